What follows belongs to an exercise in optimizing a design on an open flow for a short achievable clock period and few clock cycles; a production flow would make more cautious choices.
Only simulation tests tie the RTL to the original design; equivalence was not proved.
The runs stand in the order in which they began. Some may have run side by side, so a run need not build on the results above it, and the first need not be the original design.
The series may have gaps, and a smaller design here may also do less where the tests do not look.
Power and IR drop assume default switching activity.

==> flow/constraint.sdc <==
create_clock -name core_clock -period 10.0 [get_ports {clk}]
set_input_delay 2.0000 -clock core_clock [delete_from_list [all_inputs] [get_ports {clk}]]
set_output_delay 2.0000 -clock core_clock [all_outputs]
set_load 0.01 [all_outputs]
==> flow/design.v <==
module rast1 (
    input             clk,
    input             rst,
    input             host_valid,
    input             host_we,
    input      [2:0]  host_addr,       
    input      [31:0] host_wdata,
    output reg        host_ready,
    output reg [31:0] host_rdata,
    output reg        mem_valid,
    output reg        mem_we,
    output reg [31:0] mem_addr,
    output reg [7:0]  mem_wdata,
    input             mem_ready,
    input      [7:0]  mem_rdata,
    input             mem_err
);
    localparam SW = 640;
    localparam SH = 400;
    localparam ST_IDLE = 2'd0;
    localparam ST_DEC  = 2'd1;
    localparam ST_RUN  = 2'd2;
    localparam PH_BM = 2'd0;
    localparam PH_RD = 2'd1;
    localparam PH_WR = 2'd2;
    reg [31:0] fb_base, bm_base, arg0, arg1, cmd;
    reg [7:0]  status;
    reg [1:0]  st;
    reg [1:0]  pv;              
    wire signed [17:0] ox  = {{2{arg0[15]}}, arg0[15:0]};
    wire signed [17:0] ox2 = {{2{arg0[31]}}, arg0[31:16]};
    wire signed [17:0] oy  = {{2{arg1[15]}}, arg1[15:0]};
    wire signed [17:0] oh  = {{2{arg1[31]}}, arg1[31:16]};
    wire signed [17:0] c_yf   = (oy < 0) ? 18'sd0 : oy;
    wire signed [17:0] c_hlo0 = (ox < ox2) ? ox : ox2;
    wire signed [17:0] c_hhi0 = (ox < ox2) ? ox2 : ox;
    wire signed [17:0] c_hlo  = (c_hlo0 < 0) ? 18'sd0 : c_hlo0;
    wire signed [17:0] c_hhi  = (c_hhi0 > SW - 1) ? SW - 1 : c_hhi0;
    wire               c_xon  = (ox >= 0) && (ox < SW);
    wire               c_yon  = (oy >= 0) && (oy < SH);
    reg               p1_xon, p1_yon, p1_x2ge1, p1_hge1, p1_ylt400, p1_xlt640;
    reg               p1_hlok, p1_left;
    reg signed [17:0] p1_yend, p1_rcxe, p1_yf;
    reg [9:0]         p1_x, p1_hlo, p1_hhi;
    reg [8:0]         p1_y;
    reg [14:0]        p1_o80, p1_o80p;
    reg [16:0]        p1_skip;
    reg [2:0]         p1_xgtw, p1_right, p1_two;
    reg [4:0]         p1_m0, p1_m1, p1_m2;
    reg [6:0]         p1_off0, p1_off1, p1_off2;
    function [13:0] blgeo;       
        input [1:0]  w;
        input [17:0] x;
        reg          left, right;
        reg [4:0]    m;
        reg [6:0]    off;
        reg [5:0]    wb;
        reg [2:0]    nb;
        begin
            wb    = (w == 2'd0) ? 6'd8 : (w == 2'd1) ? 6'd16 : 6'd32;
            nb    = (w == 2'd0) ? 3'd1 : (w == 2'd1) ? 3'd2 : 3'd4;
            left  = x[17];
            right = !left && (x > (18'd640 - {12'd0, wb}));
            m     = left ? (5'd0 - x[4:0]) : (x[4:0] & (wb[4:0] - 5'd1));
            off   = left ? 7'd0 : right ? (7'd80 - {4'd0, nb}) :
                    (x[9:3] & ~({4'd0, nb} - 7'd1));
            blgeo = {right, !left && !right && (m != 5'd0), m, off};
        end
    endfunction
    wire [13:0] g0 = blgeo(2'd0, ox);
    wire [13:0] g1 = blgeo(2'd1, ox);
    wire [13:0] g2 = blgeo(2'd2, ox);
    always @(posedge clk) begin
        p1_xon    <= c_xon;
        p1_yon    <= c_yon;
        p1_x2ge1  <= (ox2 >= 1);
        p1_hge1   <= (oh >= 1);
        p1_ylt400 <= (oy < SH);
        p1_xlt640 <= (ox < SW);
        p1_hlok   <= c_yon && !(c_hhi0 < 0) && !(c_hlo0 >= SW);
        p1_left   <= (ox < 0);
        p1_yend   <= oy + oh - 18'sd1;
        p1_rcxe   <= ox + ox2 - 18'sd1;
        p1_yf     <= c_yf;
        p1_x      <= ox[9:0];
        p1_hlo    <= c_hlo[9:0];
        p1_hhi    <= c_hhi[9:0];
        p1_y      <= oy[8:0];
        p1_o80    <= {c_yf[8:0], 6'd0} + {2'd0, c_yf[8:0], 4'd0};
        p1_o80p   <= {c_yf[8:0], 6'd0} + {2'd0, c_yf[8:0], 4'd0} + 15'd80;
        p1_skip   <= (oy < 0) ? (17'd0 - oy[16:0]) : 17'd0;
        p1_xgtw   <= {(ox > -18'sd32), (ox > -18'sd16), (ox > -18'sd8)};
        p1_right  <= {g2[13], g1[13], g0[13]};
        p1_two    <= {g2[12], g1[12], g0[12]};
        p1_m0     <= g0[11:7];
        p1_m1     <= g1[11:7];
        p1_m2     <= g2[11:7];
        p1_off0   <= g0[6:0];
        p1_off1   <= g1[6:0];
        p1_off2   <= g2[6:0];
    end
    wire signed [17:0] d_yl   = (p1_yend > SH - 1) ? SH - 1 : p1_yend;
    wire signed [17:0] d_rchi = (p1_rcxe > SW - 1) ? SW - 1 : p1_rcxe;
    wire               d_blyok = p1_hge1 && p1_ylt400 && (p1_yend >= p1_yf);
    function [23:0] spgeo;       
        input [9:0] lo, hi;
        reg   [7:0] ma, mb;
        begin
            ma = 8'hFF >> lo[2:0];
            mb = 8'hFF << (3'd7 - hi[2:0]);
            if (lo[9:3] == hi[9:3]) ma = ma & mb;
            spgeo = {hi[9:3] - lo[9:3], ma, mb, ma == 8'hFF};
        end
    endfunction
    reg        p2_plok, p2_hlok, p2_rcok;
    reg [2:0]  p2_blok;
    reg [8:0]  p2_rows_rc, p2_rows_bl;
    reg [23:0] p2_sg_pl, p2_sg_hl, p2_sg_rc;
    reg [31:0] p2_a_x, p2_a_x80, p2_a_h, p2_a_h80;
    reg [31:0] p2_tw0, p2_tw1, p2_tw2, p2_tw80_0, p2_tw80_1, p2_tw80_2;
    reg [31:0] p2_bm0, p2_bm1, p2_bm2;
    reg        p2_left;
    reg [2:0]  p2_two;
    reg [4:0]  p2_m0, p2_m1, p2_m2;
    always @(posedge clk) begin
        p2_plok    <= p1_xon && p1_yon;
        p2_hlok    <= p1_hlok;
        p2_rcok    <= p1_xon && p1_yon && p1_x2ge1 && p1_hge1;
        p2_blok    <= {3{d_blyok && p1_xlt640}} & p1_xgtw;
        p2_rows_rc <= d_yl[8:0] - p1_y;
        p2_rows_bl <= d_yl[8:0] - p1_yf[8:0];
        p2_sg_pl   <= spgeo(p1_x, p1_x);
        p2_sg_hl   <= spgeo(p1_hlo, p1_hhi);
        p2_sg_rc   <= spgeo(p1_x, d_rchi[9:0]);
        p2_a_x     <= fb_base + {17'd0, p1_o80}  + {25'd0, p1_x[9:3]};
        p2_a_x80   <= fb_base + {17'd0, p1_o80p} + {25'd0, p1_x[9:3]};
        p2_a_h     <= fb_base + {17'd0, p1_o80}  + {25'd0, p1_hlo[9:3]};
        p2_a_h80   <= fb_base + {17'd0, p1_o80p} + {25'd0, p1_hlo[9:3]};
        p2_tw0     <= fb_base + {17'd0, p1_o80}  + {25'd0, p1_off0};
        p2_tw1     <= fb_base + {17'd0, p1_o80}  + {25'd0, p1_off1};
        p2_tw2     <= fb_base + {17'd0, p1_o80}  + {25'd0, p1_off2};
        p2_tw80_0  <= fb_base + {17'd0, p1_o80p} + {25'd0, p1_off0};
        p2_tw80_1  <= fb_base + {17'd0, p1_o80p} + {25'd0, p1_off1};
        p2_tw80_2  <= fb_base + {17'd0, p1_o80p} + {25'd0, p1_off2};
        p2_bm0     <= bm_base + {15'd0, p1_skip};
        p2_bm1     <= bm_base + {14'd0, p1_skip, 1'b0};
        p2_bm2     <= bm_base + {13'd0, p1_skip, 2'b0};
        p2_left    <= p1_left;
        p2_two     <= p1_two & {3{!p1_left}} & ~p1_right;
        p2_m0      <= p1_m0;
        p2_m1      <= p1_m1;
        p2_m2      <= p1_m2;
    end
    wire [3:0] op    = cmd[3:0];
    wire [1:0] wsel  = cmd[5:4];
    wire       legal = (cmd[31:8] == 24'd0) &&
                       ((op <= 4'd4 && cmd[7:4] == 4'd0) ||
                        (op == 4'd5 && wsel != 2'd3) ||
                        (op == 4'd6 && wsel != 2'd3 && cmd[7:6] == 2'd0));
    wire       is_span = (op == 4'd1) || (op == 4'd2) || (op == 4'd3) || (op == 4'd4);
    wire       is_blit = (op == 4'd5) || (op == 4'd6);
    wire       sp_ok   = (op == 4'd1) ? p2_plok : (op == 4'd2) ? p2_hlok : p2_rcok;
    wire       bl_ok   = (wsel == 2'd0) ? p2_blok[0] : (wsel == 2'd1) ? p2_blok[1] : p2_blok[2];
    wire [23:0] dsg    = (op == 4'd1) ? p2_sg_pl : (op == 4'd2) ? p2_sg_hl : p2_sg_rc;
    reg        blit;            
    reg [1:0]  ph;              
    reg        tg;              
    reg [1:0]  bi;              
    reg [1:0]  nb1;             
    reg [1:0]  ws_l;            
    reg        two;
    reg        left;
    reg [4:0]  m;
    reg        alpha, destr, inv;
    reg [8:0]  rr;              
    reg [31:0] rA80;            
    reg [31:0] tw;              
    reg [31:0] ws;              
    reg [31:0] bmn;             
    reg [31:0] s;               
    reg [7:0]  fq0, fq1, fq2, fq3;    
    reg        sset;
    reg [6:0]  bc, bcinit;      
    reg [7:0]  mkA, mkB, cur_mk;
    reg        fullA, fullB;
    wire [5:0]  wbits = (ws_l == 2'd0) ? 6'd8 : (ws_l == 2'd1) ? 6'd16 : 6'd32;
    wire [31:0] win   = (ws_l == 2'd0) ? 32'hFF000000 :
                        (ws_l == 2'd1) ? 32'hFFFF0000 : 32'hFFFFFFFF;
    wire [31:0] sm    = s & win;
    wire [5:0]  wmm   = wbits - {1'b0, m};
    reg  [31:0] SS1, SS2, F1, F2;
    always @(posedge clk) begin
        SS1 <= left ? (sm << m) : (sm >> m);
        SS2 <= sm << wmm;
        F1  <= left ? (win << m) : (win >> m);
        F2  <= win << wmm;
    end
    wire [7:0] s8   = s[31:24];
    wire [7:0] S8_1 = left ? (s8 << m[2:0]) : (s8 >> m[2:0]);
    wire [7:0] S8_2 = s8 << (4'd8 - {1'b0, m[2:0]});
    function [7:0] mrg;
        input [7:0] fb, sb, fm;
        input       al, de, iv;
        reg   [7:0] a, b;
        begin
            if (al) begin
                a = ~sb; b = 8'h00;
            end else case ({de, iv})
                2'b00: begin a = 8'hFF;               b = sb;       end
                2'b01: begin a = ~sb;                 b = sb;       end
                2'b10: begin a = ~fm | sb;            b = sb;       end
                default: begin a = ~fm | (sb ^ fm);   b = sb ^ fm;  end
            endcase
            mrg = (fb & a) | (~fb & b);
        end
    endfunction
    function [7:0] bsel;
        input [31:0] v;
        input [1:0]  k;
        case (k)
            2'd0: bsel = v[31:24];
            2'd1: bsel = v[23:16];
            2'd2: bsel = v[15:8];
            default: bsel = v[7:0];
        endcase
    endfunction
    wire [1:0] bi1   = bi + 2'd1;
    wire [7:0] fqk   = (bi1 == 2'd1) ? fq1 : (bi1 == 2'd2) ? fq2 : fq3;
    wire [7:0] w_next = mrg(fqk, bsel(tg ? SS2 : SS1, bi1), bsel(tg ? F2 : F1, bi1),
                            alpha, destr, inv);
    wire [7:0] w_first_n = mrg(fq0, tg ? SS2[31:24] : SS1[31:24],
                               tg ? F2[31:24] : F1[31:24], alpha, destr, inv);
    wire [7:0] w_first_1 = mrg(mem_rdata, tg ? S8_2 : S8_1,
                               tg ? F2[31:24] : F1[31:24], alpha, destr, inv);
    wire [7:0] w_rmw = sset ? (mem_rdata | cur_mk) : (mem_rdata & ~cur_mk);
    wire [31:0] addr_inc = mem_addr + 32'd1;
    wire [7:0] sfill = sset ? 8'hFF : 8'h00;
    always @(posedge clk) begin
        if (rst) begin
            fb_base    <= 32'd0;
            bm_base    <= 32'd0;
            arg0       <= 32'd0;
            arg1       <= 32'd0;
            cmd        <= 32'd0;
            status     <= 8'd0;
            st         <= ST_IDLE;
            host_ready <= 1'b0;
            mem_valid  <= 1'b0;
            pv         <= 2'b00;
        end else begin
            host_ready <= 1'b0;
            pv         <= {pv[0], 1'b1};
            case (st)
                ST_IDLE: begin
                    if (host_valid && !host_ready) begin
                        if (host_we) begin
                            case (host_addr)
                                3'd0: begin fb_base <= host_wdata; pv <= 2'b00; end
                                3'd1: begin bm_base <= host_wdata; pv <= 2'b00; end
                                3'd2: begin arg0    <= host_wdata; pv <= 2'b00; end
                                3'd3: begin arg1    <= host_wdata; pv <= 2'b00; end
                                default: ;
                            endcase
                            if (host_addr == 3'd4) begin
                                cmd <= host_wdata;
                                st  <= ST_DEC;
                            end else begin
                                host_ready <= 1'b1;
                            end
                        end else begin
                            case (host_addr)
                                3'd0:    host_rdata <= fb_base;
                                3'd1:    host_rdata <= bm_base;
                                3'd2:    host_rdata <= arg0;
                                3'd3:    host_rdata <= arg1;
                                3'd4:    host_rdata <= cmd;
                                3'd5:    host_rdata <= {24'd0, status};
                                3'd6:    host_rdata <= {16'd400, 16'd640};
                                default: host_rdata <= 32'd0;
                            endcase
                            host_ready <= 1'b1;
                        end
                    end
                end
                ST_DEC: begin
                    if (pv[1]) begin
                        alpha <= (op == 4'd6);
                        destr <= cmd[6];
                        inv   <= cmd[7];
                        ws_l  <= wsel;
                        if (!legal) begin
                            status     <= 8'h11;
                            host_ready <= 1'b1;
                            st         <= ST_IDLE;
                        end else if (is_span && sp_ok) begin
                            blit      <= 1'b0;
                            sset      <= (op != 4'd4);
                            mem_valid <= 1'b1;
                            mem_addr  <= (op == 4'd2) ? p2_a_h : p2_a_x;
                            rA80      <= (op == 4'd2) ? p2_a_h80 : p2_a_x80;
                            rr        <= (op == 4'd3 || op == 4'd4) ? p2_rows_rc : 9'd0;
                            bc        <= dsg[23:17];
                            bcinit    <= dsg[23:17];
                            mkA       <= dsg[16:9];
                            mkB       <= dsg[8:1];
                            fullA     <= dsg[0];
                            fullB     <= (dsg[8:1] == 8'hFF);
                            cur_mk    <= dsg[16:9];
                            mem_we    <= dsg[0];
                            mem_wdata <= (op != 4'd4) ? 8'hFF : 8'h00;
                            st        <= ST_RUN;
                        end else if (is_blit && bl_ok) begin
                            blit      <= 1'b1;
                            ph        <= PH_BM;
                            bi        <= 2'd0;
                            tg        <= 1'b0;
                            nb1       <= (wsel == 2'd0) ? 2'd0 : (wsel == 2'd1) ? 2'd1 : 2'd3;
                            left      <= p2_left;
                            two       <= (wsel == 2'd0) ? p2_two[0] : (wsel == 2'd1) ? p2_two[1] : p2_two[2];
                            m         <= (wsel == 2'd0) ? p2_m0 : (wsel == 2'd1) ? p2_m1 : p2_m2;
                            rr        <= p2_rows_bl;
                            mem_valid <= 1'b1;
                            mem_we    <= 1'b0;
                            mem_addr  <= (wsel == 2'd0) ? p2_bm0 : (wsel == 2'd1) ? p2_bm1 : p2_bm2;
                            tw        <= (wsel == 2'd0) ? p2_tw0 : (wsel == 2'd1) ? p2_tw1 : p2_tw2;
                            rA80      <= (wsel == 2'd0) ? p2_tw80_0 : (wsel == 2'd1) ? p2_tw80_1 : p2_tw80_2;
                            st        <= ST_RUN;
                        end else begin
                            status     <= 8'h00;
                            host_ready <= 1'b1;
                            st         <= ST_IDLE;
                        end
                    end
                end
                ST_RUN: begin
                    if (mem_ready) begin
                        if (mem_err) begin
                            status     <= 8'h21;
                            host_ready <= 1'b1;
                            mem_valid  <= 1'b0;
                            st         <= ST_IDLE;
                        end else if (!blit) begin
                            if (!mem_we) begin
                                mem_we    <= 1'b1;
                                mem_wdata <= w_rmw;
                            end else if (bc != 7'd0) begin
                                mem_addr  <= addr_inc;
                                bc        <= bc - 7'd1;
                                cur_mk    <= (bc == 7'd1) ? mkB : 8'hFF;
                                mem_we    <= (bc == 7'd1) ? fullB : 1'b1;
                                mem_wdata <= sfill;
                            end else if (rr != 9'd0) begin
                                mem_addr  <= rA80;
                                rA80      <= rA80 + 32'd80;
                                rr        <= rr - 9'd1;
                                bc        <= bcinit;
                                cur_mk    <= mkA;
                                mem_we    <= fullA;
                                mem_wdata <= sfill;
                            end else begin
                                status     <= 8'h00;
                                host_ready <= 1'b1;
                                mem_valid  <= 1'b0;
                                st         <= ST_IDLE;
                            end
                        end else begin
                            case (ph)
                                PH_BM: begin
                                    case (bi)
                                        2'd0: s[31:24] <= mem_rdata;
                                        2'd1: s[23:16] <= mem_rdata;
                                        2'd2: s[15:8]  <= mem_rdata;
                                        default: s[7:0] <= mem_rdata;
                                    endcase
                                    bmn <= addr_inc;
                                    if (bi != nb1) begin
                                        bi       <= bi + 2'd1;
                                        mem_addr <= addr_inc;
                                    end else begin
                                        bi       <= 2'd0;
                                        ph       <= PH_RD;
                                        tg       <= 1'b0;
                                        mem_addr <= tw;
                                        ws       <= tw;
                                    end
                                end
                                PH_RD: begin
                                    case (bi)
                                        2'd0: fq0 <= mem_rdata;
                                        2'd1: fq1 <= mem_rdata;
                                        2'd2: fq2 <= mem_rdata;
                                        default: fq3 <= mem_rdata;
                                    endcase
                                    if (bi != nb1) begin
                                        bi       <= bi + 2'd1;
                                        mem_addr <= addr_inc;
                                    end else begin
                                        bi        <= 2'd0;
                                        ph        <= PH_WR;
                                        mem_we    <= 1'b1;
                                        mem_addr  <= ws;
                                        mem_wdata <= (nb1 == 2'd0) ? w_first_1 : w_first_n;
                                    end
                                end
                                default: begin   
                                    if (bi != nb1) begin
                                        bi        <= bi + 2'd1;
                                        mem_addr  <= addr_inc;
                                        mem_wdata <= w_next;
                                    end else if (!tg && two) begin
                                        bi       <= 2'd0;
                                        tg       <= 1'b1;
                                        ph       <= PH_RD;
                                        mem_we   <= 1'b0;
                                        mem_addr <= addr_inc;
                                        ws       <= addr_inc;
                                    end else if (rr != 9'd0) begin
                                        bi       <= 2'd0;
                                        ph       <= PH_BM;
                                        mem_we   <= 1'b0;
                                        mem_addr <= bmn;
                                        tw       <= rA80;
                                        rA80     <= rA80 + 32'd80;
                                        rr       <= rr - 9'd1;
                                    end else begin
                                        status     <= 8'h00;
                                        host_ready <= 1'b1;
                                        mem_valid  <= 1'b0;
                                        st         <= ST_IDLE;
                                    end
                                end
                            endcase
                        end
                    end
                end
                default: st <= ST_IDLE;
            endcase
        end
    end
endmodule
==> flow/config.mk <==
export PLATFORM = sky130hd
export DESIGN_NAME = rast1
export DESIGN_NICKNAME = rast1
export VERILOG_FILES = /design/flow/design.v
export SDC_FILE = /design/flow/constraint.sdc
export NUM_CORES = 4
export LEC_CHECK = 0
export CAP_MARGIN = 20
export CORE_MARGIN = 2
export CORE_UTILIZATION = 40
export PLACE_DENSITY = 0.6
export SLEW_MARGIN = 20
==> flow/run.sh <==
#!/bin/bash
# synth_recipe.tcl (not shown) runs the flow's synth.tcl, then flattens the netlist and writes it again
# the make line also repeats each setting of config.mk as NAME=value (left out here)
make -C /OpenROAD-flow-scripts/flow DESIGN_CONFIG=/design/flow/config.mk WORK_HOME=/design/flow/orfs CLKGATE_MAP_FILE= SYNTH_SCRIPT=/design/flow/synth_recipe.tcl finish
==> results of run 1 <==
-- per-layer routing --
| layer | share of wire [%] | routed length, µm |
|---|---|---|
| met1 | 41 | 101000 |
| met2 | 45 | 109000 |
| met3 | 7.5 | 18200 |
| met4 | 6.2 | 15100 |
| met5 | 0.0070 | 17 |
-- logic make-up after synthesis --
| family | synth area share, % |
|---|---|
| xor gates and xnor gates | 7.29 |
| AOI/OAI and AO/OA | 17.0 |
| buffers and inverters | 4.52 |
| and+or+nand+nor | 17.3 |
| adders and majority gates | 5.64 |
| other | 0.00554 |
| muxes | 5.16 |
| DFF | 43.1 |
-- stage by stage --
step	area [µm²]	hold WS (ns)	util (%)	setup WS (ns)	total power, mW
CTS	76100	0.326	45.4	5.23	11.9
global placement	71100	0.311	42.4	4.91	6.36
global route	76100	0.332	45.4	4.74	12.2
detailed placement	71100	0.312	42.4	4.89	6.38
floorplan	67700	0.310	-	3.69	6.11
finish	76100	0.325	45.4	5.15	11.8
-- power groups by stage --
stage               Combinational (mW)  Clock [mW]  Sequential [mW]
detailed placement               0.687           0             5.69
global placement                 0.673           0             5.69
finish                           0.698        5.57             5.58
global route                     0.761        5.83             5.59
floorplan                        0.454           0             5.66
CTS                              0.690        5.61             5.58
-- worst paths after layout --
kind / start / to / slack [ns] / depth (start not counted)
worst max-delay path: arg1[5] / p1_o80p[14] / 5.15 / 17
worst min-delay path: p1_m0[4] / p2_m0[4] / 0.33 / 0
worst max register to register: arg1[5] / p1_o80p[14] / 5.15 / 17
worst min register to register: p1_m0[4] / p2_m0[4] / 0.33 / 0
-- cell type report --
cell class              instances  area share, %
multi-input cells            5609           46.8
flip-flops and latches       1289           38.3
clock buffers                 200           5.48
well taps                    2204           3.62
repair buffers                265           3.03
inverters                     347           1.71
clock inverters                61           1.02
diodes                          3        0.00986
-- cells in the final DEF, fill, tap and decap left out, types with 52 or more instances in the layout --
master,instances
a211oi_1,78
a21o_1,79
a21oi_1,676
a22oi_1,52
a31oi_1,82
and2_1,81
and3_1,60
buf_4,140
clkbuf_16,151
clkdlybuf4s50_1,119
dfxtp_1,953
edfxtp_1,334
ha_1,277
inv_1,340
mux2_2,65
mux2i_1,242
nand2_1,1055
nand3_1,226
nand4_1,79
nor2_1,636
nor2b_1,69
nor3_1,107
o211ai_1,85
o21ai_0,406
o22ai_1,88
xnor2_1,336
xor2_1,205
==> key figures, run 1 <==
Run status
  • Status: finished clean

CTS
  • Clk Latency, worst-skew pair: between 0.8 and 0.9 ns
  • Post-CTS sizing: 0
  • # H-tree levels: 4
  • Maximum clock path buffer count: 3
  • CTS sink cnt: roughly 1300
  • Clk root buf: clkbuf_16
  • CTS Hold Bufs: 0
  • Post-CTS Setup Bufs: 0
  • Reg clk slew, reported paths: around 0.060 ns
  • CTS Buf Count: around 150
  • CTS tree: built

Finish
  • # fillers: ~16000
  • Sequential Area: a little under 30000 µm²
  • Fin nets: 8000
  • Layout area overhead: 12.5%
  • Multi-input logic area: 35700 µm²
  • Final non-filler cell total: around 10000
  • Share of cells above drive strength 1: around 7.4%

Pwr
  • Psw: roughly 2.8 mW
  • Switching Share: approximately a quarter
  • Clock network fraction of design power: a little under half
  • Int Power: 9.06 mW
  • Pwr/cell area: 156 nW/µm²
  • Combinational power share: under 10%
  • Leak: approximately 29 nW
  • Worst vdd ir: around 0.14 mV
  • Register share of total power: 47.1%

Logic synthesis
  • Yosys warning total: 1
  • Mean Syn Cell Area: 8.79 µm²
  • Top-area cell type share of the netlist area: between 20 and 30%
  • Post-synth EDFFs: 334
  • Sequential area share after synthesis: between 40 and 50%
  • Cell taking the most area after synthesis: dfxtp_1
  • Yosys reg bits: ~1300
  • Cells after synthesis: 7700
  • Async SR Flop Fraction: 0%
  • Top cells by area, synth: dfxtp_1, edfxtp_1, nand2_1
  • Post-synthesis cell type count: about 110
  • Most frequent cell after synthesis: nand2_1
  • Post-synth net total: between 8000 and 9000
  • Synth cell count leaders: nand2_1, dfxtp_1, a21oi_1
  • Synth Flop Type: dfxtp_1
  • Mapped Area: slightly below 70000 µm²

Worst setup path
  • Worst setup path category: reg2reg
  • Arrival time worst endpoint: 5.52 ns
  • Critical path buffers and inverters: 1
  • Peak per-stage delay on the critical path: approximately 0.59 ns
  • Crit path max fanout: 17
  • Kind of start point of the critical path: flop
  • CP most frequent cell: a21o_1
  • Largest delay contributor family on the critical path: simple AND/OR/NAND/NOR gates
  • Kind of end point of the critical path: flop
  • Cell Chain, Critical Path: nor4_1 > nand2_1 > nor3_1 > and3_1 > ha_1 > a21o_1 > nand2_1 > inv_1 > ha_1 > a21o_1 > a21oi_1 > o21bai_1 > a21o_1 > xor2_1 > and3_1 > nand4_1 > xnor2_1
  • CP max-delay cell: nor4_1
  • Critical Path RT: about 11 ns

Route
  • Pre-antenna DRT Iters: 6
  • Vias: 57700
  • Vias per cell: between 5 and 6
  • Remaining DRCs: 0
  • 1st-iter DRT viols: ~6500
  • WL per Instance: between 20 and 25 µm
  • Antenna Violating Nets Remaining: 0
  • Total wire length: 243000 µm

STA
  • Setup violators final: 0
  • Setup_tns: 0 ns
  • RSZ-0062 raised after global routing: false
  • Final Hold Viols: 0
  • Final setup skew: roughly 0.034 ns
  • Fmax: 0.206 GHz
  • Final slew viol count: 0
  • Period utilization: between 40% and 50%
  • Period minus WS final: 4.85 ns
  • Worst slew margin: 18.9%
  • Actual slew at the worst max-slew pin: 1.21 ns

Floorplanning
  • Num rows: 150
  • Ports: between 100 and 150
  • Die W: roughly 420 µm
  • Die Y-Extent: about 420 µm
  • Initial Util: between 40% and 50%
  • Die area: ~170000 µm²
  • Core ar.: 168000 µm²

GRT
  • Layer with the highest usage: met2
  • Met3 usage: 4.06%
  • Largest net degree at the start of global routing: 90
  • Met1 Use GR: 35.6%
  • Global Route Usage Sum: between 20% and 30%
  • First-pass GRT wire length: between 300000 and 400000 µm
  • Grt met2 use: 43.1%
  • GRT overflow: 0
  • Initial antenna violation count: 8
  • Vias in the first global route: 53900

Placed design
  • Routability congestion estimate from global placement: ~1
  • Dpl cells: ~9700
  • Hpwl dp: around 180000 µm
  • Port Buf Inserts: around 120

Run
  • # Max-Cap Violations: 0

Worst hold path
  • Worst min path class: reg2reg
Testbench counts, summed over its fixed seeds: cycles 175,830.
==> inputs of run 2 (changes only) <==
==> flow/design.v (replaced) <==
module rast1 (
    input             clk,
    input             rst,
    input             host_valid,
    input             host_we,
    input      [2:0]  host_addr,       
    input      [31:0] host_wdata,
    output reg        host_ready,
    output reg [31:0] host_rdata,
    output reg        mem_valid,
    output reg        mem_we,
    output reg [31:0] mem_addr,
    output reg [7:0]  mem_wdata,
    input             mem_ready,
    input      [7:0]  mem_rdata,
    input             mem_err
);
    localparam SW = 640;
    localparam SH = 400;
    localparam PH_BM = 2'd0;
    localparam PH_RD = 2'd1;
    localparam PH_WR = 2'd2;
    reg [31:0] fb_base, bm_base, arg0, arg1, cmd;
    reg [7:0]  status;
    reg        run;             
    reg [1:0]  ax;              
    reg        ay;              
    wire signed [17:0] ox  = {{2{arg0[15]}}, arg0[15:0]};
    wire signed [17:0] ox2 = {{2{arg0[31]}}, arg0[31:16]};
    wire signed [17:0] c_hlo0 = (ox < ox2) ? ox : ox2;
    wire signed [17:0] c_hhi0 = (ox < ox2) ? ox2 : ox;
    wire signed [17:0] c_hlo  = (c_hlo0 < 0) ? 18'sd0 : c_hlo0;
    wire signed [17:0] c_hhi  = (c_hhi0 > SW - 1) ? SW - 1 : c_hhi0;
    function [13:0] blgeo;       
        input [1:0]  w;
        input [17:0] x;
        reg          left, right;
        reg [4:0]    m;
        reg [6:0]    off;
        reg [5:0]    wb;
        reg [2:0]    nb;
        begin
            wb    = (w == 2'd0) ? 6'd8 : (w == 2'd1) ? 6'd16 : 6'd32;
            nb    = (w == 2'd0) ? 3'd1 : (w == 2'd1) ? 3'd2 : 3'd4;
            left  = x[17];
            right = !left && (x > (18'd640 - {12'd0, wb}));
            m     = left ? (5'd0 - x[4:0]) : (x[4:0] & (wb[4:0] - 5'd1));
            off   = left ? 7'd0 : right ? (7'd80 - {4'd0, nb}) :
                    (x[9:3] & ~({4'd0, nb} - 7'd1));
            blgeo = {right, !left && !right && (m != 5'd0), m, off};
        end
    endfunction
    wire [13:0] g0 = blgeo(2'd0, ox);
    wire [13:0] g1 = blgeo(2'd1, ox);
    wire [13:0] g2 = blgeo(2'd2, ox);
    reg               x1_xon, x1_x2ge1, x1_hlok, x1_left, x1_xlt640;
    reg signed [17:0] x1_rcxe;
    reg [9:0]         x1_x, x1_hlo, x1_hhi;
    reg [7:0]         x1_jx80;
    reg [2:0]         x1_xgtw, x1_two;
    reg [4:0]         x1_m0, x1_m1, x1_m2;
    reg [6:0]         x1_off0, x1_off1, x1_off2;
    always @(posedge clk) begin
        x1_xon    <= (ox >= 0) && (ox < SW);
        x1_x2ge1  <= (ox2 >= 1);
        x1_hlok   <= !(c_hhi0 < 0) && !(c_hlo0 >= SW);
        x1_left   <= (ox < 0);
        x1_xlt640 <= (ox < SW);
        x1_rcxe   <= ox + ox2 - 18'sd1;
        x1_x      <= ox[9:0];
        x1_hlo    <= c_hlo[9:0];
        x1_hhi    <= c_hhi[9:0];
        x1_jx80   <= {1'b0, ox[9:3]} + 8'd80;
        x1_xgtw   <= {(ox > -18'sd32), (ox > -18'sd16), (ox > -18'sd8)};
        x1_two    <= {g2[12], g1[12], g0[12]};
        x1_m0     <= g0[11:7];
        x1_m1     <= g1[11:7];
        x1_m2     <= g2[11:7];
        x1_off0   <= g0[6:0];
        x1_off1   <= g1[6:0];
        x1_off2   <= g2[6:0];
    end
    function [23:0] spgeo;       
        input [9:0] lo, hi;
        reg   [7:0] ma, mb;
        begin
            ma = 8'hFF >> lo[2:0];
            mb = 8'hFF << (3'd7 - hi[2:0]);
            if (lo[9:3] == hi[9:3]) ma = ma & mb;
            spgeo = {hi[9:3] - lo[9:3], ma, mb, ma == 8'hFF};
        end
    endfunction
    wire [9:0] d_rchi = (x1_rcxe > SW - 1) ? 10'd639 : x1_rcxe[9:0];
    reg        x2_xon, x2_x2ge1, x2_hlok, x2_left, x2_xlt640;
    reg [2:0]  x2_xgtw, x2_two;
    reg [4:0]  x2_m0, x2_m1, x2_m2;
    reg [23:0] x2_sg_pl, x2_sg_hl, x2_sg_rc;
    reg [31:0] x2_fx, x2_fx80, x2_fh, x2_ft0, x2_ft1, x2_ft2;
    always @(posedge clk) begin
        x2_xon    <= x1_xon;
        x2_x2ge1  <= x1_x2ge1;
        x2_hlok   <= x1_hlok;
        x2_left   <= x1_left;
        x2_xlt640 <= x1_xlt640;
        x2_xgtw   <= x1_xgtw;
        x2_two    <= x1_two;
        x2_m0     <= x1_m0;
        x2_m1     <= x1_m1;
        x2_m2     <= x1_m2;
        x2_sg_pl  <= spgeo(x1_x, x1_x);
        x2_sg_hl  <= spgeo(x1_hlo, x1_hhi);
        x2_sg_rc  <= spgeo(x1_x, d_rchi);
        x2_fx     <= fb_base + {25'd0, x1_x[9:3]};
        x2_fx80   <= fb_base + {24'd0, x1_jx80};
        x2_fh     <= fb_base + {25'd0, x1_hlo[9:3]};
        x2_ft0    <= fb_base + {25'd0, x1_off0};
        x2_ft1    <= fb_base + {25'd0, x1_off1};
        x2_ft2    <= fb_base + {25'd0, x1_off2};
    end
    wire signed [17:0] oy  = {{2{arg1[15]}}, arg1[15:0]};
    wire signed [17:0] oh  = {{2{arg1[31]}}, arg1[31:16]};
    wire        yneg  = arg1[15];
    wire [8:0]  yf    = yneg ? 9'd0 : arg1[8:0];
    wire [31:0] y64   = {17'd0, yf, 6'd0};
    wire [31:0] y16   = {19'd0, yf, 4'd0};
    wire        yon   = !yneg && (oy < SH);
    wire        hge1  = (oh >= 1);
    wire signed [17:0] yh = oy + oh;
    wire        yhbig = (yh > SH);                  
    wire [8:0]  rows0 = yhbig ? (9'd399 - arg1[8:0]) : (arg1[24:16] - 9'd1);
    wire [8:0]  rowsn = yhbig ? 9'd399 : (yh[8:0] - 9'd1);
    wire        ybl   = hge1 && (oy < SH) && (!yneg || (yh >= 1));
    wire [16:0] ny    = ~{arg1[15], arg1[15:0]};    
    reg        y1_plok, y1_hlok, y1_rcok;
    reg [2:0]  y1_blok;
    reg [8:0]  y1_rows_rc, y1_rows_bl;
    reg [31:0] y1_ax, y1_ax80, y1_ah, y1_tw0, y1_tw1, y1_tw2, y1_bm0, y1_bm1, y1_bm2;
    always @(posedge clk) begin
        y1_plok    <= x2_xon && yon;
        y1_hlok    <= x2_hlok && yon;
        y1_rcok    <= x2_xon && x2_x2ge1 && yon && hge1;
        y1_blok    <= {3{ybl && x2_xlt640}} & x2_xgtw;
        y1_rows_rc <= rows0;
        y1_rows_bl <= yneg ? rowsn : rows0;
        y1_ax      <= x2_fx   + y64 + y16;
        y1_ax80    <= x2_fx80 + y64 + y16;
        y1_ah      <= x2_fh   + y64 + y16;
        y1_tw0     <= x2_ft0  + y64 + y16;
        y1_tw1     <= x2_ft1  + y64 + y16;
        y1_tw2     <= x2_ft2  + y64 + y16;
        y1_bm0     <= yneg ? (bm_base + {15'd0, ny}        + 32'd1) : bm_base;
        y1_bm1     <= yneg ? (bm_base + {14'd0, ny, 1'b0}  + 32'd2) : bm_base;
        y1_bm2     <= yneg ? (bm_base + {13'd0, ny, 2'b00} + 32'd4) : bm_base;
    end
    wire [3:0] h_op   = host_wdata[3:0];
    wire [1:0] h_wsel = host_wdata[5:4];
    wire       h_legal = (host_wdata[31:8] == 24'd0) &&
                         ((h_op <= 4'd4 && host_wdata[7:4] == 4'd0) ||
                          (h_op == 4'd5 && h_wsel != 2'd3) ||
                          (h_op == 4'd6 && h_wsel != 2'd3 && host_wdata[7:6] == 2'd0));
    wire       h_blit = (h_op == 4'd5) || (h_op == 4'd6);
    wire       h_ok   = (h_op == 4'd1) ? y1_plok :
                        (h_op == 4'd2) ? y1_hlok :
                        (h_op == 4'd3 || h_op == 4'd4) ? y1_rcok :
                        h_blit ? ((h_wsel == 2'd0) ? y1_blok[0] :
                                  (h_wsel == 2'd1) ? y1_blok[1] : y1_blok[2]) :
                        1'b0;
    wire [23:0] h_sg  = (h_op == 4'd1) ? x2_sg_pl : (h_op == 4'd2) ? x2_sg_hl : x2_sg_rc;
    wire        h_set = (h_op != 4'd4);
    wire [1:0]  h_nb1 = (h_wsel == 2'd0) ? 2'd0 : (h_wsel == 2'd1) ? 2'd1 : 2'd3;
    wire [4:0]  h_m   = (h_wsel == 2'd0) ? x2_m0 : (h_wsel == 2'd1) ? x2_m1 : x2_m2;
    wire [5:0]  h_wb  = (h_wsel == 2'd0) ? 6'd8 : (h_wsel == 2'd1) ? 6'd16 : 6'd32;
    wire        cmd_go = host_valid && !host_ready && host_we && (host_addr == 3'd4) &&
                         (ax == 2'd3) && ay;
    reg        blit;            
    reg        first;           
    reg [1:0]  ph;              
    reg        tg;              
    reg [1:0]  bi;              
    reg        bz;              
    reg [1:0]  nb1;             
    reg        two;
    reg        left;
    reg [4:0]  m;
    reg [5:0]  wmm;             
    reg [31:0] win;             
    reg        alpha, destr, inv;
    reg [8:0]  rr;              
    reg        rz;              
    reg [31:0] rA80;            
    reg [31:0] ws;              
    reg [31:0] bmn;             
    reg [31:0] s;               
    reg [31:0] fq;              
    reg [31:0] ab_a, ab_b;      
    reg [31:0] ab_a2, ab_b2;    
    reg        sset;
    reg [6:0]  bc, bcinit;      
    reg        bcz, bcinitz;
    reg [7:0]  mkA, mkB;
    reg        fullA, fullB;
    reg [7:0]  sp_a, sp_b;      
    reg [31:0] F1, F2;
    always @(posedge clk) begin
        F1 <= left ? (win << m) : (win >> m);
        F2 <= win << wmm;
    end
    wire [31:0] S1 = left ? (s << m) : (s >> m);
    wire [31:0] S2 = s << wmm;
    function [63:0] abf;
        input [31:0] sv, fv;
        input        al, de, iv;
        begin
            if (al)
                abf = {~sv, 32'd0};
            else case ({de, iv})
                2'b00:   abf = {32'hFFFFFFFF, sv};
                2'b01:   abf = {~sv, sv};
                2'b10:   abf = {~fv | sv, sv};
                default: abf = {~fv | (sv ^ fv), sv ^ fv};
            endcase
        end
    endfunction
    wire [63:0] ab1c = abf(S1, F1, alpha, destr, inv);
    wire [63:0] ab2c = abf(S2, F2, alpha, destr, inv);
    wire [7:0]  s8   = s[31:24];
    wire [7:0]  S8   = left ? (s8 << m[2:0]) : (s8 >> m[2:0]);
    wire [63:0] ab8c = abf({S8, 24'd0}, F1, alpha, destr, inv);
    wire        n1     = (nb1 == 2'd0);
    wire [7:0]  wf_fb  = n1 ? mem_rdata : fq[31:24];
    wire [7:0]  wf_a   = (n1 && !tg) ? ab8c[63:56] : ab_a[31:24];
    wire [7:0]  wf_b   = (n1 && !tg) ? ab8c[31:24] : ab_b[31:24];
    wire [7:0]  w_first = (wf_fb & wf_a) | (~wf_fb & wf_b);
    wire [7:0]  w_next  = (fq[31:24] & ab_a[31:24]) | (~fq[31:24] & ab_b[31:24]);
    wire [7:0]  w_rmw   = (mem_rdata & sp_a) | (~mem_rdata & sp_b);
    wire [7:0]  sfill   = sset ? 8'hFF : 8'h00;
    wire [31:0] addr_inc = mem_addr + 32'd1;
    wire        xfer     = run && mem_ready;
    reg  [31:0] fq_w;
    always @(*) begin
        fq_w = fq;
        case (bi)
            2'd0: fq_w[31:24] = mem_rdata;
            2'd1: fq_w[23:16] = mem_rdata;
            2'd2: fq_w[15:8]  = mem_rdata;
            default: fq_w[7:0] = mem_rdata;
        endcase
    end
    always @(posedge clk) begin
        if (rst) begin
            fb_base    <= 32'd0;
            bm_base    <= 32'd0;
            arg0       <= 32'd0;
            arg1       <= 32'd0;
            cmd        <= 32'd0;
            status     <= 8'd0;
            run        <= 1'b0;
            host_ready <= 1'b0;
            mem_valid  <= 1'b0;
            ax         <= 2'd0;
            ay         <= 1'b0;
        end else begin
            host_ready <= 1'b0;
            if (ax != 2'd3) ax <= ax + 2'd1;
            ay    <= 1'b1;
            first <= 1'b0;
            if (!run) begin
                blit      <= h_blit;
                first     <= 1'b1;
                mem_we    <= !h_blit && h_sg[0];
                mem_addr  <= h_blit ? ((h_wsel == 2'd0) ? y1_bm0 : (h_wsel == 2'd1) ? y1_bm1 : y1_bm2) :
                             (h_op == 4'd2) ? y1_ah : y1_ax;
                mem_wdata <= h_set ? 8'hFF : 8'h00;
                sset      <= h_set;
                bc        <= h_sg[23:17];
                bcinit    <= h_sg[23:17];
                bcz       <= (h_sg[23:17] == 7'd0);
                bcinitz   <= (h_sg[23:17] == 7'd0);
                mkA       <= h_sg[16:9];
                mkB       <= h_sg[8:1];
                fullA     <= h_sg[0];
                fullB     <= (h_sg[8:1] == 8'hFF);
                sp_a      <= h_set ? 8'hFF : ~h_sg[16:9];
                sp_b      <= h_set ? h_sg[16:9] : 8'h00;
                rA80      <= y1_ax80;
                rr        <= h_blit ? y1_rows_bl : (h_op == 4'd3 || h_op == 4'd4) ? y1_rows_rc : 9'd0;
                rz        <= h_blit ? (y1_rows_bl == 9'd0) :
                             (h_op == 4'd3 || h_op == 4'd4) ? (y1_rows_rc == 9'd0) : 1'b1;
                ph        <= PH_BM;
                bi        <= 2'd0;
                bz        <= (h_wsel == 2'd0);
                nb1       <= h_nb1;
                tg        <= 1'b0;
                left      <= x2_left;
                two       <= (h_wsel == 2'd0) ? x2_two[0] : (h_wsel == 2'd1) ? x2_two[1] : x2_two[2];
                m         <= h_m;
                wmm       <= h_wb - {1'b0, h_m};
                win       <= (h_wsel == 2'd0) ? 32'hFF000000 :
                             (h_wsel == 2'd1) ? 32'hFFFF0000 : 32'hFFFFFFFF;
                ws        <= (h_wsel == 2'd0) ? y1_tw0 : (h_wsel == 2'd1) ? y1_tw1 : y1_tw2;
                alpha     <= (h_op == 4'd6);
                destr     <= host_wdata[6];
                inv       <= host_wdata[7];
                if (host_valid && !host_ready) begin
                    if (host_we) begin
                        case (host_addr)
                            3'd0: begin fb_base <= host_wdata; ax <= 2'd0; end
                            3'd1: begin bm_base <= host_wdata; ay <= 1'b0; end
                            3'd2: begin arg0    <= host_wdata; ax <= 2'd0; end
                            3'd3: begin arg1    <= host_wdata; ay <= 1'b0; end
                            default: ;
                        endcase
                        if (host_addr != 3'd4)
                            host_ready <= 1'b1;
                    end else begin
                        case (host_addr)
                            3'd0:    host_rdata <= fb_base;
                            3'd1:    host_rdata <= bm_base;
                            3'd2:    host_rdata <= arg0;
                            3'd3:    host_rdata <= arg1;
                            3'd4:    host_rdata <= cmd;
                            3'd5:    host_rdata <= {24'd0, status};
                            3'd6:    host_rdata <= {16'd400, 16'd640};
                            default: host_rdata <= 32'd0;
                        endcase
                        host_ready <= 1'b1;
                    end
                end
                if (cmd_go) begin
                    cmd <= host_wdata;
                    if (h_legal && h_ok) begin
                        run       <= 1'b1;
                        mem_valid <= 1'b1;
                    end else begin
                        status     <= h_legal ? 8'h00 : 8'h11;
                        host_ready <= 1'b1;
                    end
                end
            end else begin
                if (first)
                    rA80 <= blit ? (ws + 32'd80) : rA80;
                if (blit && ph == PH_RD && !tg) begin
                    ab_a2 <= ab2c[63:32];
                    ab_b2 <= ab2c[31:0];
                    if (!(mem_ready && bz)) begin
                        ab_a <= ab1c[63:32];
                        ab_b <= ab1c[31:0];
                    end
                end
                if (mem_ready) begin
                    if (mem_err) begin
                        status     <= 8'h21;
                        host_ready <= 1'b1;
                        mem_valid  <= 1'b0;
                        run        <= 1'b0;
                    end else if (!blit) begin
                        if (!mem_we) begin
                            mem_we    <= 1'b1;
                            mem_wdata <= w_rmw;
                        end else if (!bcz) begin
                            mem_addr  <= addr_inc;
                            bc        <= bc - 7'd1;
                            bcz       <= (bc == 7'd1);
                            mem_we    <= (bc == 7'd1) ? fullB : 1'b1;
                            sp_a      <= sset ? 8'hFF : ~mkB;
                            sp_b      <= sset ? mkB : 8'h00;
                            mem_wdata <= sfill;
                        end else if (!rz) begin
                            mem_addr  <= rA80;
                            rA80      <= rA80 + 32'd80;
                            rr        <= rr - 9'd1;
                            rz        <= (rr == 9'd1);
                            bc        <= bcinit;
                            bcz       <= bcinitz;
                            mem_we    <= fullA;
                            sp_a      <= sset ? 8'hFF : ~mkA;
                            sp_b      <= sset ? mkA : 8'h00;
                            mem_wdata <= sfill;
                        end else begin
                            status     <= 8'h00;
                            host_ready <= 1'b1;
                            mem_valid  <= 1'b0;
                            run        <= 1'b0;
                        end
                    end else begin
                        case (ph)
                            PH_BM: begin
                                case (bi)
                                    2'd0: s <= {mem_rdata, 24'd0};
                                    2'd1: s[23:16] <= mem_rdata;
                                    2'd2: s[15:8]  <= mem_rdata;
                                    default: s[7:0] <= mem_rdata;
                                endcase
                                bmn <= addr_inc;
                                if (!bz) begin
                                    bi       <= bi + 2'd1;
                                    bz       <= (bi + 2'd1 == nb1);
                                    mem_addr <= addr_inc;
                                end else begin
                                    bi       <= 2'd0;
                                    bz       <= n1;
                                    ph       <= PH_RD;
                                    mem_addr <= ws;
                                end
                            end
                            PH_RD: begin
                                if (!bz) begin
                                    fq       <= fq_w;
                                    bi       <= bi + 2'd1;
                                    bz       <= (bi + 2'd1 == nb1);
                                    mem_addr <= addr_inc;
                                end else begin
                                    fq        <= fq_w << 8;
                                    ab_a      <= ab_a << 8;
                                    ab_b      <= ab_b << 8;
                                    bi        <= 2'd0;
                                    bz        <= n1;
                                    ph        <= PH_WR;
                                    mem_we    <= 1'b1;
                                    mem_addr  <= ws;
                                    mem_wdata <= w_first;
                                end
                            end
                            default: begin   
                                fq   <= fq << 8;
                                ab_a <= ab_a << 8;
                                ab_b <= ab_b << 8;
                                if (!bz) begin
                                    bi        <= bi + 2'd1;
                                    bz        <= (bi + 2'd1 == nb1);
                                    mem_addr  <= addr_inc;
                                    mem_wdata <= w_next;
                                end else if (!tg && two) begin
                                    bi       <= 2'd0;
                                    bz       <= n1;
                                    tg       <= 1'b1;
                                    ph       <= PH_RD;
                                    mem_we   <= 1'b0;
                                    mem_addr <= addr_inc;
                                    ws       <= addr_inc;
                                    ab_a     <= ab_a2;
                                    ab_b     <= ab_b2;
                                end else if (!rz) begin
                                    bi       <= 2'd0;
                                    bz       <= n1;
                                    tg       <= 1'b0;
                                    ph       <= PH_BM;
                                    mem_we   <= 1'b0;
                                    mem_addr <= bmn;
                                    ws       <= rA80;
                                    rA80     <= rA80 + 32'd80;
                                    rr       <= rr - 9'd1;
                                    rz       <= (rr == 9'd1);
                                end else begin
                                    status     <= 8'h00;
                                    host_ready <= 1'b1;
                                    mem_valid  <= 1'b0;
                                    run        <= 1'b0;
                                end
                            end
                        endcase
                    end
                end
            end
        end
    end
endmodule
--- a/flow/config.mk
+++ b/flow/config.mk
@@ -7,2 +7,3 @@
 export LEC_CHECK = 0
+export ABC_CLOCK_PERIOD_IN_PS = 3000
 export CAP_MARGIN = 20
@@ -11,2 +12,4 @@
 export PLACE_DENSITY = 0.6
+export SETUP_SLACK_MARGIN = 5
 export SLEW_MARGIN = 20
+export TNS_END_PERCENT = 100
==> key figures, run 2 <==
Logic synthesis
  • Sequential area share after synthesis: 43.1% (about the same)
  • Yosys warning total: 1 (unchanged)
  • Synth cell count leaders: nand2_1, dfxtp_1, a21oi_1
  • Async SR Flop Fraction: 0% (unchanged)
  • Mapped Area: 72500 µm² (+7.1%)
  • Post-synthesis cell type count: 93 (-17%)
  • Post-synth net total: 8303 (+3.2%)
  • Top cells by area, synth: dfxtp_1, edfxtp_1, ha_1
  • Synth Flop Type: dfxtp_1
  • Most frequent cell after synthesis: nand2_1
  • Top-area cell type share of the netlist area: 24.6% (-3.6 points)
  • Mean Syn Cell Area: 9.21 µm² (+4.8%)
  • Post-synth EDFFs: 446 (+34%)
  • Yosys reg bits: 1337 (+3.7%)
  • Cell taking the most area after synthesis: dfxtp_1
  • Cells after synthesis: 7870 (+2.2%)

Worst setup path
  • CP startpoint: host_wdata[1]
  • Kind of start point of the critical path: input port
  • Reg2reg path depth: 11 (-6)
  • Kind of end point of the critical path: flop
  • Worst reg2reg startpoint: arg0[9]
  • Worst setup path category: in2reg
  • Crit path max fanout: 51 (+34)
  • Critical Path RT: 10.63 ns (-0.04 ns)
  • Arrival time worst endpoint: 5.40 ns (-0.12 ns)

CTS
  • CTS Hold Bufs: 0 (unchanged)
  • Maximum clock path buffer count: 3 (unchanged)
  • CTS tree: built
  • CTS sink cnt: 1337 (+3.7%)
  • Reg clk slew, reported paths: 0.06 ns (about the same)
  • Clk Latency, worst-skew pair: 0.79 ns (-0.03 ns)
  • # H-tree levels: 4 (unchanged)
  • Post-CTS sizing: 0 (unchanged)
  • Post-CTS Setup Bufs: 0 (unchanged)
  • Clk root buf: clkbuf_16
  • CTS Buf Count: 151 (+4.1%)

Run
  • # Max-Cap Violations: 0 (unchanged)

Worst hold path
  • Worst min path class: reg2reg
  • Hold Crit Start: x2_ft0[2]
  • Hold depth: 0 (unchanged)

GRT
  • Global Route Usage Sum: 27.4% (+0.13 points)
  • Largest net degree at the start of global routing: 101 (+12%)
  • Initial antenna violation count: 13 (+5)
  • First-pass GRT wire length: 382000 µm (+7.1%)
  • GRT overflow: 0 (unchanged)
  • Vias in the first global route: 57600 (+6.8%)

Route
  • Total wire length: 261000 µm (+7.5%)
  • Vias: 60400 (+4.6%)
  • Pre-antenna DRT Iters: 9 (+3)
  • WL per Instance: 25.3 µm (+4.1%)
  • Antenna Violating Nets Remaining: 0 (unchanged)
  • Remaining DRCs: 0 (unchanged)
  • 1st-iter DRT viols: 6939 (+6.2%)
  • Vias per cell: 5.86 (+1.3%)

STA
  • WHS: 0.310 ns (-0.0148 ns)
  • Setup_tns: 0 ns (unchanged)
  • RSZ-0062 raised after global routing: false
  • Actual slew at the worst max-slew pin: 1.27 ns (+0.0582 ns)
  • Worst slew margin: 14.4% (-4.5 points)
  • Period utilization: 47.7% (-0.80 points)
  • Final setup skew: 0.0541 ns (+0.0202 ns)
  • PnR worst setup slack: 5.23 ns (+0.0805 ns)
  • Final Hold Viols: 0 (unchanged)
  • Fmax: 0.210 GHz (+1.7%)
  • Final slew viol count: 0 (unchanged)
  • Period minus WS final: 4.77 ns (-0.0805 ns)
  • Setup violators final: 0 (unchanged)

Floorplanning
  • Initial Util: 40.2% (-0.19 points)
  • Core ar.: 180000 µm² (+7.6%)
  • Ports: 124 (unchanged)
  • Die area: 185000 µm² (+7.0%)
  • Die W: 430 µm (+3.5%)
  • Die Y-Extent: 430 µm (+3.5%)
  • Num rows: 156 (+4.0%)

Pwr
  • Pwr/cell area: 160 nW/µm² (+3.1%)
  • Register share of total power: 45.6% (-1.5 points)
  • Worst vdd ir: 0.196 mV (+40%)
  • Combinational power share: 10.6% (+4.7 points)
  • Leak: 31.6 nW (+11%)
  • Int Power: 9.65 mW (+6.5%)
  • Clock network fraction of design power: 43.8% (-3.2 points)
  • Overall power: 13.0 mW (+10%)
  • Psw: 3.39 mW (+22%)
  • Switching Share: 26.0% (+2.5 points)

Finish
  • Final instance area: 81300 µm² (+6.8%)
  • Layout area overhead: 12.1%
  • Commonest non-fill, non-tap cell in the layout: nand2_1
  • Fin nets: 8246 (+3.1%)
  • Commonest non-fill, non-tap cells in the layout: nand2_1, dfxtp_1, a21oi_1, nor2_1
  • Final non-filler cell total: 10300 (+3.3%)
  • Util after Layout: 45.1% (-0.36 points)
  • Share of cells above drive strength 1: 8.47% (+1.0 points)

Placed design
  • Dpl cells: 10000 (+3.2%)
  • Hpwl dp: 191000 µm (+5.6%)
  • Post-Place Cell Area: 76200 µm² (+7.1%)
  • Routability congestion estimate from global placement: 0.969 (-0.77%)
  • Port Buf Inserts: 123 (unchanged)
  • Pre-CTS WS: 4.46 ns (-0.433 ns)

Run status
  • Status: finished clean
-- run 2: cell types whose count changed after synthesis, moves of 37 or more --
cell / before / now
ha_1: 277 / 324
dfxtp_1: 955 / 891
fa_1: 17 / 60
edfxtp_1: 334 / 446
a31o_2: 0 / 52
xor2_1: 207 / 249
mux4_2: 15 / 95
o21ai_0: 408 / 446
nand3_1: 226 / 134
clkbuf_1: 350 / 387
-- run 2: layer usage --
layer | global-route usage (%) | vias up | part of all wire [%]
met5 | 0 | - | 0.010
met4 | 13.4 | 4 | 5.4
met3 | 4.69 | 515 | 7.8
met2 | 43.4 | 2821 | 45
met1 | 36.1 | 29300 | 42
li1 | - | 27800 | -
-- run 2: cell type report --
cell class,count,area (µm²)
fillers,17300,99100
repair buffers,274,2410
diodes,3,7.51
multi-input cells,5732,38400
flip-flops and latches,1337,31200
clock buffers,222,4420
inverters,317,1190
well taps,2370,2970
clock inverters,52,629
-- run 2: worst max-delay path: stages --
cell,delay [ns]
clkdlybuf4s50_1,0.88
nand2b_1,0.26
or3_2,0.46
buf_4,0.32
nand2_1,0.16
a21oi_1,0.11
or4_1,0.57
nor4_1,0.32
nor2_1,0.09
a31oi_1,0.20
-- run 2: worst paths after layout --
check / endpoint / slack [ns]
max: bcz / 5.23
min: y1_tw0[2] / 0.31
max reg2reg: x1_hhi[0] / 5.39
min reg2reg: y1_tw0[2] / 0.31
-- run 2: power groups by stage --
stage / Combinational (mW) / Sequential [mW] / Clock, mW
after detailed placement: 1.35 / 6.06 / 0
after global routing: 1.48 / 5.96 / 5.99
after global placement: 1.33 / 6.06 / 0
after CTS: 1.35 / 5.95 / 5.76
final: 1.38 / 5.95 / 5.71
after floorplan: 0.905 / 6.00 / 0
-- run 2: cell families after synthesis --
family                   Yosys count  synth area share, %
other                              1              0.00517
AND/OR/NAND/NOR                 2429                 14.7
buffers and inverters            801                 4.23
adder cells (fa/ha/maj)          384                 7.25
AO/OA/AOI/OAI                   1956                 16.7
multiplexers                     374                 6.91
flip-flops                      1337                 43.1
XOR/XNOR                         588                 7.10
Testbench counts for the RTL of run 2, summed over its fixed seeds: cycles 174,630.
==> inputs of run 3 (changes only) <==
==> flow/flow/run.sh (new file) <==
#!/bin/bash
set -euo pipefail
bash standard.sh SETUP_SLACK_MARGIN=6.5 finish > flow_make.log 2>&1
==> flow/standard.sh (new file) <==
#!/bin/bash
# synth_recipe.tcl (not shown) runs the flow's synth.tcl, then flattens the netlist and writes it again
# the make line also repeats each setting of config.mk as NAME=value (left out here)
make -C /OpenROAD-flow-scripts/flow DESIGN_CONFIG=/design/flow/config.mk WORK_HOME=/design/flow/orfs CLKGATE_MAP_FILE= SYNTH_SCRIPT=/design/flow/synth_recipe.tcl "${@:-finish}"
--- a/flow/config.mk
+++ b/flow/config.mk
@@ -12,3 +12,2 @@
 export PLACE_DENSITY = 0.6
-export SETUP_SLACK_MARGIN = 5
 export SLEW_MARGIN = 20
removed: flow/run.sh
==> key figures, run 3 <==
Floorplanning
  • Num rows: 156 (unchanged)
  • Initial Util: 40.2% (unchanged)
  • Die area: 185000 µm² (unchanged)
  • Ports: 124 (unchanged)
  • Core ar.: 180000 µm² (unchanged)
  • Die W: 430 µm (unchanged)
  • Die Y-Extent: 430 µm (unchanged)

Logic synthesis
  • Async SR Flop Fraction: 0% (unchanged)
  • Cells after synthesis: 7870 (unchanged)
  • Top-area cell type share of the netlist area: 24.6% (unchanged)
  • Mean Syn Cell Area: 9.21 µm² (unchanged)
  • Most frequent cell after synthesis: nand2_1
  • Sequential area share after synthesis: 43.1% (unchanged)
  • Top cells by area, synth: dfxtp_1, edfxtp_1, ha_1
  • Synth Flop Type: dfxtp_1
  • Yosys warning total: 1 (unchanged)
  • Cell taking the most area after synthesis: dfxtp_1
  • Synth cell count leaders: nand2_1, dfxtp_1, a21oi_1
  • Mapped Area: 72500 µm² (unchanged)
  • Post-synth net total: 8303 (unchanged)
  • Post-synth EDFFs: 446 (unchanged)
  • Post-synthesis cell type count: 93 (unchanged)
  • Yosys reg bits: 1337 (unchanged)

Finish
  • Share of cells above drive strength 1: 13.7% (+5.2 points)
  • Final non-filler cell total: 10500 (+1.8%)
  • Commonest non-fill, non-tap cell in the layout: nand2_1
  • Commonest non-fill, non-tap cells in the layout: nand2_1, dfxtp_1, nor2_1, a21oi_1, edfxtp_1
  • Fin nets: 8428 (+2.2%)
  • Layout area overhead: 16.4%

CTS
  • Clk root buf: clkbuf_16
  • CTS Hold Bufs: 0 (unchanged)
  • Clk Latency, worst-skew pair: 0.83 ns (+0.04 ns)
  • CTS tree: built
  • Reg clk slew, reported paths: 0.06 ns (about the same)
  • # H-tree levels: 4 (unchanged)
  • CTS Buf Count: 149 (-1.3%)
  • Maximum clock path buffer count: 3 (unchanged)
  • CTS sink cnt: 1337 (unchanged)

STA
  • Final setup skew: 0.0421 ns (-0.0120 ns)
  • RSZ-0062 raised after global routing: true
  • Setup_tns: 0 ns (unchanged)
  • Setup violators final: 0 (unchanged)
  • Period minus WS final: 3.57 ns (-1.19 ns)
  • Final slew viol count: 0 (unchanged)
  • Actual slew at the worst max-slew pin: 1.16 ns (-0.107 ns)
  • Fmax: 0.280 GHz (+33%)
  • Period utilization: 35.7% (-12 points)
  • Worst slew margin: 22.4% (+8.0 points)
  • Final Hold Viols: 0 (unchanged)

GRT
  • GRT overflow: 0 (unchanged)
  • Vias in the first global route: 58200 (+0.96%)
  • Initial antenna violation count: 16 (+3)
  • First-pass GRT wire length: 390000 µm (+2.0%)
  • Global Route Usage Sum: 27.9% (+0.53 points)
  • Largest net degree at the start of global routing: 97 (-4.0%)

Pwr
  • Pwr/cell area: 155 nW/µm² (-3.2%)
  • Leak: 33.1 nW (+4.7%)
  • Clock network fraction of design power: 43.3% (-0.5 points)
  • Int Power: 9.59 mW (-0.63%)
  • Switching Share: 26.8% (+0.83 points)
  • Psw: 3.51 mW (+3.7%)
  • Worst vdd ir: 0.176 mV (-10%)
  • Combinational power share: 11.3% (+0.7 points)
  • Register share of total power: 45.4% (-0.2 points)

Route
  • WL per Instance: 25.5 µm (+0.61%)
  • Antenna Violating Nets Remaining: 0 (unchanged)
  • 1st-iter DRT viols: 7554 (+8.9%)
  • Pre-antenna DRT Iters: 7 (-2)
  • Vias: 61700 (+2.2%)
  • Vias per cell: 5.88 (+0.40%)
  • Total wire length: 267000 µm (+2.4%)
  • Remaining DRCs: 0 (unchanged)

Worst setup path
  • CP max-delay cell: o221ai_1
  • Peak per-stage delay on the critical path: 0.65 ns (-0.23 ns)
  • Critical Path RT: 10.52 ns (-0.11 ns)
  • R2r setup slk: 6.43 ns (+1.04 ns)
  • Reg-to-reg endpoint: ab_a[2]
  • Arrival time worst endpoint: 4.10 ns (-1.30 ns)
  • Crit path max fanout: 27 (-47%)
  • Worst reg2reg startpoint: m[4]
  • Kind of end point of the critical path: flop
  • Reg2reg path depth: 11 (unchanged)
  • Cell Chain, Critical Path: buf_4 > clkinv_1 > buf_4 > nand2_1 > nor2_1 > buf_4 > a22oi_1 > o221ai_1 > a21oi_1 > a31oi_1 > o21ai_0
  • Kind of start point of the critical path: flop
  • CP most frequent cell: buf_4
  • Worst setup path category: reg2reg

Worst hold path
  • Hold depth: 0 (unchanged)
  • Hold Crit Start: x1_xgtw[2]
  • Hold Path Sink: x2_xgtw[2]
  • Worst min path class: reg2reg

Run
  • # Max-Cap Violations: 0 (unchanged)

Placed design
  • Dpl cells: 10000 (-0.080%)
  • Hpwl dp: 187000 µm (-2.0%)
  • Routability congestion estimate from global placement: 0.948 (-2.2%)
  • Port Buf Inserts: 123 (unchanged)

Run status
  • Status: finished clean
## run 3: cell count changes in the layout (fill, tap and decap cells not counted), sizes merged, moves of 3 or more
cell,before,now
clkdlybuf4s50,118,12
clkbuf,222,226
buf,156,369
clkinv,36,41
diode,3,6
clkdlybuf4s15,0,25
dlygate4sd2,0,15
dlymetal6s2s,0,12
## run 3: repair_timing
item / 4_1_cts / 5_1_grt
pin swaps: 30 / 76
setup buffers: 102 / 74
endpoints found under the setup margin: 942 / 519
resized for setup: 455 / 161
cloned: 15 / 3
## run 3: stage by stage
| stage | total power, mW | worst slack [ns] | instance area (µm²) | util, % | hold slack (ns) |
|---|---|---|---|---|---|
| 2_1_floorplan | 6.92 | 5.03 | 73000 | - | 0.310 |
| 3_3_place_gp | 7.39 | 4.76 | 76400 | 42.4 | 0.310 |
| 3_5_place_dp | 7.41 | 4.76 | 76400 | 42.4 | 0.312 |
| 4_1_cts | 13.1 | 6.30 | 83100 | 46.1 | 0.313 |
| 5_1_grt | 13.5 | 6.39 | 84400 | 46.8 | 0.326 |
| 6_report | 13.1 | 6.43 | 84400 | 46.8 | 0.316 |
## run 3: routing by layer
metal	track usage (%)	routed length (µm)
met5	0	11
met4	12.5	14100
met3	4.92	24200
met2	43.4	118000
met1	37.8	111000
## run 3: logic make-up (layout without fill, tap and decap cells)
kind of cell               Yosys count  count (layout)  synth area share [%]
and+or+nand+nor                   2429            2435                  14.7
muxes                              374             374                  6.91
adders and majority gates          384             384                  7.25
AOI/OAI and AO/OA                 1956            1961                  16.7
xor gates and xnor gates           588             588                  7.10
buffers and inverters              801            1038                  4.23
other                                1               7               0.00517
DFF                               1337            1337                  43.1
## run 3: worst max-delay path by stage
stage	from	endpoint	slack, ns	cells past startpoint
6_report	m[4]	ab_a[2]	6.43	11
2_1_floorplan	rst	s[24]	5.03	5
4_1_cts	rst	host_rdata[13]	6.30	5
3_3_place_gp	host_wdata[2]	status[0]	4.76	10
3_5_place_dp	host_wdata[2]	status[0]	4.76	10
5_1_grt	arg0[1]	x1_rcxe[17]	6.39	15
## run 3: layout make-up
class | count | area [µm²]
Antenna cell | 6 | 15.0
Clock buffer | 214 | 4220
Clock inverter | 60 | 812
Fill cell | 16900 | 96000
Inverter | 317 | 1210
Multi-Input combinational cell | 5743 | 39800
Sequential cell | 1337 | 31300
Tap cell | 2370 | 2970
Timing Repair Buffer | 447 | 4050
## run 3: power by group through the flow
stage               registers (mW)  clock network (mW)  logic [mW]
detailed placement            6.06                   0        1.34
CTS                           5.94                5.73        1.42
floorplan                     6.00                   0       0.915
global route                  5.96                5.94        1.59
global placement              6.06                   0        1.33
finish                        5.95                5.67        1.48
## run 3: critical path, delay by kind of cell (launching register included)
kind                   cells  cell delay [ns]
AOI/OAI and AO/OA          5             1.13
and+or+nand+nor            2             0.79
DFF                        1             0.37
buffers and inverters      4             0.96
==> inputs of run 4 (changes only) <==
--- a/flow/design.v
+++ b/flow/design.v
@@ -23,2 +23,5 @@
     reg [31:0] fb_base, bm_base, arg0, arg1, cmd;
+    reg [14:0] a1_y80;          
+    reg [16:0] a1_negy;         
+    reg [17:0] a1_yh;           
     reg [7:0]  status;
@@ -82,3 +85,3 @@
     end
-    function [23:0] spgeo;       
+    function [25:0] spgeo;       
         input [9:0] lo, hi;
@@ -89,3 +92,3 @@
             if (lo[9:3] == hi[9:3]) ma = ma & mb;
-            spgeo = {hi[9:3] - lo[9:3], ma, mb, ma == 8'hFF};
+            spgeo = {lo[9:3] == hi[9:3], mb == 8'hFF, hi[9:3] - lo[9:3], ma, mb, ma == 8'hFF};
         end
@@ -96,3 +99,4 @@
     reg [4:0]  x2_m0, x2_m1, x2_m2;
-    reg [23:0] x2_sg_pl, x2_sg_hl, x2_sg_rc;
+    reg [25:0] x2_sg_pl, x2_sg_hl, x2_sg_rc;
+    reg [5:0]  x2_wmm0, x2_wmm1, x2_wmm2;
     reg [31:0] x2_fx, x2_fx80, x2_fh, x2_ft0, x2_ft1, x2_ft2;
@@ -109,2 +113,5 @@
         x2_m2     <= x1_m2;
+        x2_wmm0   <= 6'd8  - {1'b0, x1_m0};
+        x2_wmm1   <= 6'd16 - {1'b0, x1_m1};
+        x2_wmm2   <= 6'd32 - {1'b0, x1_m2};
         x2_sg_pl  <= spgeo(x1_x, x1_x);
@@ -122,8 +129,6 @@
     wire        yneg  = arg1[15];
-    wire [8:0]  yf    = yneg ? 9'd0 : arg1[8:0];
-    wire [31:0] y64   = {17'd0, yf, 6'd0};
-    wire [31:0] y16   = {19'd0, yf, 4'd0};
+    wire [31:0] y80   = {17'd0, a1_y80};
     wire        yon   = !yneg && (oy < SH);
     wire        hge1  = (oh >= 1);
-    wire signed [17:0] yh = oy + oh;
+    wire signed [17:0] yh = a1_yh;
     wire        yhbig = (yh > SH);                  
@@ -132,3 +137,2 @@
     wire        ybl   = hge1 && (oy < SH) && (!yneg || (yh >= 1));
-    wire [16:0] ny    = ~{arg1[15], arg1[15:0]};    
     reg        y1_plok, y1_hlok, y1_rcok;
@@ -136,2 +140,3 @@
     reg [8:0]  y1_rows_rc, y1_rows_bl;
+    reg        y1_rz_rc, y1_rz_bl;
     reg [31:0] y1_ax, y1_ax80, y1_ah, y1_tw0, y1_tw1, y1_tw2, y1_bm0, y1_bm1, y1_bm2;
@@ -143,12 +148,14 @@
         y1_rows_rc <= rows0;
+        y1_rz_rc   <= (rows0 == 9'd0);
+        y1_rz_bl   <= yneg ? (rowsn == 9'd0) : (rows0 == 9'd0);
         y1_rows_bl <= yneg ? rowsn : rows0;
-        y1_ax      <= x2_fx   + y64 + y16;
-        y1_ax80    <= x2_fx80 + y64 + y16;
-        y1_ah      <= x2_fh   + y64 + y16;
-        y1_tw0     <= x2_ft0  + y64 + y16;
-        y1_tw1     <= x2_ft1  + y64 + y16;
-        y1_tw2     <= x2_ft2  + y64 + y16;
-        y1_bm0     <= yneg ? (bm_base + {15'd0, ny}        + 32'd1) : bm_base;
-        y1_bm1     <= yneg ? (bm_base + {14'd0, ny, 1'b0}  + 32'd2) : bm_base;
-        y1_bm2     <= yneg ? (bm_base + {13'd0, ny, 2'b00} + 32'd4) : bm_base;
+        y1_ax      <= x2_fx   + y80;
+        y1_ax80    <= x2_fx80 + y80;
+        y1_ah      <= x2_fh   + y80;
+        y1_tw0     <= x2_ft0  + y80;
+        y1_tw1     <= x2_ft1  + y80;
+        y1_tw2     <= x2_ft2  + y80;
+        y1_bm0     <= yneg ? (bm_base + {15'd0, a1_negy}) : bm_base;
+        y1_bm1     <= yneg ? (bm_base + {14'd0, a1_negy, 1'b0}) : bm_base;
+        y1_bm2     <= yneg ? (bm_base + {13'd0, a1_negy, 2'b00}) : bm_base;
     end
@@ -167,7 +174,12 @@
                         1'b0;
-    wire [23:0] h_sg  = (h_op == 4'd1) ? x2_sg_pl : (h_op == 4'd2) ? x2_sg_hl : x2_sg_rc;
-    wire        h_set = (h_op != 4'd4);
-    wire [1:0]  h_nb1 = (h_wsel == 2'd0) ? 2'd0 : (h_wsel == 2'd1) ? 2'd1 : 2'd3;
-    wire [4:0]  h_m   = (h_wsel == 2'd0) ? x2_m0 : (h_wsel == 2'd1) ? x2_m1 : x2_m2;
-    wire [5:0]  h_wb  = (h_wsel == 2'd0) ? 6'd8 : (h_wsel == 2'd1) ? 6'd16 : 6'd32;
+    wire        d_blit = h_op[2] & (h_op[1] | h_op[0]);       
+    wire        d_pl   = h_op[0] & ~h_op[1];                  
+    wire        d_hl   = h_op[1] & ~h_op[0];                  
+    wire        d_rc   = (h_op[1] & h_op[0]) | h_op[2];       
+    wire        d_w2   = h_wsel[1];
+    wire        d_w1   = h_wsel[0];
+    wire [25:0] h_sg  = d_pl ? x2_sg_pl : d_hl ? x2_sg_hl : x2_sg_rc;
+    wire        h_set = ~h_op[2];
+    wire [1:0]  h_nb1 = d_w2 ? 2'd3 : d_w1 ? 2'd1 : 2'd0;
+    wire [4:0]  h_m   = d_w2 ? x2_m2 : d_w1 ? x2_m1 : x2_m0;
     wire        cmd_go = host_valid && !host_ready && host_we && (host_addr == 3'd4) &&
@@ -197,2 +209,3 @@
     reg        sset;
+    reg        sprd;            
     reg [6:0]  bc, bcinit;      
@@ -249,15 +262,13 @@
     always @(posedge clk) begin
-        if (rst) begin
-            fb_base    <= 32'd0;
-            bm_base    <= 32'd0;
-            arg0       <= 32'd0;
-            arg1       <= 32'd0;
-            cmd        <= 32'd0;
-            status     <= 8'd0;
-            run        <= 1'b0;
-            host_ready <= 1'b0;
-            mem_valid  <= 1'b0;
-            ax         <= 2'd0;
-            ay         <= 1'b0;
-        end else begin
+        begin
+            case (host_addr)
+                3'd0:    host_rdata <= fb_base;
+                3'd1:    host_rdata <= bm_base;
+                3'd2:    host_rdata <= arg0;
+                3'd3:    host_rdata <= arg1;
+                3'd4:    host_rdata <= cmd;
+                3'd5:    host_rdata <= {24'd0, status};
+                3'd6:    host_rdata <= {16'd400, 16'd640};
+                default: host_rdata <= 32'd0;
+            endcase
             host_ready <= 1'b0;
@@ -267,7 +278,8 @@
             if (!run) begin
-                blit      <= h_blit;
+                blit      <= d_blit;
                 first     <= 1'b1;
-                mem_we    <= !h_blit && h_sg[0];
-                mem_addr  <= h_blit ? ((h_wsel == 2'd0) ? y1_bm0 : (h_wsel == 2'd1) ? y1_bm1 : y1_bm2) :
-                             (h_op == 4'd2) ? y1_ah : y1_ax;
+                mem_we    <= !d_blit && h_sg[0];
+                sprd      <= !h_sg[0];
+                mem_addr  <= d_blit ? (d_w2 ? y1_bm2 : d_w1 ? y1_bm1 : y1_bm0) :
+                             d_hl ? y1_ah : y1_ax;
                 mem_wdata <= h_set ? 8'hFF : 8'h00;
@@ -276,4 +288,4 @@
                 bcinit    <= h_sg[23:17];
-                bcz       <= (h_sg[23:17] == 7'd0);
-                bcinitz   <= (h_sg[23:17] == 7'd0);
+                bcz       <= h_sg[25];
+                bcinitz   <= h_sg[25];
                 mkA       <= h_sg[16:9];
@@ -281,3 +293,3 @@
                 fullA     <= h_sg[0];
-                fullB     <= (h_sg[8:1] == 8'hFF);
+                fullB     <= h_sg[24];
                 sp_a      <= h_set ? 8'hFF : ~h_sg[16:9];
@@ -285,8 +297,7 @@
                 rA80      <= y1_ax80;
-                rr        <= h_blit ? y1_rows_bl : (h_op == 4'd3 || h_op == 4'd4) ? y1_rows_rc : 9'd0;
-                rz        <= h_blit ? (y1_rows_bl == 9'd0) :
-                             (h_op == 4'd3 || h_op == 4'd4) ? (y1_rows_rc == 9'd0) : 1'b1;
+                rr        <= d_blit ? y1_rows_bl : d_rc ? y1_rows_rc : 9'd0;
+                rz        <= d_blit ? y1_rz_bl : d_rc ? y1_rz_rc : 1'b1;
                 ph        <= PH_BM;
                 bi        <= 2'd0;
-                bz        <= (h_wsel == 2'd0);
+                bz        <= !(d_w2 | d_w1);
                 nb1       <= h_nb1;
@@ -294,9 +305,8 @@
                 left      <= x2_left;
-                two       <= (h_wsel == 2'd0) ? x2_two[0] : (h_wsel == 2'd1) ? x2_two[1] : x2_two[2];
+                two       <= d_w2 ? x2_two[2] : d_w1 ? x2_two[1] : x2_two[0];
                 m         <= h_m;
-                wmm       <= h_wb - {1'b0, h_m};
-                win       <= (h_wsel == 2'd0) ? 32'hFF000000 :
-                             (h_wsel == 2'd1) ? 32'hFFFF0000 : 32'hFFFFFFFF;
-                ws        <= (h_wsel == 2'd0) ? y1_tw0 : (h_wsel == 2'd1) ? y1_tw1 : y1_tw2;
-                alpha     <= (h_op == 4'd6);
+                wmm       <= d_w2 ? x2_wmm2 : d_w1 ? x2_wmm1 : x2_wmm0;
+                win       <= d_w2 ? 32'hFFFFFFFF : d_w1 ? 32'hFFFF0000 : 32'hFF000000;
+                ws        <= d_w2 ? y1_tw2 : d_w1 ? y1_tw1 : y1_tw0;
+                alpha     <= h_op[1];
                 destr     <= host_wdata[6];
@@ -309,3 +319,11 @@
                             3'd2: begin arg0    <= host_wdata; ax <= 2'd0; end
-                            3'd3: begin arg1    <= host_wdata; ay <= 1'b0; end
+                            3'd3: begin
+                                arg1    <= host_wdata;
+                                a1_y80  <= host_wdata[15] ? 15'd0 :
+                                           ({host_wdata[8:0], 6'd0} + {2'd0, host_wdata[8:0], 4'd0});
+                                a1_negy <= 17'd0 - {host_wdata[15], host_wdata[15:0]};
+                                a1_yh   <= {{2{host_wdata[15]}}, host_wdata[15:0]} +
+                                           {{2{host_wdata[31]}}, host_wdata[31:16]};
+                                ay      <= 1'b0;
+                            end
                             default: ;
@@ -315,12 +333,2 @@
                     end else begin
-                        case (host_addr)
-                            3'd0:    host_rdata <= fb_base;
-                            3'd1:    host_rdata <= bm_base;
-                            3'd2:    host_rdata <= arg0;
-                            3'd3:    host_rdata <= arg1;
-                            3'd4:    host_rdata <= cmd;
-                            3'd5:    host_rdata <= {24'd0, status};
-                            3'd6:    host_rdata <= {16'd400, 16'd640};
-                            default: host_rdata <= 32'd0;
-                        endcase
                         host_ready <= 1'b1;
@@ -356,3 +364,4 @@
                     end else if (!blit) begin
-                        if (!mem_we) begin
+                        if (sprd) begin
+                            sprd      <= 1'b0;
                             mem_we    <= 1'b1;
@@ -364,2 +373,3 @@
                             mem_we    <= (bc == 7'd1) ? fullB : 1'b1;
+                            sprd      <= (bc == 7'd1) && !fullB;
                             sp_a      <= sset ? 8'hFF : ~mkB;
@@ -375,2 +385,3 @@
                             mem_we    <= fullA;
+                            sprd      <= !fullA;
                             sp_a      <= sset ? 8'hFF : ~mkA;
@@ -465,2 +476,18 @@
         end
+        if (rst) begin
+            fb_base    <= 32'd0;
+            bm_base    <= 32'd0;
+            arg0       <= 32'd0;
+            arg1       <= 32'd0;
+            a1_y80     <= 15'd0;
+            a1_negy    <= 17'd0;
+            a1_yh      <= 18'd0;
+            cmd        <= 32'd0;
+            status     <= 8'd0;
+            run        <= 1'b0;
+            host_ready <= 1'b0;
+            mem_valid  <= 1'b0;
+            ax         <= 2'd0;
+            ay         <= 1'b0;
+        end
     end
==> flow/flow/run.sh (replaced) <==
#!/bin/bash
set -euo pipefail
bash standard.sh SETUP_SLACK_MARGIN=6.7 finish > flow_make.log 2>&1
--- a/flow/config.mk
+++ b/flow/config.mk
@@ -8,3 +8,3 @@
 export ABC_CLOCK_PERIOD_IN_PS = 3000
-export CAP_MARGIN = 20
+export CAP_MARGIN = 30
 export CORE_MARGIN = 2
@@ -12,3 +12,3 @@
 export PLACE_DENSITY = 0.6
-export SLEW_MARGIN = 20
+export SLEW_MARGIN = 30
 export TNS_END_PERCENT = 100
==> key figures, run 4 <==
Worst hold path
  • Worst min path class: reg2reg

GRT
  • Global Route Usage Sum: 28.3% (+0.35 points)
  • GRT overflow: 0 (unchanged)
  • Initial antenna violation count: 12 (-4)
  • Vias in the first global route: 61200 (+5.2%)
  • First-pass GRT wire length: 407000 µm (+4.6%)
  • Largest net degree at the start of global routing: 81 (-16%)

Finish
  • Share of cells above drive strength 1: 14.9% (+1.3 points)
  • # fillers: 17600 (+3.7%)
  • Commonest non-fill, non-tap cells in the layout: nand2_1, dfxtp_1, nor2_1, a21oi_1, edfxtp_1
  • Layout area overhead: 17.1%
  • Fin nets: 8583 (+1.8%)
  • Multi-input logic area: 41300 µm² (+3.7%)
  • Sequential Area: 31800 µm² (+1.8%)
  • Commonest non-fill, non-tap cell in the layout: nand2_1

Logic synthesis
  • Mean Syn Cell Area: 9.15 µm² (-0.68%)
  • Synth Flop Type: dfxtp_1
  • Top-area cell type share of the netlist area: 27.4% (+2.8 points)
  • Cell taking the most area after synthesis: dfxtp_1
  • Post-synthesis cell type count: 92 (-1.1%)
  • Synth cell count leaders: nand2_1, dfxtp_1, nor2_1
  • Most frequent cell after synthesis: nand2_1
  • Mapped Area: 74600 µm² (+2.9%)
  • Yosys warning total: 1 (unchanged)
  • Cells after synthesis: 8154 (+3.6%)
  • Top cells by area, synth: dfxtp_1, edfxtp_1, nand2_1
  • Yosys reg bits: 1399 (+4.6%)
  • Sequential area share after synthesis: 42.6% (-0.48 points)
  • Post-synth EDFFs: 377 (-15%)
  • Async SR Flop Fraction: 0% (unchanged)
  • Post-synth net total: 8500 (+2.4%)

STA
  • Final slew viol count: 0 (unchanged)
  • Period utilization: 35.7% (about the same)
  • Setup_tns: 0 ns (unchanged)
  • Final setup skew: 0.0714 ns (+0.0293 ns)
  • Setup violators final: 0 (unchanged)
  • Actual slew at the worst max-slew pin: 1.06 ns (-0.104 ns)
  • Final Hold Viols: 0 (unchanged)
  • WHS: 0.318 ns (+0.00236 ns)
  • Fmax: 0.280 GHz (about the same)
  • Worst slew margin: 28.4% (+5.9 points)
  • Period minus WS final: 3.57 ns (+0.00173 ns)
  • RSZ-0062 raised after global routing: true

Pwr
  • Switching Share: 25.8% (-0.96 points)
  • Register share of total power: 46.0% (+0.6 points)
  • Combinational power share: 9.6% (-1.7 points)
  • Int Power: 9.96 mW (+3.9%)
  • Psw: 3.47 mW (-1.2%)
  • Clock network fraction of design power: 44.4% (+1.1 points)
  • Leak: 33.4 nW (+1.1%)
  • Worst vdd ir: 0.127 mV (-28%)
  • Pwr/cell area: 154 nW/µm² (-0.97%)

Route
  • Pre-antenna DRT Iters: 7 (unchanged)
  • Antenna Violating Nets Remaining: 0 (unchanged)
  • WL per Instance: 25.8 µm (+1.1%)
  • Remaining DRCs: 0 (unchanged)
  • 1st-iter DRT viols: 6974 (-7.7%)
  • Total wire length: 280000 µm (+4.6%)
  • Vias: 64100 (+3.8%)
  • Vias per cell: 5.90 (+0.34%)

Worst setup path
  • Largest delay contributor family on the critical path: flip-flops
  • Arrival time worst endpoint: 1.57 ns (-2.53 ns)
  • Kind of end point of the critical path: primary output
  • Critical Path RT: 8.00 ns (-2.52 ns)
  • Cell Chain, Critical Path: buf_2
  • Critical path buffers and inverters: 1 (-3)
  • CP max-delay cell: edfxtp_1
  • Peak per-stage delay on the critical path: 0.57 ns (-0.08 ns)
  • Worst setup path category: reg2out
  • R2r setup slk: 6.71 ns (+0.28 ns)
  • Kind of start point of the critical path: flop
  • Crit path max fanout: 4 (-85%)

CTS
  • CTS sink cnt: 1399 (+4.6%)
  • Maximum clock path buffer count: 3 (unchanged)
  • Reg clk slew, reported paths: 0.06 ns (about the same)
  • Clk Latency, worst-skew pair: 0.85 ns (+0.02 ns)
  • CTS Buf Count: 157 (+5.4%)
  • CTS Hold Bufs: 0 (unchanged)
  • Clk root buf: clkbuf_16
  • # H-tree levels: 4 (unchanged)
  • CTS tree: built

Placed design
  • Hpwl dp: 195000 µm (+4.3%)
  • Routability congestion estimate from global placement: 0.935 (-1.3%)
  • Port Buf Inserts: 123 (unchanged)

Floorplanning
  • Initial Util: 40.2% (about the same)
  • Num rows: 158 (+1.3%)
  • Die W: 436 µm (+1.4%)
  • Core ar.: 185000 µm² (+2.8%)
  • Die area: 190000 µm² (+2.9%)
  • Ports: 124 (unchanged)
  • Die Y-Extent: 436 µm (+1.4%)

Run status
  • Status: finished clean

Run
  • # Max-Cap Violations: 0 (unchanged)
## run 4: layout make-up
| class | count | share of cell area [%] |
|---|---|---|
| Tap cell | 2480 | 3.55 |
| Sequential cell | 1399 | 36.4 |
| Timing Repair Buffer | 454 | 5.35 |
| Multi-Input combinational cell | 5948 | 47.3 |
| Antenna cell | 9 | 0.0258 |
| Clock buffer | 218 | 5.18 |
| Clock inverter | 73 | 0.957 |
| Inverter | 277 | 1.23 |
## run 4: stage by stage
| step | cells | setup slack [ns] | utilization, % | area (µm²) | total power, mW |
|---|---|---|---|---|---|
| final | 10900 | 6.43 | 47.1 | 87300 | 13.4 |
| after global routing | 10900 | 6.42 | 47.1 | 87300 | 13.8 |
| after floorplan | 8154 | 6.13 | - | 75700 | 7.04 |
| after global placement | 10400 | 4.75 | 42.4 | 78600 | 7.41 |
| after CTS | 10800 | 6.40 | 46.5 | 86200 | 13.4 |
| after detailed placement | 10400 | 4.72 | 42.4 | 78600 | 7.43 |
## run 4: logic make-up (layout without fill, tap and decap cells)
family | count (synthesis) | after routing | share of synthesized area (%)
AOI/OAI and AO/OA | 1943 | 1943 | 16.5
xor gates and xnor gates | 599 | 599 | 7.03
adders and majority gates | 297 | 297 | 5.17
buffers and inverters | 812 | 1022 | 4.24
DFF | 1399 | 1399 | 42.6
muxes | 530 | 530 | 9.13
other | 1 | 10 | 0.00503
and+or+nand+nor | 2573 | 2578 | 15.4
## run 4: metal layers
metal,global-route usage [%],share of wire (%),routed length (µm)
met4,12.8,5.1,14200
met5,0,0.0097,27
met3,4.75,7.8,21800
met1,37.1,41,115000
met2,45.5,46,128000
## run 4: timing repair
item                                    in CTS  in global routing
gates resized for setup                    648                116
setup buffers                              104                 61
endpoints found under the setup margin     789                273
gates cloned                                20                  6
pin swaps                                   47                 52
## run 4: path summary, 6_finish.rpt
check                             startpoint            to  cells past startpoint
worst max register to register          m[1]       ab_a[3]                      9
worst min-delay path               x2_ft2[1]     y1_tw2[1]                      0
worst max-delay path            mem_addr[13]  mem_addr[13]                      1
worst min register to register     x2_ft2[1]     y1_tw2[1]                      0
## run 4: power groups by stage
stage	Combinational [mW]	Clock, mW	Sequential, mW
4_1_cts	1.24	6.03	6.17
2_1_floorplan	0.804	0	6.24
6_report	1.29	5.97	6.17
5_1_grt	1.38	6.26	6.19
3_3_place_gp	1.12	0	6.29
3_5_place_dp	1.14	0	6.30
Testbench counts for the RTL of run 4, summed over its fixed seeds: cycles 174,630.
==> inputs of run 5 (changes only) <==
--- a/flow/config.mk
+++ b/flow/config.mk
@@ -10,4 +10,4 @@
 export CORE_MARGIN = 2
-export CORE_UTILIZATION = 40
-export PLACE_DENSITY = 0.6
+export CORE_UTILIZATION = 55
+export PLACE_DENSITY = 0.7
 export SLEW_MARGIN = 30
==> key figures, run 5 <==
Run status
  • Status: finished clean

GRT
  • First-pass GRT wire length: 397000 µm (-2.5%)
  • Initial antenna violation count: 6 (-6)
  • Largest net degree at the start of global routing: 103 (+27%)
  • Vias in the first global route: 61800 (+0.96%)
  • Global Route Usage Sum: 38.3% (+10 points)
  • GRT overflow: 0 (unchanged)

Floorplanning
  • Core ar.: 135000 µm² (-27%)
  • Initial Util: 55.2% (+15 points)
  • Ports: 124 (unchanged)
  • Die Y-Extent: 372 µm (-15%)
  • Die area: 139000 µm² (-27%)
  • Num rows: 135 (-15%)
  • Die W: 372 µm (-15%)

Finish
  • Commonest non-fill, non-tap cell in the layout: nand2_1
  • Final non-filler cell total: 10100 (-6.5%)
  • Share of cells above drive strength 1: 14.8% (-0.088 points)
  • Commonest non-fill, non-tap cells in the layout: nand2_1, dfxtp_1, nor2_1, a21oi_1, edfxtp_1
  • Final instance area: 86500 µm² (-1.0%)
  • # fillers: 10900 (-38%)
  • Layout area overhead: 15.9%
  • Fin nets: 8584 (+0.012%)

Worst setup path
  • Arrival time worst endpoint: 1.55 ns (-0.02 ns)
  • Reg2reg path depth: 11 (+2)
  • Critical path buffers and inverters: 1 (unchanged)
  • Largest delay contributor family on the critical path: flip-flops
  • Critical Path Stages: 1 (unchanged)
  • Critical Path RT: 8.00 ns (about the same)
  • Peak per-stage delay on the critical path: 0.54 ns (-0.03 ns)
  • Kind of end point of the critical path: primary output
  • CP max-delay cell: edfxtp_1
  • Kind of start point of the critical path: flop
  • Cell Chain, Critical Path: buf_2
  • R2r setup slk: 6.68 ns (-0.03 ns)
  • Crit path max fanout: 1 (-3)
  • Worst setup path category: reg2out

Logic synthesis
  • Async SR Flop Fraction: 0% (unchanged)
  • Cell taking the most area after synthesis: dfxtp_1
  • Sequential area share after synthesis: 42.6% (unchanged)
  • Mean Syn Cell Area: 9.15 µm² (unchanged)
  • Post-synthesis cell type count: 92 (unchanged)
  • Yosys reg bits: 1399 (unchanged)
  • Synth Flop Type: dfxtp_1
  • Mapped Area: 74600 µm² (unchanged)
  • Most frequent cell after synthesis: nand2_1
  • Yosys warning total: 1 (unchanged)
  • Post-synth net total: 8500 (unchanged)
  • Cells after synthesis: 8154 (unchanged)
  • Top-area cell type share of the netlist area: 27.4% (unchanged)
  • Post-synth EDFFs: 377 (unchanged)
  • Top cells by area, synth: dfxtp_1, edfxtp_1, nand2_1
  • Synth cell count leaders: nand2_1, dfxtp_1, nor2_1

CTS
  • Maximum clock path buffer count: 3 (unchanged)
  • Clk root buf: clkbuf_16
  • Clk Latency, worst-skew pair: 0.82 ns (-0.03 ns)
  • CTS sink cnt: 1399 (unchanged)
  • CTS Hold Bufs: 0 (unchanged)
  • CTS Buf Count: 150 (-4.5%)
  • # H-tree levels: 4 (unchanged)
  • CTS tree: built
  • Reg clk slew, reported paths: 0.06 ns (about the same)

Route
  • Antenna Violating Nets Remaining: 0 (unchanged)
  • Total wire length: 275000 µm (-1.6%)
  • 1st-iter DRT viols: 8527 (+22%)
  • Remaining DRCs: 0 (unchanged)
  • WL per Instance: 27.1 µm (+5.3%)
  • Vias per cell: 6.48 (+9.8%)
  • Vias: 65800 (+2.7%)
  • Pre-antenna DRT Iters: 9 (+2)

STA
  • Final slew viol count: 0 (unchanged)
  • Fmax: 0.281 GHz (+0.60%)
  • Period minus WS final: 3.55 ns (-0.0215 ns)
  • PnR worst setup slack: 6.45 ns (+0.0215 ns)
  • Final Hold Viols: 0 (unchanged)
  • Setup violators final: 0 (unchanged)
  • Period utilization: 35.5% (-0.21 points)
  • Actual slew at the worst max-slew pin: 1.16 ns (+0.0983 ns)
  • Setup_tns: 0 ns (unchanged)
  • RSZ-0062 raised after global routing: true
  • Worst slew margin: 22.1% (-6.3 points)
  • Final setup skew: 0.0333 ns (-0.0381 ns)

Placed design
  • Hpwl dp: 188000 µm (-3.2%)
  • Port Buf Inserts: 123 (unchanged)
  • Dpl cells: 9659 (-6.8%)
  • Routability congestion estimate from global placement: 1.01 (+8.3%)
  • Pre-CTS WS: 4.77 ns (+0.0451 ns)
  • Post-Place Cell Area: 77700 µm² (-1.2%)

Run
  • # Max-Cap Violations: 0 (unchanged)

Pwr
  • Leak: 33.4 nW (-0.11%)
  • Register share of total power: 46.2% (+0.2 points)
  • Pwr/cell area: 155 nW/µm² (+0.55%)
  • Combinational power share: 9.6% (about the same)
  • Psw: 3.36 mW (-3.3%)
  • Switching Share: 25.1% (-0.74 points)
  • Int Power: 10.0 mW (+0.52%)
  • Worst vdd ir: 0.181 mV (+43%)
  • Clock network fraction of design power: 44.2% (-0.2 points)

Worst hold path
  • Worst min path class: reg2reg
  • Hold depth: 0 (unchanged)
==> run 5: metal layers <==
metal / part of all wire, % / up-vias / GRT usage [%]
met5: 0.012 / - / 0
met4: 8.2 / 6 / 26.5
met3: 10 / 971 / 7.43
met2: 44 / 4017 / 58.6
met1: 38 / 31500 / 48.9
li1: - / 29300 / -
==> run 5: stage by stage <==
step / power (mW) / util [%] / hold WS, ns
final: 13.4 / 64.0 / 0.316
after global routing: 13.7 / 64.0 / 0.321
after CTS: 13.3 / 63.0 / 0.318
after detailed placement: 7.41 / 57.5 / 0.312
after global placement: 7.39 / 57.5 / 0.311
after floorplan: 7.04 / - / 0.310
==> run 5: power by group through the flow <==
stage	registers, mW	logic, mW	clock network, mW
5_1_grt	6.19	1.37	6.15
2_1_floorplan	6.24	0.804	0
3_3_place_gp	6.29	1.10	0
4_1_cts	6.17	1.21	5.93
3_5_place_dp	6.29	1.12	0
6_report	6.17	1.29	5.91
==> run 5: what timing repair did <==
item                       4_1_cts  5_1_grt
setup buffers                  113       63
setup endpoints to repair      662      349
pin swaps                       40       43
resized for setup              611      149
cloned                          19       13
==> run 5: logic make-up after synthesis <==
family / Yosys count / synth area share, %
AO/OA/AOI/OAI: 1943 / 16.5
AND/OR/NAND/NOR: 2573 / 15.4
multiplexers: 530 / 9.13
adder cells (fa/ha/maj): 297 / 5.17
buffers and inverters: 812 / 4.24
flip-flops: 1399 / 42.6
other: 1 / 0.00503
XOR/XNOR: 599 / 7.03
==> run 5: final cells by class <==
class                           instances  area (µm²)  share of cell area (%)
Timing Repair Buffer                  462        4740                    5.48
Timing Repair inverter                  1        7.51                 0.00868
Inverter                              277        1090                    1.26
Tap cell                             1781        2230                    2.58
Sequential cell                      1399       31800                    36.8
Multi-Input combinational cell       5947       41300                    47.8
Clock buffer                          214        4340                    5.02
Clock inverter                         65         921                    1.07
Antenna cell                            2        5.00                 0.00579
==> run 5: worst paths after layout <==
check                    start           end
setup / recovery  mem_wdata[4]  mem_wdata[4]
hold / removal       x2_ft2[0]     y1_tw2[0]
setup reg to reg          m[1]      ab_a[24]
hold reg to reg      x2_ft2[0]     y1_tw2[0]
==> inputs of run 6 (changes only) <==
--- a/flow/design.v
+++ b/flow/design.v
@@ -209,3 +209,6 @@
     reg        sset;
-    reg        sprd;            
+    reg        sprd;
+    reg [31:0] q_addr;
+    reg        q_we;
+    reg [7:0]  q_wdata;            
     reg [6:0]  bc, bcinit;      
@@ -249,3 +252,3 @@
     wire [7:0]  sfill   = sset ? 8'hFF : 8'h00;
-    wire [31:0] addr_inc = mem_addr + 32'd1;
+    wire [31:0] addr_inc = q_addr + 32'd1;
     wire        xfer     = run && mem_ready;
@@ -263,2 +266,5 @@
         begin
+            mem_addr  <= q_addr;
+            mem_we    <= q_we;
+            mem_wdata <= q_wdata;
             case (host_addr)
@@ -280,7 +286,9 @@
                 first     <= 1'b1;
-                mem_we    <= !d_blit && h_sg[0];
+                q_we    <= !d_blit && h_sg[0]; mem_we <= !d_blit && h_sg[0];
                 sprd      <= !h_sg[0];
+                q_addr    <= d_blit ? (d_w2 ? y1_bm2 : d_w1 ? y1_bm1 : y1_bm0) :
+                             d_hl ? y1_ah : y1_ax;
                 mem_addr  <= d_blit ? (d_w2 ? y1_bm2 : d_w1 ? y1_bm1 : y1_bm0) :
                              d_hl ? y1_ah : y1_ax;
-                mem_wdata <= h_set ? 8'hFF : 8'h00;
+                q_wdata <= h_set ? 8'hFF : 8'h00; mem_wdata <= h_set ? 8'hFF : 8'h00;
                 sset      <= h_set;
@@ -366,9 +374,9 @@
                             sprd      <= 1'b0;
-                            mem_we    <= 1'b1;
-                            mem_wdata <= w_rmw;
+                            q_we    <= 1'b1; mem_we <= 1'b1;
+                            q_wdata <= w_rmw; mem_wdata <= w_rmw;
                         end else if (!bcz) begin
-                            mem_addr  <= addr_inc;
+                            q_addr  <= addr_inc; mem_addr <= addr_inc;
                             bc        <= bc - 7'd1;
                             bcz       <= (bc == 7'd1);
-                            mem_we    <= (bc == 7'd1) ? fullB : 1'b1;
+                            q_we    <= (bc == 7'd1) ? fullB : 1'b1; mem_we <= (bc == 7'd1) ? fullB : 1'b1;
                             sprd      <= (bc == 7'd1) && !fullB;
@@ -376,5 +384,5 @@
                             sp_b      <= sset ? mkB : 8'h00;
-                            mem_wdata <= sfill;
+                            q_wdata <= sfill; mem_wdata <= sfill;
                         end else if (!rz) begin
-                            mem_addr  <= rA80;
+                            q_addr  <= rA80; mem_addr <= rA80;
                             rA80      <= rA80 + 32'd80;
@@ -384,3 +392,3 @@
                             bcz       <= bcinitz;
-                            mem_we    <= fullA;
+                            q_we    <= fullA; mem_we <= fullA;
                             sprd      <= !fullA;
@@ -388,3 +396,3 @@
                             sp_b      <= sset ? mkA : 8'h00;
-                            mem_wdata <= sfill;
+                            q_wdata <= sfill; mem_wdata <= sfill;
                         end else begin
@@ -408,3 +416,3 @@
                                     bz       <= (bi + 2'd1 == nb1);
-                                    mem_addr <= addr_inc;
+                                    q_addr <= addr_inc; mem_addr <= addr_inc;
                                 end else begin
@@ -413,3 +421,3 @@
                                     ph       <= PH_RD;
-                                    mem_addr <= ws;
+                                    q_addr <= ws; mem_addr <= ws;
                                 end
@@ -421,3 +429,3 @@
                                     bz       <= (bi + 2'd1 == nb1);
-                                    mem_addr <= addr_inc;
+                                    q_addr <= addr_inc; mem_addr <= addr_inc;
                                 end else begin
@@ -429,5 +437,5 @@
                                     ph        <= PH_WR;
-                                    mem_we    <= 1'b1;
-                                    mem_addr  <= ws;
-                                    mem_wdata <= w_first;
+                                    q_we    <= 1'b1; mem_we <= 1'b1;
+                                    q_addr  <= ws; mem_addr <= ws;
+                                    q_wdata <= w_first; mem_wdata <= w_first;
                                 end
@@ -441,4 +449,4 @@
                                     bz        <= (bi + 2'd1 == nb1);
-                                    mem_addr  <= addr_inc;
-                                    mem_wdata <= w_next;
+                                    q_addr  <= addr_inc; mem_addr <= addr_inc;
+                                    q_wdata <= w_next; mem_wdata <= w_next;
                                 end else if (!tg && two) begin
@@ -448,4 +456,4 @@
                                     ph       <= PH_RD;
-                                    mem_we   <= 1'b0;
-                                    mem_addr <= addr_inc;
+                                    q_we   <= 1'b0; mem_we <= 1'b0;
+                                    q_addr <= addr_inc; mem_addr <= addr_inc;
                                     ws       <= addr_inc;
@@ -458,4 +466,4 @@
                                     ph       <= PH_BM;
-                                    mem_we   <= 1'b0;
-                                    mem_addr <= bmn;
+                                    q_we   <= 1'b0; mem_we <= 1'b0;
+                                    q_addr <= bmn; mem_addr <= bmn;
                                     ws       <= rA80;
@@ -485,2 +493,5 @@
             cmd        <= 32'd0;
+            q_addr     <= 32'd0;
+            q_we       <= 1'b0;
+            q_wdata    <= 8'd0;
             status     <= 8'd0;
==> key figures, run 6 <==
Run status
  • Status: finished clean

Logic synthesis
  • Cell taking the most area after synthesis: dfxtp_1
  • Post-synth net total: 8837 (+4.0%)
  • Mean Syn Cell Area: 9.02 µm² (-1.5%)
  • Synth Flop Type: dfxtp_1
  • Top cells by area, synth: dfxtp_1, edfxtp_1, nand2_1
  • Top-area cell type share of the netlist area: 28.9% (+1.5 points)
  • Mapped Area: 76500 µm² (+2.6%)
  • Yosys reg bits: 1440 (+2.9%)
  • Cells after synthesis: 8491 (+4.1%)
  • Yosys warning total: 1 (unchanged)
  • Sequential area share after synthesis: 42.1% (-0.54 points)
  • Post-synth EDFFs: 336 (-11%)
  • Async SR Flop Fraction: 0% (unchanged)
  • Synth cell count leaders: dfxtp_1, nand2_1, nor2_1
  • Most frequent cell after synthesis: dfxtp_1
  • Post-synthesis cell type count: 109 (+18%)

Pwr
  • Pwr/cell area: 156 nW/µm² (+0.59%)
  • Worst vdd ir: 0.131 mV (-28%)
  • Overall power: 13.7 mW (+2.2%)
  • Leak: 34.1 nW (+2.2%)

STA
  • Final Hold Viols: 0 (unchanged)
  • Fmax: 0.295 GHz (+4.8%)
  • Setup_tns: 0 ns (unchanged)
  • Actual slew at the worst max-slew pin: 1.20 ns (+0.0454 ns)
  • PnR worst setup slack: 6.61 ns (+0.162 ns)
  • Period utilization: 33.9% (-1.6 points)
  • RSZ-0062 raised after global routing: true
  • Final setup skew: 0.0354 ns (+0.00219 ns)
  • Setup violators final: 0 (unchanged)
  • Period minus WS final: 3.39 ns (-0.162 ns)
  • Worst slew margin: 19.4% (-2.7 points)
  • Final slew viol count: 0 (unchanged)

Worst setup path
  • Kind of start point of the critical path: input port
  • Critical Path RT: 10.71 ns (+2.71 ns)
  • Reg2reg path depth: 5 (-6)
  • Worst setup endpoint: a1_yh[15]
  • Kind of end point of the critical path: flop
  • CP startpoint: host_wdata[20]
  • Worst setup path category: in2reg
  • R2r setup slk: 6.66 ns (-0.02 ns)
  • Reg-to-reg endpoint: x2_ft2[30]
  • Crit path max fanout: 7 (+6)
  • Arrival time worst endpoint: 4.10 ns (+2.55 ns)
  • Worst reg2reg startpoint: fb_base[16]

Route
  • Vias: 67300 (+2.4%)
  • WL per Instance: 27.0 µm (-0.61%)
  • Antenna Violating Nets Remaining: 0 (unchanged)
  • 1st-iter DRT viols: 8495 (-0.38%)
  • Remaining DRCs: 0 (unchanged)
  • Pre-antenna DRT Iters: 10 (+1)
  • Total wire length: 281000 µm (+1.9%)
  • Vias per cell: 6.47 (-0.18%)

CTS
  • CTS Hold Bufs: 0 (unchanged)
  • Clk root buf: clkbuf_16
  • Maximum clock path buffer count: 3 (unchanged)
  • Clk Latency, worst-skew pair: 0.82 ns (about the same)
  • # H-tree levels: 4 (unchanged)
  • CTS Buf Count: 155 (+3.3%)
  • Reg clk slew, reported paths: 0.06 ns (about the same)
  • CTS tree: built
  • CTS sink cnt: 1440 (+2.9%)

GRT
  • Initial antenna violation count: 6 (unchanged)
  • Global Route Usage Sum: 38.3% (about the same)
  • First-pass GRT wire length: 410000 µm (+3.2%)
  • Vias in the first global route: 63600 (+2.9%)
  • GRT overflow: 0 (unchanged)
  • Largest net degree at the start of global routing: 91 (-12%)

Floorplanning
  • Die W: 377 µm (+1.3%)
  • Initial Util: 55.5% (+0.32 points)
  • Ports: 124 (unchanged)
  • Num rows: 136 (+0.74%)
  • Die Y-Extent: 377 µm (+1.3%)
  • Core ar.: 138000 µm² (+2.0%)
  • Die area: 142000 µm² (+2.6%)

Placed design
  • Hpwl dp: 191000 µm (+1.5%)
  • Routability congestion estimate from global placement: 1.01 (-0.22%)
  • Port Buf Inserts: 123 (unchanged)
  • Pre-CTS WS: 4.11 ns (-0.658 ns)
  • Dpl cells: 9941 (+2.9%)

Finish
  • Fin nets: 8825 (+2.8%)
  • Commonest non-fill, non-tap cells in the layout: dfxtp_1, nand2_1, nor2_1, a21oi_1, xnor2_1
  • Share of cells above drive strength 1: 14.1% (-0.71 points)
  • Commonest non-fill, non-tap cell in the layout: dfxtp_1
  • Final non-filler cell total: 10400 (+2.6%)
  • Layout area overhead: 14.7%

Run
  • # Max-Cap Violations: 0 (unchanged)

Worst hold path
  • Worst min path class: reg2reg
[run 6: cell types whose count changed after synthesis, sizes merged, moves of 41 or more]
cell    before   now
edfxtp     377   336
o211ai      51    94
mux2       141    60
a222oi       8    59
a22oi      108    63
dfxtp     1022  1104
xnor2      367   410
[run 6: cell type report]
cell class	instances	area (µm²)
diodes	3	7.51
clock buffers	225	4490
clock inverters	63	763
fillers	11300	50000
inverters	318	1240
multi-input cells	6148	42600
flip-flops and latches	1440	32300
well taps	1794	2240
repair buffers	416	4150
[run 6: routing by layer]
layer | wire, µm | vias to the layer above | track usage (%)
met5 | 34 | - | 0
met4 | 25500 | 6 | 29.7
met3 | 28400 | 984 | 7.70
met2 | 124000 | 4105 | 59.6
met1 | 102000 | 32000 | 46.7
li1 | - | 30300 | -
[run 6: per-stage QoR]
step / hold slack (ns) / util [%] / instance area (µm²)
after detailed placement: 0.312 / 57.6 / 79400
after global routing: 0.332 / 63.7 / 87800
final: 0.326 / 63.7 / 87800
after CTS: 0.324 / 62.7 / 86400
after floorplan: 0.310 / - / 77800
after global placement: 0.310 / 57.5 / 79300
[run 6: worst max-delay path: stages]
cell	delay (ns)
buf_2	0.34
ha_1	0.31
or3_1	0.15
nor2_1	0.05
or3b_4	0.40
a21oi_4	0.18
a41oi_2	0.15
a21oi_2	0.21
nor4b_2	0.07
a211o_1	0.23
[run 6: timing repair]
action	CTS	global route
gates cloned	20	11
resized for setup	676	167
pin swaps	51	49
setup endpoints to repair	788	476
setup buffers	72	71
[run 6: worst min-delay path by stage]
stage              start         to  cells after the start
2_1_floorplan    x1_hlok    x2_hlok                      0
3_3_place_gp   x2_ft0[3]  y1_tw0[3]                      0
3_5_place_dp   x2_ft1[2]  y1_tw1[2]                      0
4_1_cts          x1_hlok    x2_hlok                      0
5_1_grt          x1_hlok    x2_hlok                      0
6_report         x1_hlok    x2_hlok                      0
[run 6: kinds of logic after synthesis]
logic type / Yosys count / share of synthesized area [%]
AND/OR/NAND/NOR: 2650 / 15.8
flip-flops: 1440 / 42.1
AO/OA/AOI/OAI: 2111 / 17.6
other: 1 / 0.00490
adder cells (fa/ha/maj): 298 / 5.05
XOR/XNOR: 604 / 6.92
buffers and inverters: 917 / 4.75
multiplexers: 470 / 7.76
[run 6: where the power goes]
group          internal, mW  total (mW)  switching [mW]
Combinational         0.517        1.38           0.860
Clock                  3.45        5.97            2.51
Sequential             6.16        6.31           0.154
Testbench counts for the RTL of run 6, summed over its fixed seeds: cycles 174,630.
==> inputs of run 7 (changes only) <==
--- a/flow/config.mk
+++ b/flow/config.mk
@@ -10,4 +10,4 @@
 export CORE_MARGIN = 2
-export CORE_UTILIZATION = 55
-export PLACE_DENSITY = 0.7
+export CORE_UTILIZATION = 65
+export PLACE_DENSITY = 0.8
 export SLEW_MARGIN = 30
==> key figures, run 7 <==
Route
  • Remaining DRCs: 0 (unchanged)
  • Total wire length: 283000 µm (+0.87%)
  • WL per Instance: 28.0 µm (+3.7%)
  • 1st-iter DRT viols: 10400 (+23%)
  • Vias: 69000 (+2.5%)
  • Pre-antenna DRT Iters: 9 (-1)
  • Vias per cell: 6.82 (+5.4%)
  • Antenna Violating Nets Remaining: 0 (unchanged)

Worst setup path
  • Peak per-stage delay on the critical path: 0.40 ns (about the same)
  • Kind of start point of the critical path: input port
  • Critical Path RT: 10.73 ns (+0.02 ns)
  • Crit path max fanout: 12 (+5)
  • Cell Chain, Critical Path: buf_16 > buf_16 > ha_2 > a21oi_4 > nor2b_1 > o21a_1 > o41a_1 > xnor2_1 > or3_4 > a21oi_2
  • Kind of end point of the critical path: flop
  • Largest delay contributor family on the critical path: compound AO/OA/AOI/OAI gates
  • Worst setup path category: in2reg
  • CP max-delay cell: or3_4
  • Arrival time worst endpoint: 4.17 ns (+0.07 ns)
  • CP most frequent cell: buf_16
  • Critical path buffers and inverters: 2 (+1)

Floorplanning
  • Die W: 347 µm (-7.9%)
  • Die area: 121000 µm² (-15%)
  • Core ar.: 117000 µm² (-15%)
  • Initial Util: 65.7% (+10 points)
  • Ports: 124 (unchanged)
  • Die Y-Extent: 347 µm (-7.9%)
  • Num rows: 125 (-8.1%)

GRT
  • Initial antenna violation count: 9 (+3)
  • First-pass GRT wire length: 416000 µm (+1.4%)
  • GRT overflow: 0 (unchanged)
  • Largest net degree at the start of global routing: 202 (+120%)
  • Global Route Usage Sum: 45.6% (+7.3 points)
  • Vias in the first global route: 65700 (+3.3%)

STA
  • Final slew viol count: 0 (unchanged)
  • Period minus WS final: 3.45 ns (+0.0579 ns)
  • Setup_tns: 0 ns (unchanged)
  • Actual slew at the worst max-slew pin: 1.23 ns (+0.0233 ns)
  • Period utilization: 34.5% (+0.58 points)
  • PnR worst setup slack: 6.55 ns (-0.0579 ns)
  • Setup violators final: 0 (unchanged)
  • Worst slew margin: 18.2% (-1.2 points)
  • Final setup skew: 0.0480 ns (+0.0125 ns)
  • RSZ-0062 raised after global routing: true
  • Fmax: 0.290 GHz (-1.7%)
  • Final Hold Viols: 0 (unchanged)

Logic synthesis
  • Sequential area share after synthesis: 42.1% (unchanged)
  • Top cells by area, synth: dfxtp_1, edfxtp_1, nand2_1
  • Async SR Flop Fraction: 0% (unchanged)
  • Top-area cell type share of the netlist area: 28.9% (unchanged)
  • Synth cell count leaders: dfxtp_1, nand2_1, nor2_1
  • Synth Flop Type: dfxtp_1
  • Post-synthesis cell type count: 109 (unchanged)
  • Cell taking the most area after synthesis: dfxtp_1
  • Cells after synthesis: 8491 (unchanged)
  • Yosys warning total: 1 (unchanged)
  • Mean Syn Cell Area: 9.02 µm² (unchanged)
  • Post-synth net total: 8837 (unchanged)
  • Most frequent cell after synthesis: dfxtp_1
  • Post-synth EDFFs: 336 (unchanged)
  • Mapped Area: 76500 µm² (unchanged)
  • Yosys reg bits: 1440 (unchanged)

Finish
  • Commonest non-fill, non-tap cells in the layout: dfxtp_1, nand2_1, nor2_1, a21oi_1, xnor2_1
  • Fin nets: 8816 (-0.10%)
  • Share of cells above drive strength 1: 14.1% (-0.058 points)
  • Commonest non-fill, non-tap cell in the layout: dfxtp_1
  • Final instance area: 87600 µm² (-0.29%)
  • Layout area overhead: 14.4%

Placed design
  • Routability congestion estimate from global placement: 1.02 (+0.74%)
  • Hpwl dp: 192000 µm (+0.32%)
  • Post-Place Cell Area: 79100 µm² (-0.36%)
  • Pre-CTS WS: 4.23 ns (+0.119 ns)
  • Port Buf Inserts: 123 (unchanged)

CTS
  • CTS tree: built
  • Reg clk slew, reported paths: 0.06 ns (about the same)
  • Clk root buf: clkbuf_16
  • Clk Latency, worst-skew pair: 0.83 ns (about the same)
  • CTS sink cnt: 1440 (unchanged)
  • CTS Buf Count: 149 (-3.9%)
  • Maximum clock path buffer count: 3 (unchanged)
  • # H-tree levels: 4 (unchanged)

Pwr
  • Overall power: 13.6 mW (-0.53%)
  • Pwr/cell area: 155 nW/µm² (-0.25%)
  • Worst vdd ir: 0.201 mV (+54%)
  • Leak: 34.1 nW (about the same)

Worst hold path
  • Worst min path class: reg2reg

Run
  • # Max-Cap Violations: 0 (unchanged)

Run status
  • Status: finished clean
run 7: cell counts after synthesis:
Identical to the previous run, type by type.
run 7: final cells by class:
type / instances / area, µm²
multi-input cells: 6145 / 42600
clock buffers: 210 / 4270
well taps: 1524 / 1910
repair buffers: 415 / 4310
flip-flops and latches: 1440 / 32300
repair inverters: 1 / 7.51
inverters: 318 / 1230
fillers: 8097 / 29000
clock inverters: 67 / 858
diodes: 4 / 10.0
run 7: worst paths after layout:
check	start	endpoint	slack (ns)	depth (start not counted)
worst max-delay path	host_wdata[4]	a1_y80[13]	6.55	10
worst min-delay path	x2_fx80[1]	y1_ax80[1]	0.33	0
worst max register to register	m[0]	ab_a2[23]	6.64	9
worst min register to register	x2_fx80[1]	y1_ax80[1]	0.33	0
run 7: cells by family after synthesis:
group | after synthesis | synth area share (%)
and+or+nand+nor | 2650 | 15.8
other | 1 | 0.00490
xor gates and xnor gates | 604 | 6.92
buffers and inverters | 917 | 4.75
AOI/OAI and AO/OA | 2111 | 17.6
DFF | 1440 | 42.1
muxes | 470 | 7.76
adders and majority gates | 298 | 5.05
run 7: stage by stage:
stage                     util (%)  hold slack, ns  instances
after floorplan                  -           0.310       8491
after global placement        67.8           0.311       9675
after detailed placement      67.9           0.312       9678
after CTS                     74.3           0.322      10100
after global routing          75.1           0.327      10100
final                         75.1           0.327      10100
run 7: timing repair:
item | in CTS | in global routing
cloned | 25 | 4
setup buffers | 96 | 38
pin swaps | 54 | 46
gates resized for setup | 713 | 145
setup endpoints to repair | 842 | 482
hold buffers | 0 | 0
run 7: power by group:
part | leakage, nW | switching, mW | internal [mW]
clock | 2.51 | 2.48 | 3.37
combinational | 19.3 | 0.889 | 0.527
sequential | 12.3 | 0.158 | 6.16
run 7: layer usage:
| metal | global-route usage [%] | vias to the layer above | part of all wire [%] |
|---|---|---|---|
| met5 | 0 | - | 0.013 |
| met4 | 36.2 | 6 | 9.5 |
| met3 | 13.7 | 1220 | 13 |
| met2 | 67.9 | 5088 | 42 |
| met1 | 55.1 | 32500 | 35 |
| li1 | - | 30200 | - |
==> inputs of run 8 (changes only) <==
==> flow/flow/run.sh (replaced) <==
#!/bin/bash
set -euo pipefail
bash standard.sh SETUP_SLACK_MARGIN=7.1 finish > flow_make.log 2>&1
--- a/flow/config.mk
+++ b/flow/config.mk
@@ -10,4 +10,4 @@
 export CORE_MARGIN = 2
-export CORE_UTILIZATION = 65
-export PLACE_DENSITY = 0.8
+export CORE_UTILIZATION = 55
+export PLACE_DENSITY = 0.7
 export SLEW_MARGIN = 30
==> key figures, run 8 <==
Placed design
  • Hpwl dp: 198000 µm (+3.2%)
  • Port Buf Inserts: 123 (unchanged)
  • Post-Place Cell Area: 79700 µm² (+0.83%)
  • Routability congestion estimate from global placement: 0.993 (-2.5%)
  • Dpl cells: 9958 (+2.9%)
  • Pre-CTS WS: 4.03 ns (-0.201 ns)

Logic synthesis
  • Cell taking the most area after synthesis: dfxtp_1
  • Most frequent cell after synthesis: dfxtp_1
  • Post-synth net total: 8837 (unchanged)
  • Mapped Area: 76500 µm² (unchanged)
  • Top cells by area, synth: dfxtp_1, edfxtp_1, nand2_1
  • Sequential area share after synthesis: 42.1% (unchanged)
  • Top-area cell type share of the netlist area: 28.9% (unchanged)
  • Async SR Flop Fraction: 0% (unchanged)
  • Yosys warning total: 1 (unchanged)
  • Post-synthesis cell type count: 109 (unchanged)
  • Synth cell count leaders: dfxtp_1, nand2_1, nor2_1
  • Cells after synthesis: 8491 (unchanged)
  • Synth Flop Type: dfxtp_1
  • Yosys reg bits: 1440 (unchanged)
  • Post-synth EDFFs: 336 (unchanged)
  • Mean Syn Cell Area: 9.02 µm² (unchanged)

Worst setup path
  • Critical Path RT: 10.74 ns (about the same)
  • Peak per-stage delay on the critical path: 0.33 ns (-0.07 ns)
  • Critical path buffers and inverters: 3 (+1)
  • Crit path max fanout: 6 (-6)
  • Largest delay contributor family on the critical path: compound AO/OA/AOI/OAI gates
  • Worst setup path category: in2reg
  • Cell Chain, Critical Path: buf_8 > buf_12 > buf_4 > ha_4 > a21o_1 > a21oi_2 > nor2b_1 > o21a_1 > o41a_1 > xnor2_1 > or3_1 > a21oi_1
  • Arrival time worst endpoint: 4.19 ns (+0.02 ns)
  • CP max-delay cell: o41a_1
  • Kind of start point of the critical path: input port
  • Kind of end point of the critical path: flop

STA
  • PnR worst setup slack: 6.55 ns (+0.00174 ns)
  • Actual slew at the worst max-slew pin: 1.07 ns (-0.160 ns)
  • Worst slew margin: 28.8% (+11 points)
  • Period utilization: 34.5% (about the same)
  • Final slew viol count: 0 (unchanged)
  • Final setup skew: 0.0349 ns (-0.0131 ns)
  • Final Hold Viols: 0 (unchanged)
  • Setup violators final: 0 (unchanged)
  • RSZ-0062 raised after global routing: true
  • Setup_tns: 0 ns (unchanged)
  • Fmax: 0.290 GHz (about the same)
  • WHS: 0.325 ns (-0.00163 ns)
  • Period minus WS final: 3.45 ns (-0.00174 ns)

Finish
  • Final non-filler cell total: 10800 (+7.0%)
  • Final instance area: 97100 µm² (+11%)
  • Layout area overhead: 26.8%
  • # fillers: 9890 (+22%)
  • Share of cells above drive strength 1: 24.1% (+10 points)
  • Ant. Diodes: 0 (-4)
  • Commonest non-fill, non-tap cells in the layout: nand2_1, dfxtp_1, nor2_1, a21oi_1, buf_4
  • Fin nets: 9258 (+5.0%)
  • Util after Layout: 70.4% (-4.7 points)
  • Commonest non-fill, non-tap cell in the layout: nand2_1

Floorplanning
  • Die W: 377 µm (+8.6%)
  • Num rows: 136 (+8.8%)
  • Die area: 142000 µm² (+18%)
  • Ports: 124 (unchanged)
  • Die Y-Extent: 377 µm (+8.6%)
  • Core ar.: 138000 µm² (+18%)
  • Initial Util: 55.5% (-10 points)

Pwr
  • Int Power: 10.2 mW (+1.5%)
  • Psw: 3.76 mW (+6.5%)
  • Clock network fraction of design power: 42.0% (-1.1 points)
  • Switching Share: 26.9% (+0.94 points)
  • Worst vdd ir: 0.170 mV (-15%)
  • Overall power: 14.0 mW (+2.8%)
  • Pwr/cell area: 144 nW/µm² (-7.3%)
  • Register share of total power: 45.3% (-1.2 points)
  • Combinational power share: 12.7% (+2.3 points)
  • Leak: 37.8 nW (+11%)

Worst hold path
  • Worst min path class: reg2reg

Run status
  • Status: finished clean

Route
  • Remaining DRCs: 0 (unchanged)
  • 1st-iter DRT viols: 11700 (+12%)
  • WL per Instance: 29.6 µm (+5.9%)
  • Pre-antenna DRT Iters: 15 (+6)
  • Antenna Violating Nets Remaining: 0 (unchanged)
  • Vias: 72600 (+5.2%)
  • Vias per cell: 6.70 (-1.8%)
  • Total wire length: 321000 µm (+13%)

GRT
  • Largest net degree at the start of global routing: 199 (-1.5%)
  • Global Route Usage Sum: 42.0% (-3.6 points)
  • GRT overflow: 0 (unchanged)
  • Vias in the first global route: 66100 (+0.66%)
  • First-pass GRT wire length: 443000 µm (+6.6%)
  • Initial antenna violation count: 9 (unchanged)

CTS
  • CTS Buf Count: 153 (+2.7%)
  • Reg clk slew, reported paths: 0.06 ns (about the same)
  • # H-tree levels: 4 (unchanged)
  • CTS sink cnt: 1440 (unchanged)
  • Clk root buf: clkbuf_16
  • Maximum clock path buffer count: 3 (unchanged)
  • CTS tree: built
  • Clk Latency, worst-skew pair: 0.82 ns (about the same)

Run
  • # Max-Cap Violations: 0 (unchanged)
run 8: cell counts after synthesis:
No cell type changed its count.
run 8: logic make-up after synthesis:
| family | share of synthesized area (%) |
|---|---|
| other | 0.00490 |
| buffers and inverters | 4.75 |
| multiplexers | 7.76 |
| XOR/XNOR | 6.92 |
| AO/OA/AOI/OAI | 17.6 |
| adder cells (fa/ha/maj) | 5.05 |
| flip-flops | 42.1 |
| AND/OR/NAND/NOR | 15.8 |
run 8: worst paths after layout:
check,start,endpoint,slack (ns),cells after the start
hold reg to reg,x2_ft1[3],y1_tw1[3],0.33,0
setup reg to reg,m[0],ab_b2[19],6.66,9
setup / recovery,host_wdata[0],a1_y80[13],6.55,12
hold / removal,x2_ft1[3],y1_tw1[3],0.33,0
run 8: cell type report:
cell class | count | area [µm²] | area share [%]
Clock inverter | 68 | 709 | 0.731
Multi-Input combinational cell | 6158 | 46000 | 47.4
Clock buffer | 217 | 4420 | 4.55
Tap cell | 1794 | 2240 | 2.31
Timing Repair inverter | 1 | 11.3 | 0.0116
Sequential cell | 1440 | 32400 | 33.4
Inverter | 318 | 1300 | 1.34
Timing Repair Buffer | 840 | 9960 | 10.3
run 8: what timing repair did:
action	CTS	global route
resized for setup	1306	586
hold buffers	0	0
pin swaps	195	239
cloned	75	26
setup endpoints to repair	1163	741
setup buffers	299	193
run 8: metal layers:
metal / global-route usage (%) / vias up / part of all wire [%]
met1: 53.4 / 34400 / 36
met2: 60.1 / 5670 / 41
li1: - / 31100 / -
met4: 32.1 / 10 / 9.6
met3: 12.1 / 1407 / 13
met5: 0 / - / 0.020
run 8: power groups by stage:
| stage | Clock (mW) | Combinational (mW) | Sequential (mW) |
|---|---|---|---|
| global route | 6.09 | 1.84 | 6.34 |
| finish | 5.86 | 1.77 | 6.33 |
| detailed placement | 0 | 1.25 | 6.44 |
| CTS | 5.82 | 1.56 | 6.31 |
| floorplan | 0 | 0.884 | 6.36 |
| global placement | 0 | 1.23 | 6.43 |

[port drivers added, routing unchanged]
In the flow no input, the clock included, has a driving cell. The finished layouts below were timed again as built, in two steps.
Step 1 sets driving cells, clkbuf_16 on the clock port and buf_2 on the other inputs (assumed; they add their load-dependent delay and slew).
Step 2, shift: input delay + t, output delay - t, t = (earliest + latest rising clock arrival at the registers) / 2. This alone moves slack from input paths to output paths.
a / b / c = ideal ports / drivers / drivers and shift; a / b = the first two.
run | t, ns | setup WS [ns] | worst data-port slew with drivers (ns) | pins driven straight from the clock port
run 1 | 0.885 | 5.152 / 5.152 / 4.809 | 0.13 | 1
run 2 | 0.845 | 5.233 / 5.224 / 4.380 | 0.21 | 1
run 3 | 0.884 | 6.427 / 6.390 / 5.592 | 0.19 | 1
run 4 | 0.901 | 6.426 / 6.336 / 5.673 | 0.35 | 1
run 5 | 0.893 | 6.447 / 6.361 / 5.781 | 0.17 | 1
run 6 | 0.890 | 6.609 / 6.549 / 5.741 | 0.12 | 1
run 7 | 0.877 | 6.551 / 6.537 / 5.659 | 0.09 | 1
run 8 | 0.894 | 6.553 / 6.519 / 5.625 | 0.33 | 1
After both steps every run listed still meets setup and hold. For run 8, which loses most, drivers alone change the setup slack by -0.034 ns; drivers and shift together by -0.928 ns.
